Source: an optimization exercise on an open RTL-to-GDS flow (aim: small area). Production flows keep margins and buffers that such runs may drop. Function was checked by simulation only, so behaviour that the tests miss may differ from the original. Runs are listed by start time; runs that overlapped did not see each other's results, and the first one shown may already differ from the original design. Not every run is shown, and edits may drop behaviour that the tests do not exercise. Power figures rest on the tool's default switching activity, not on a simulated workload.

File: flow/constraint.sdc
create_clock -name core_clock -period 20.0 [get_ports {clk}]
set_input_delay 4.0000 -clock core_clock [delete_from_list [all_inputs] [get_ports {clk}]]
set_output_delay 4.0000 -clock core_clock [all_outputs]
set_load 0.01 [all_outputs]
File: flow/config.mk
export PLATFORM = sky130hd
export DESIGN_NAME = sseq
export DESIGN_NICKNAME = sseq
export VERILOG_FILES = /design/flow/design.v
export SDC_FILE = /design/flow/constraint.sdc
export NUM_CORES = 4
export LEC_CHECK = 0
export CAP_MARGIN = 20
export CORE_MARGIN = 2
export CORE_UTILIZATION = 40
export SLEW_MARGIN = 20
File: flow/design.v
module sseq (
    input  wire        clk,
    input  wire        rst,           
    input  wire        cmd_valid,
    output wire        cmd_ready,
    input  wire [15:0] cmd_word,
    output reg         rsp_valid,
    output reg  [2:0]  rsp_code,
    output reg         bw_valid,
    output wire [7:0]  bw_ba,
    output reg  [7:0]  bw_reg,
    output reg  [7:0]  bw_val,
    input  wire        bw_done,
    input  wire        bw_err,        
    input  wire        tick_ms,
    output wire [7:0]  busaddr_q,
    output wire        init_q,
    output wire        busy_q,
    output wire [2:0]  lasterr_q,
    output wire        errsticky_q
);
    localparam [15:0] MULTIPLIER       = 16'd189;
    localparam [15:0] ZERO_OFFSET      = 16'h0066;
    localparam [7:0]  ANGLE_MAX        = 8'd180;
    localparam [7:0]  BUS_ADDR_DEFAULT = 8'h40;
    localparam [7:0]  CH_BASE          = 8'h08;
    localparam [7:0]  CH_STRIDE        = 8'd4;
    localparam [7:0]  PRESCALE_REG     = 8'hFE;
    localparam [7:0]  PRESCALE_50HZ    = 8'h79;
    localparam [7:0]  ALL_REG0         = 8'hFA;
    localparam [7:0]  ALL_REG1         = 8'hFB;
    localparam [7:0]  ALL_REG2         = 8'hFC;
    localparam [7:0]  ALL_REG3         = 8'hFD;
    localparam [7:0]  MODE_REG         = 8'h00;
    localparam [7:0]  MODE_WAKE        = 8'h01;
    localparam [2:0] C_OK       = 3'd0;
    localparam [2:0] C_ILLEGAL  = 3'd1;
    localparam [2:0] C_BADANGLE = 3'd2;
    localparam [2:0] C_NOTINIT  = 3'd3;
    localparam [6:0] REST_BASE  = 7'd0;   localparam [6:0] REST_LEN  = 7'd8;
    localparam [6:0] STEPF_BASE = 7'd8;   localparam [6:0] STEPF_LEN = 7'd22;
    localparam [6:0] TURNL_BASE = 7'd30;  localparam [6:0] TURNL_LEN = 7'd29;
    localparam [6:0] TURNR_BASE = 7'd59;  localparam [6:0] TURNR_LEN = 7'd29;
    localparam [1:0] K_END   = 2'd0;
    localparam [1:0] K_SET   = 2'd1;    
    localparam [1:0] K_STOP  = 2'd2;    
    localparam [1:0] K_PAUSE = 2'd3;
    localparam [1:0] S_IDLE = 2'd0;
    localparam [1:0] S_RUN  = 2'd1;
    localparam [1:0] S_WBUS = 2'd2;
    localparam [1:0] S_WTMR = 2'd3;
    function [2:0] chan_of;
        input [2:0] ls;
        begin
            case (ls)
                3'd0: chan_of = 3'd5;    
                3'd1: chan_of = 3'd4;    
                3'd2: chan_of = 3'd6;    
                3'd3: chan_of = 3'd7;    
                3'd4: chan_of = 3'd1;    
                3'd5: chan_of = 3'd0;    
                3'd6: chan_of = 3'd2;    
                default: chan_of = 3'd3;  
            endcase
        end
    endfunction
    function [15:0] script_rom;
        input [6:0] a;
        begin
            case (a)
                7'd0:  script_rom = 16'h015A; 7'd1:  script_rom = 16'h035A;
                7'd2:  script_rom = 16'h055A; 7'd3:  script_rom = 16'h075A;
                7'd4:  script_rom = 16'h005A; 7'd5:  script_rom = 16'h025A;
                7'd6:  script_rom = 16'h045A; 7'd7:  script_rom = 16'h065A;
                7'd8:  script_rom = 16'h0796; 7'd9:  script_rom = 16'h0696;
                7'd10: script_rom = 16'h075A; 7'd11: script_rom = 16'h8064;
                7'd12: script_rom = 16'h031E; 7'd13: script_rom = 16'h021E;
                7'd14: script_rom = 16'h035A; 7'd15: script_rom = 16'h8064;
                7'd16: script_rom = 16'h011E; 7'd17: script_rom = 16'h051E;
                7'd18: script_rom = 16'h0096; 7'd19: script_rom = 16'h0496;
                7'd20: script_rom = 16'h015A; 7'd21: script_rom = 16'h055A;
                7'd22: script_rom = 16'h8064; 7'd23: script_rom = 16'h031E;
                7'd24: script_rom = 16'h0796; 7'd25: script_rom = 16'h025A;
                7'd26: script_rom = 16'h065A; 7'd27: script_rom = 16'h035A;
                7'd28: script_rom = 16'h075A; 7'd29: script_rom = 16'h8064;
                7'd30: script_rom = 16'h0187; 7'd31: script_rom = 16'h002D;
                7'd32: script_rom = 16'h8064; 7'd33: script_rom = 16'h015A;
                7'd34: script_rom = 16'h8064; 7'd35: script_rom = 16'h0587;
                7'd36: script_rom = 16'h042D; 7'd37: script_rom = 16'h8064;
                7'd38: script_rom = 16'h055A; 7'd39: script_rom = 16'h8064;
                7'd40: script_rom = 16'h0787; 7'd41: script_rom = 16'h062D;
                7'd42: script_rom = 16'h8064; 7'd43: script_rom = 16'h075A;
                7'd44: script_rom = 16'h8064; 7'd45: script_rom = 16'h0387;
                7'd46: script_rom = 16'h022D; 7'd47: script_rom = 16'h8064;
                7'd48: script_rom = 16'h035A; 7'd49: script_rom = 16'h8064;
                7'd50: script_rom = 16'h015A; 7'd51: script_rom = 16'h035A;
                7'd52: script_rom = 16'h055A; 7'd53: script_rom = 16'h075A;
                7'd54: script_rom = 16'h005A; 7'd55: script_rom = 16'h025A;
                7'd56: script_rom = 16'h045A; 7'd57: script_rom = 16'h065A;
                7'd58: script_rom = 16'h8064;
                7'd59: script_rom = 16'h032D; 7'd60: script_rom = 16'h0287;
                7'd61: script_rom = 16'h8064; 7'd62: script_rom = 16'h035A;
                7'd63: script_rom = 16'h8064; 7'd64: script_rom = 16'h072D;
                7'd65: script_rom = 16'h0687; 7'd66: script_rom = 16'h8064;
                7'd67: script_rom = 16'h075A; 7'd68: script_rom = 16'h8064;
                7'd69: script_rom = 16'h052D; 7'd70: script_rom = 16'h0487;
                7'd71: script_rom = 16'h8064; 7'd72: script_rom = 16'h055A;
                7'd73: script_rom = 16'h8064; 7'd74: script_rom = 16'h012D;
                7'd75: script_rom = 16'h0087; 7'd76: script_rom = 16'h8064;
                7'd77: script_rom = 16'h015A; 7'd78: script_rom = 16'h8064;
                7'd79: script_rom = 16'h015A; 7'd80: script_rom = 16'h035A;
                7'd81: script_rom = 16'h055A; 7'd82: script_rom = 16'h075A;
                7'd83: script_rom = 16'h005A; 7'd84: script_rom = 16'h025A;
                7'd85: script_rom = 16'h045A; 7'd86: script_rom = 16'h065A;
                7'd87: script_rom = 16'h8064;
                default: script_rom = 16'h0000;
            endcase
        end
    endfunction
    reg  [1:0]  state;
    reg  [7:0]  busaddr;
    reg         init;
    reg         busy;
    reg  [2:0]  lasterr;
    reg         errsticky;
    reg  [15:0] cmdl;        
    reg  [2:0]  code;        
    reg         in_init;     
    reg  [7:0]  idx;         
    reg         half;        
    reg  [15:0] tmr;         
    assign cmd_ready   = ~busy;
    assign busy_q      = busy;
    assign busaddr_q   = busaddr;
    assign init_q      = init;
    assign lasterr_q   = lasterr;
    assign errsticky_q = errsticky;
    assign bw_ba       = busaddr;
    wire is_setaddr = (cmd_word & 16'hFF00) == 16'h1000;
    wire is_setch   = (cmd_word & 16'hF800) == 16'h2000;
    wire is_stopch  = (cmd_word & 16'hF8FF) == 16'h3000;
    wire is_stopall = cmd_word == 16'h4000;
    wire is_setlimb = (cmd_word & 16'hF800) == 16'h5000;
    wire is_man     = (cmd_word == 16'h6000) || (cmd_word == 16'h7000) ||
                      (cmd_word == 16'h8000) || (cmd_word == 16'h9000);
    reg [2:0] pre_code;
    always @(*) begin
        if (is_setch || is_setlimb)
            pre_code = (cmd_word[7:0] > ANGLE_MAX) ? C_BADANGLE : C_OK;
        else if (is_stopch || is_stopall)
            pre_code = init ? C_OK : C_NOTINIT;
        else if (is_setaddr || is_man)
            pre_code = C_OK;
        else
            pre_code = C_ILLEGAL;
    end
    wire trig = is_setch || is_setlimb || is_man;
    reg [1:0]  step_kind;
    reg [2:0]  step_ch;      
    reg [7:0]  step_deg;
    reg [15:0] step_ms;
    reg [6:0]  rom_addr;
    reg [15:0] rom_word;
    always @(*) begin
        step_kind = K_END;
        step_ch   = 3'd0;
        step_deg  = 8'd0;
        step_ms   = 16'd0;
        rom_addr  = 7'd0;
        rom_word  = 16'h0000;
        if (code == C_OK) begin
            case (cmdl[15:12])
                4'h2: if (idx == 8'd0) begin             
                    step_kind = K_SET;
                    step_ch   = cmdl[10:8];
                    step_deg  = cmdl[7:0];
                end
                4'h3: if (idx == 8'd0) begin             
                    step_kind = K_STOP;
                    step_ch   = cmdl[10:8];
                end
                4'h4: if (idx < 8'd8) begin              
                    step_kind = K_STOP;
                    step_ch   = idx[2:0];
                end
                4'h5: if (idx == 8'd0) begin             
                    step_kind = K_SET;
                    step_ch   = chan_of(cmdl[10:8]);
                    step_deg  = cmdl[7:0];
                end
                4'h6, 4'h7, 4'h8, 4'h9: begin            
                    case (cmdl[15:12])
                        4'h6: if (idx < REST_LEN)  begin step_kind = K_SET; rom_addr = REST_BASE  + idx[6:0]; end
                        4'h7: if (idx < STEPF_LEN) begin step_kind = K_SET; rom_addr = STEPF_BASE + idx[6:0]; end
                        4'h8: if (idx < TURNL_LEN) begin step_kind = K_SET; rom_addr = TURNL_BASE + idx[6:0]; end
                        default: if (idx < TURNR_LEN) begin step_kind = K_SET; rom_addr = TURNR_BASE + idx[6:0]; end
                    endcase
                    rom_word = script_rom(rom_addr);
                    if (step_kind != K_END) begin
                        if (rom_word[15]) begin
                            step_kind = K_PAUSE;
                            step_ms   = {1'b0, rom_word[14:0]};
                        end else begin
                            step_ch  = chan_of(rom_word[10:8]);
                            step_deg = rom_word[7:0];
                        end
                    end
                end
                default: step_kind = K_END;
            endcase
        end
    end
    wire [23:0] product = step_deg * MULTIPLIER;
    wire [23:0] pulse   = product / 24'd100 + ZERO_OFFSET;
    wire [7:0]  pulse_lo = pulse[7:0];
    wire [7:0]  pulse_hi = (pulse > 24'd255) ? 8'd1 : 8'd0;
    reg [7:0] next_reg;
    reg [7:0] next_val;
    always @(*) begin
        if (in_init) begin
            case (idx[2:0])
                3'd0:    begin next_reg = PRESCALE_REG; next_val = PRESCALE_50HZ; end
                3'd1:    begin next_reg = ALL_REG0;     next_val = 8'h00; end
                3'd2:    begin next_reg = ALL_REG1;     next_val = 8'h00; end
                3'd3:    begin next_reg = ALL_REG2;     next_val = 8'h00; end
                3'd4:    begin next_reg = ALL_REG3;     next_val = 8'h00; end
                default: begin next_reg = MODE_REG;     next_val = MODE_WAKE; end
            endcase
        end else begin
            next_reg = CH_BASE + CH_STRIDE * {5'd0, step_ch} + {7'd0, half};
            if (step_kind == K_SET)
                next_val = half ? pulse_hi : pulse_lo;
            else
                next_val = 8'h00;
        end
    end
    always @(posedge clk) begin
        if (rst) begin
            state     <= S_IDLE;
            busaddr   <= BUS_ADDR_DEFAULT;
            init      <= 1'b0;
            busy      <= 1'b0;
            lasterr   <= C_OK;
            errsticky <= 1'b0;
            cmdl      <= 16'h0000;
            code      <= C_OK;
            in_init   <= 1'b0;
            idx       <= 8'd0;
            half      <= 1'b0;
            tmr       <= 16'd0;
            rsp_valid <= 1'b0;
            rsp_code  <= C_OK;
            bw_valid  <= 1'b0;
            bw_reg    <= 8'h00;
            bw_val    <= 8'h00;
        end else begin
            rsp_valid <= 1'b0;
            case (state)
                S_IDLE: begin
                    if (cmd_valid) begin
                        cmdl    <= cmd_word;
                        code    <= pre_code;
                        busy    <= 1'b1;
                        in_init <= (pre_code == C_OK) && trig && !init;
                        idx     <= 8'd0;
                        half    <= 1'b0;
                        if (is_setaddr)
                            busaddr <= cmd_word[7:0];
                        state   <= S_RUN;
                    end
                end
                S_RUN: begin
                    if (in_init || step_kind == K_SET || step_kind == K_STOP) begin
                        bw_valid <= 1'b1;
                        bw_reg   <= next_reg;
                        bw_val   <= next_val;
                        state    <= S_WBUS;
                    end else if (step_kind == K_PAUSE) begin
                        tmr   <= step_ms;
                        state <= S_WTMR;
                    end else begin
                        rsp_valid <= 1'b1;
                        rsp_code  <= code;
                        lasterr   <= code;
                        if (code != C_OK)
                            errsticky <= 1'b1;
                        busy      <= 1'b0;
                        state     <= S_IDLE;
                    end
                end
                S_WBUS: begin
                    if (bw_done) begin
                        bw_valid <= 1'b0;
                        state    <= S_RUN;
                        if (in_init) begin
                            if (idx == 8'd5) begin
                                init    <= 1'b1;    
                                in_init <= 1'b0;
                                idx     <= 8'd0;
                            end else begin
                                idx <= idx + 8'd1;
                            end
                        end else if (half) begin
                            half <= 1'b0;
                            idx  <= idx + 8'd1;
                        end else begin
                            half <= 1'b1;
                        end
                    end
                end
                S_WTMR: begin
                    if (tmr == 16'd0) begin
                        idx   <= idx + 8'd1;
                        state <= S_RUN;
                    end else if (tick_ms) begin
                        tmr <= tmr - 16'd1;
                    end
                end
            endcase
        end
    end
endmodule
File: flow/run.sh
#!/bin/bash
# synth_recipe.tcl (not shown) runs the flow's synth.tcl, then flattens the netlist and writes it again
# the make line also repeats each setting of config.mk as NAME=value (left out here)
make -C /OpenROAD-flow-scripts/flow DESIGN_CONFIG=/design/flow/config.mk WORK_HOME=/design/flow/orfs CLKGATE_MAP_FILE= SYNTH_SCRIPT=/design/flow/synth_recipe.tcl finish
==> qor.yml, run 1 <==
status:
  status: "timing/DRC/antenna clean"
global_routing:
  grt_start_max_net_pins: 68
  grt_pass1_wl_um: 42660
  antenna_found_initial: 0
  grt_overflow: 0
  gr-usage-all-layers_pct: 20.81
  grt_pass1_vias: 8639
synthesis:
  yosys.area.top_type_share_pct: 16.35
  synthFlopType: "dfxtp_1"
  synth-async-reset-ratio_pct: 0
  synth_top_cell_by_area: "dfxtp_1"
  netlist_top_cells_count: "nor2_1, nand2_1, a21oi_1, dfxtp_1"
  seq_area_frac_synth_pct: 16.35
  synth_compound_area_share_pct: 30.83
  synth.area.top_cells: "dfxtp_1, ha_1, a21oi_1, nor2_1, nand2_1"
  synth_seq_cells: 75
  synth_xor_area_share_pct: 3.719
  synth-simple-area-share_pct: 26.25
  synth_edf_count: 0
  synth_comb_area_leader: "compound AO/OA/AOI/OAI gates"
  ys_warn_count: 1
  synthAdderAreaFrac_pct: 14.11
  synthMuxAreaShare_pct: 2.411
  syn_inst: 1275
  syn-cell-area_sq_um: 9185
  synth.most_common_cell: "nor2_1"
  syn_area_per_cell_sq_um: 7.204
  synth_cell_types: 98
timing:
  skew_ns: 0.005901
  worst_slew_pin_slew_ns: 1.132
  setup_tns_ns: 0
  fmax_ghz: 0.06400
  report.final.setup_viol: 0
  worst_slack_ns: 4.374
  min_period_over_period_pct: 78.13
  rsz0062_at_grt: "false"
  maxSlewHeadroom_pct: 24.51
  finalMaxSlewViolations: 0
  period_needed_ns: 15.63
  final_hold_viol_count: 0
worst_setup_path:
  worstPathMaxFanout: 42
  crit_path_max_incr_delay_ns: 0.84
  r2r-start: "idx[2]$_SDFFE_PP0P_"
  crit_type: "reg2reg"
  cp_data_required_time_ns: 20.22
  slowest_stage: "a311oi_1"
  worst_setup_path_end_kind: "flip-flop"
  startpoint_type: "flip-flop"
  cpMostUsedCell: "inv_1"
  cp.arrival_ns: 15.85
  critical_path.startpoint: "idx[2]$_SDFFE_PP0P_"
drt:
  wl_met1_um: 11960
  via_count: 9318
  met2_length_um: 12170
  avgRoutedWirePerCell_um: 16.29
  top_layer_used: "met4"
  post_drt_via_cell_ratio: 5.909
  drtAntennaViolNets: 0
  drc: 0
  wl_um: 25690
  drt-initial-drc-count: 552
  drt_pass1_iterations: 6
  dr_wl_met3_um: 1097
min_path:
  worstHoldStart: "bw_reg[2]$_SDFFE_PP0P_"
  min_path_type: "reg2reg"
layout:
  largest_register: "tmr"
  drive_gt1_share_pct: 6.347
  stdcell_count: 1577
  fillers: 2378
  biggestRegsByFlops: "tmr x16, cmdl x15"
  multiInputGateArea_sq_um: 7136
  nets: 1400
  ff_latch_area_sq_um: 1501
  syn_to_final_growth_pct: 11.18
  largest_register_ffs: 16
  diodes: 0
power:
  ir_drop_v: 0.00004766
  p_total_mw: 0.5430
  p_leak_nw: 4.083
  p_per_area_nw_per_um2: 53.17
cts:
  root_buffer: "clkbuf_16"
  cts.sinks: 75
  cts.clk_slew.worst_paths_ns: 0.06
  cts_resized: 0
  post_cts_buffers: 0
  cts_tree: "built"
  cts_buffer_depth: 2
  cts_hold_buf: 0
  clkLatencyLatePin_ns: 0.34
  cts_made_buffers: 9
  htreeDepth: 3
floorplan:
  fp-row-count: 55
  die_x_um: 155.5
  dieArea_sq_um: 24190
  core_area_sq_um: 22570
  chipHeight_um: 155.5
  start_util_pct: 40.69
  ios: 66
run:
  cap_violations: 0
placement:
  post-place-cells: 1561
  place.detailed.hpwl_um: 19550
  routabilityCongestion: 0.8702
  place_ws_ns: 4.214
  port_buffers: 62
[per-layer routing]
layer / vias up / track usage [%]
li1: 4670 / -
met1: 4361 / 28.70
met2: 262 / 35.42
met3: 25 / 1.750
met4: 0 / 4.806
met5: - / 0
[where the power goes]
part / switching, mW / total [mW] / internal (mW)
combinational: 0.141 / 0.220 / 0.0792
clock: 0.0652 / 0.166 / 0.101
sequential: 0.00455 / 0.157 / 0.153
total: 0.210 / 0.543 / 0.332
[cells in the final DEF, fill, tap and decap left out, drive strengths merged, types with 15 or more instances in the layout]
master and n:
nor2 162, nand2 157, a21oi 122, dfxtp 75, o21ai 75, ha 70
clkdlybuf4s50 61, inv 58, nor3 44, xnor2 25, a211oi 22, nand3 21
fa 21, nor4 20, o22ai 20, nand2b 19, a31oi 17, o211ai 17
or3 15, mux2i 15
[stage by stage]
step	utilization, %	hold slack, ns	area [sq um]
after global routing	45.24	0.4887	10210
after CTS	45.17	0.4631	10200
after detailed placement	43.83	0.4547	9893
after floorplan	-	0.4360	9189
after global placement	43.83	0.4505	9893
final	45.24	0.4589	10210
[layout make-up]
| class | count | share of cell area (%) |
|---|---|---|
| Multi-Input combinational cell | 1070 | 69.87 |
| Sequential cell | 75 | 14.70 |
| Timing Repair Buffer | 73 | 6.837 |
| Tap cell | 285 | 3.492 |
| Clock buffer | 11 | 2.377 |
| Inverter | 58 | 2.132 |
| Clock inverter | 5 | 0.5881 |
[worst max-delay path, delay by kind of cell, from the launching register on]
| family | cells | cell delay [ns] |
|---|---|---|
| AOI/OAI and AO/OA | 22 | 6.39 |
| and+or+nand+nor | 15 | 3.98 |
| adders and majority gates | 6 | 2.72 |
| buffers and inverters | 8 | 1.27 |
| DFF | 1 | 0.50 |
| muxes | 2 | 0.49 |
| xor gates and xnor gates | 1 | 0.11 |
[worst paths after layout]
check,to,slack (ns),cells after the start
min,bw_reg[2]$_SDFFE_PP0P_,0.46,2
max,bw_val[0]$_SDFFE_PP0P_,4.37,54
max reg2reg,bw_val[0]$_SDFFE_PP0P_,4.37,54
min reg2reg,bw_reg[2]$_SDFFE_PP0P_,0.46,2
[logic make-up after synthesis]
logic type	after synthesis
other cells	1
compound gates	403
xor+xnor	39
simple gates	514
mux	21
buf+inv	131
fa+ha+maj	91
flops	75
==> run 2: changes to the inputs <==
==> flow/design.v (replaced) <==
module sseq (
    input  wire        clk,
    input  wire        rst,           
    input  wire        cmd_valid,
    output wire        cmd_ready,
    input  wire [15:0] cmd_word,
    output reg         rsp_valid,
    output wire [2:0]  rsp_code,
    output wire        bw_valid,
    output wire [7:0]  bw_ba,
    output wire [7:0]  bw_reg,
    output wire [7:0]  bw_val,
    input  wire        bw_done,
    input  wire        bw_err,        
    input  wire        tick_ms,
    output wire [7:0]  busaddr_q,
    output wire        init_q,
    output wire        busy_q,
    output wire [2:0]  lasterr_q,
    output wire        errsticky_q
);
    localparam [2:0] K_SET     = 3'd0;    
    localparam [2:0] K_STOP    = 3'd1;    
    localparam [2:0] K_STOPALL = 3'd2;
    localparam [2:0] K_IDLE    = 3'd3;
    reg  [2:0] kind;
    reg  [5:0] pc;           
    reg  [7:0] deg;          
    reg  [7:0] busaddr;
    reg        init;
    reg  [1:0] lasterr;
    reg        errsticky;
    wire       busy = (kind != K_IDLE);
    wire [4:0] step = pc[5:1];
    wire       half = pc[0];
    assign cmd_ready   = ~busy;
    assign busy_q      = busy;
    assign busaddr_q   = busaddr;
    assign bw_ba       = busaddr;
    assign init_q      = init;
    assign lasterr_q   = {1'b0, lasterr};
    assign rsp_code    = {1'b0, lasterr};
    assign errsticky_q = errsticky;
    wire [15:0] cw = cmd_word;
    wire is_setaddr = cw[15:8] == 8'h10;
    wire is_setch   = cw[15:11] == 5'b00100;
    wire is_stopch  = cw[15:11] == 5'b00110 && cw[7:0] == 8'h00;
    wire is_stopall = cw == 16'h4000;
    wire is_setlimb = cw[15:11] == 5'b01010;
    wire is_man     = cw[11:0] == 12'h000 &&
                      (cw[15:12] == 4'h6 || cw[15:12] == 4'h7 ||
                       cw[15:12] == 4'h8 || cw[15:12] == 4'h9);
    wire is_set     = is_setch || is_setlimb;
    wire bad_angle  = cw[7:0] > 8'd180;
    reg [1:0] pre_code;
    always @(*) begin
        if (is_set)
            pre_code = bad_angle ? 2'd2 : 2'd0;
        else if (is_stopch || is_stopall)
            pre_code = init ? 2'd0 : 2'd3;
        else if (is_setaddr || is_man)
            pre_code = 2'd0;
        else
            pre_code = 2'd1;
    end
    wire go_busy = (is_set && !bad_angle) || ((is_stopch || is_stopall) && init) || is_man;
    wire need_init = !init && (is_set || is_man);
    reg [2:0] acc_ch;
    always @(*) begin
        if (is_setlimb)
            case (cw[10:8])
                3'd0: acc_ch = 3'd5;  3'd1: acc_ch = 3'd4;
                3'd2: acc_ch = 3'd6;  3'd3: acc_ch = 3'd7;
                3'd4: acc_ch = 3'd1;  3'd5: acc_ch = 3'd0;
                3'd6: acc_ch = 3'd2;  default: acc_ch = 3'd3;
            endcase
        else if (is_set || is_stopch)
            acc_ch = cw[10:8];
        else
            acc_ch = 3'd0;
    end
    reg [2:0] acc_kind;
    always @(*) begin
        if (is_set)          acc_kind = K_SET;
        else if (is_stopch)  acc_kind = K_STOP;
        else if (is_stopall) acc_kind = K_STOPALL;
        else                 acc_kind = {1'b1, cw[15], cw[12]};
    end
    reg [13:0] rom;
    always @(*) begin
        case ({kind[1:0], step})
            7'd3: rom = {1'b0, 1'b0, 3'd4, 9'd272};
            7'd4: rom = {1'b0, 1'b0, 3'd7, 9'd272};
            7'd5: rom = {1'b0, 1'b0, 3'd0, 9'd272};
            7'd6: rom = {1'b0, 1'b0, 3'd3, 9'd272};
            7'd7: rom = {1'b0, 1'b0, 3'd5, 9'd272};
            7'd8: rom = {1'b0, 1'b0, 3'd6, 9'd272};
            7'd9: rom = {1'b0, 1'b0, 3'd1, 9'd272};
            7'd10: rom = {1'b0, 1'b1, 3'd2, 9'd272};
            7'd35: rom = {1'b0, 1'b0, 3'd3, 9'd385};
            7'd36: rom = {1'b0, 1'b0, 3'd2, 9'd385};
            7'd37: rom = {1'b0, 1'b0, 3'd3, 9'd272};
            7'd38: rom = {1'b1, 1'b0, 3'd0, 9'd0};
            7'd39: rom = {1'b0, 1'b0, 3'd7, 9'd158};
            7'd40: rom = {1'b0, 1'b0, 3'd6, 9'd158};
            7'd41: rom = {1'b0, 1'b0, 3'd7, 9'd272};
            7'd42: rom = {1'b1, 1'b0, 3'd0, 9'd0};
            7'd43: rom = {1'b0, 1'b0, 3'd4, 9'd158};
            7'd44: rom = {1'b0, 1'b0, 3'd0, 9'd158};
            7'd45: rom = {1'b0, 1'b0, 3'd5, 9'd385};
            7'd46: rom = {1'b0, 1'b0, 3'd1, 9'd385};
            7'd47: rom = {1'b0, 1'b0, 3'd4, 9'd272};
            7'd48: rom = {1'b0, 1'b0, 3'd0, 9'd272};
            7'd49: rom = {1'b1, 1'b0, 3'd0, 9'd0};
            7'd50: rom = {1'b0, 1'b0, 3'd7, 9'd158};
            7'd51: rom = {1'b0, 1'b0, 3'd3, 9'd385};
            7'd52: rom = {1'b0, 1'b0, 3'd6, 9'd272};
            7'd53: rom = {1'b0, 1'b0, 3'd2, 9'd272};
            7'd54: rom = {1'b0, 1'b0, 3'd7, 9'd272};
            7'd55: rom = {1'b0, 1'b0, 3'd3, 9'd272};
            7'd56: rom = {1'b1, 1'b1, 3'd0, 9'd0};
            7'd67: rom = {1'b0, 1'b0, 3'd4, 9'd357};
            7'd68: rom = {1'b0, 1'b0, 3'd5, 9'd187};
            7'd69: rom = {1'b1, 1'b0, 3'd0, 9'd0};
            7'd70: rom = {1'b0, 1'b0, 3'd4, 9'd272};
            7'd71: rom = {1'b1, 1'b0, 3'd0, 9'd0};
            7'd72: rom = {1'b0, 1'b0, 3'd0, 9'd357};
            7'd73: rom = {1'b0, 1'b0, 3'd1, 9'd187};
            7'd74: rom = {1'b1, 1'b0, 3'd0, 9'd0};
            7'd75: rom = {1'b0, 1'b0, 3'd0, 9'd272};
            7'd76: rom = {1'b1, 1'b0, 3'd0, 9'd0};
            7'd77: rom = {1'b0, 1'b0, 3'd3, 9'd357};
            7'd78: rom = {1'b0, 1'b0, 3'd2, 9'd187};
            7'd79: rom = {1'b1, 1'b0, 3'd0, 9'd0};
            7'd80: rom = {1'b0, 1'b0, 3'd3, 9'd272};
            7'd81: rom = {1'b1, 1'b0, 3'd0, 9'd0};
            7'd82: rom = {1'b0, 1'b0, 3'd7, 9'd357};
            7'd83: rom = {1'b0, 1'b0, 3'd6, 9'd187};
            7'd84: rom = {1'b1, 1'b0, 3'd0, 9'd0};
            7'd85: rom = {1'b0, 1'b0, 3'd7, 9'd272};
            7'd86: rom = {1'b1, 1'b0, 3'd0, 9'd0};
            7'd87: rom = {1'b0, 1'b0, 3'd4, 9'd272};
            7'd88: rom = {1'b0, 1'b0, 3'd7, 9'd272};
            7'd89: rom = {1'b0, 1'b0, 3'd0, 9'd272};
            7'd90: rom = {1'b0, 1'b0, 3'd3, 9'd272};
            7'd91: rom = {1'b0, 1'b0, 3'd5, 9'd272};
            7'd92: rom = {1'b0, 1'b0, 3'd6, 9'd272};
            7'd93: rom = {1'b0, 1'b0, 3'd1, 9'd272};
            7'd94: rom = {1'b0, 1'b0, 3'd2, 9'd272};
            7'd95: rom = {1'b1, 1'b1, 3'd0, 9'd0};
            7'd99: rom = {1'b0, 1'b0, 3'd7, 9'd187};
            7'd100: rom = {1'b0, 1'b0, 3'd6, 9'd357};
            7'd101: rom = {1'b1, 1'b0, 3'd0, 9'd0};
            7'd102: rom = {1'b0, 1'b0, 3'd7, 9'd272};
            7'd103: rom = {1'b1, 1'b0, 3'd0, 9'd0};
            7'd104: rom = {1'b0, 1'b0, 3'd3, 9'd187};
            7'd105: rom = {1'b0, 1'b0, 3'd2, 9'd357};
            7'd106: rom = {1'b1, 1'b0, 3'd0, 9'd0};
            7'd107: rom = {1'b0, 1'b0, 3'd3, 9'd272};
            7'd108: rom = {1'b1, 1'b0, 3'd0, 9'd0};
            7'd109: rom = {1'b0, 1'b0, 3'd0, 9'd187};
            7'd110: rom = {1'b0, 1'b0, 3'd1, 9'd357};
            7'd111: rom = {1'b1, 1'b0, 3'd0, 9'd0};
            7'd112: rom = {1'b0, 1'b0, 3'd0, 9'd272};
            7'd113: rom = {1'b1, 1'b0, 3'd0, 9'd0};
            7'd114: rom = {1'b0, 1'b0, 3'd4, 9'd187};
            7'd115: rom = {1'b0, 1'b0, 3'd5, 9'd357};
            7'd116: rom = {1'b1, 1'b0, 3'd0, 9'd0};
            7'd117: rom = {1'b0, 1'b0, 3'd4, 9'd272};
            7'd118: rom = {1'b1, 1'b0, 3'd0, 9'd0};
            7'd119: rom = {1'b0, 1'b0, 3'd4, 9'd272};
            7'd120: rom = {1'b0, 1'b0, 3'd7, 9'd272};
            7'd121: rom = {1'b0, 1'b0, 3'd0, 9'd272};
            7'd122: rom = {1'b0, 1'b0, 3'd3, 9'd272};
            7'd123: rom = {1'b0, 1'b0, 3'd5, 9'd272};
            7'd124: rom = {1'b0, 1'b0, 3'd6, 9'd272};
            7'd125: rom = {1'b0, 1'b0, 3'd1, 9'd272};
            7'd126: rom = {1'b0, 1'b0, 3'd2, 9'd272};
            7'd127: rom = {1'b1, 1'b1, 3'd0, 9'd0};
            default: rom = 14'd0;
        endcase
    end
    wire       rom_pz   = rom[13];
    wire       rom_last = rom[12];
    wire [2:0] rom_ch   = rom[11:9];
    wire [8:0] rom_p    = rom[8:0];
    wire [17:0] qt    = {10'd0, deg} * 18'd113 + 18'd984;
    wire [8:0]  pulse = {deg, 1'b0} + 9'd102 - {4'd0, qt[14:10]};
    wire        pulse_hi = deg >= 8'd82;
    wire setstop = (kind[2:1] == 2'b00);
    wire in_init = (step[1:0] != 2'd3) && (setstop || step[4:2] == 3'd0);
    wire is_pause = kind[2] && !in_init && rom_pz;
    wire [2:0] sa_ch = step[2:0] + 3'd5;           
    reg        last;
    reg [2:0]  ch;
    reg [7:0]  wval;
    always @(*) begin
        if (setstop) begin
            last = 1'b1;
            ch   = step[4:2];
            wval = (kind[0] == 1'b0) ? (half ? {7'd0, pulse_hi} : pulse[7:0]) : 8'h00;
        end else if (kind[2] == 1'b0) begin
            last = (step == 5'd10);
            ch   = sa_ch;
            wval = 8'h00;
        end else begin
            last = rom_last;
            ch   = rom_ch;
            wval = half ? {7'd0, rom_p[8]} : rom_p[7:0];
        end
    end
    reg [7:0] ireg, ival;
    always @(*) begin
        case ({step[1:0], half})
            3'b000:  begin ireg = 8'hFE; ival = 8'h79; end
            3'b001:  begin ireg = 8'hFA; ival = 8'h00; end
            3'b010:  begin ireg = 8'hFB; ival = 8'h00; end
            3'b011:  begin ireg = 8'hFC; ival = 8'h00; end
            3'b100:  begin ireg = 8'hFD; ival = 8'h00; end
            default: begin ireg = 8'h00; ival = 8'h01; end
        endcase
    end
    wire [3:0] ch2 = {1'b0, ch} + 4'd2;
    assign bw_valid = busy && !is_pause;
    assign bw_reg   = in_init ? ireg : {2'b00, ch2, 1'b0, half};
    assign bw_val   = in_init ? ival : wval;
    wire t99 = deg[6] & deg[5] & deg[1] & deg[0];    
    always @(posedge clk) begin
        if (rst) begin
            kind      <= K_IDLE;
            busaddr   <= 8'h40;
            init      <= 1'b0;
            lasterr   <= 2'd0;
            errsticky <= 1'b0;
            rsp_valid <= 1'b0;
        end else begin
            rsp_valid <= 1'b0;
            if (!busy) begin
                if (cmd_valid) begin
                    deg <= cw[7:0];
                    pc  <= {acc_ch, need_init ? 2'b00 : 2'b11, 1'b0};
                    if (go_busy) begin
                        kind <= acc_kind;
                    end else begin
                        rsp_valid <= 1'b1;
                        lasterr   <= pre_code;
                        if (pre_code != 2'd0)
                            errsticky <= 1'b1;
                        if (is_setaddr)
                            busaddr <= cw[7:0];
                    end
                end
            end else if (bw_valid ? bw_done : (half || (tick_ms && t99))) begin
                if (half && !in_init && last) begin
                    kind      <= K_IDLE;
                    rsp_valid <= 1'b1;
                    lasterr   <= 2'd0;
                    init      <= 1'b1;
                end else begin
                    pc <= pc + 6'd1;
                end
                if (!bw_valid)
                    deg <= 8'd0;
            end else if (!bw_valid && tick_ms) begin
                deg <= deg + 8'd1;
            end
        end
    end
endmodule
==> qor.yml, run 2 <==
global_routing:
  antenna_found_initial: 0  # unchanged
  groute.layer.met1.usage_pct: 28.13  # -0.56 points
  gr-usage-all-layers_pct: 20.40  # -0.42 points
  grt_start_max_net_pins: 51  # -25%
  met2_usage_pct: 33.17  # -2.2 points
  busiest_layer: "met2"
  grt_overflow: 0  # unchanged
  use_met3_pct: 2.839  # +1.1 points
  grt_pass1_vias: 4313  # -50%
  grt_pass1_wl_um: 21720  # -49%
layout:
  stdcell_count: 770  # -51%
  final_common_cell: "ha_1"
  diodes: 0  # unchanged
  multiInputGateArea_sq_um: 3605  # -49%
  drive_gt1_share_pct: 5.104  # -1.2 points
  biggestRegsByFlops: "busaddr x8, deg x8, pc x6"
  syn_to_final_growth_pct: 15.99
  ff_latch_area_sq_um: 740.7  # -51%
  final_cell_mix: "ha_1, clkdlybuf4s50_1, nand2_1"
  nets: 728  # -48%
  fillers: 1117  # -53%
floorplan:
  ios: 66  # unchanged
  die_x_um: 112.8  # -27%
  fp-row-count: 39  # -29%
  dieArea_sq_um: 12720  # -47%
  core_area_sq_um: 11470  # -49%
  chipHeight_um: 112.8  # -27%
  start_util_pct: 41.28  # +0.58 points
run:
  cap_violations: 0  # unchanged
timing:
  period_needed_ns: 10.93  # -4.700 ns
  maxSlewHeadroom_pct: 35.19  # +11 points
  fmax_ghz: 0.09153  # +43%
  setup_tns_ns: 0  # unchanged
  rsz0062_at_grt: "false"
  finalMaxSlewViolations: 0  # unchanged
  worst_slew_pin_slew_ns: 0.9707  # -0.1616 ns
  min_period_over_period_pct: 54.63  # -24 points
  final_hold_viol_count: 0  # unchanged
  skew_ns: 0.007784  # +0.001883 ns
  report.final.setup_viol: 0  # unchanged
  holdWs_ns: 0.4464  # -0.01252 ns
cts:
  cts_resized: 0  # unchanged
  cts_tree: "built"
  root_buffer: "clkbuf_16"
  post_cts_buffers: 0  # unchanged
  cts_hold_buf: 0  # unchanged
  cts_buffer_depth: 2  # unchanged
  clkLatencyLatePin_ns: 0.28  # -0.06 ns
  htreeDepth: 2  # -1
  cts.clk_slew.worst_paths_ns: 0.05  # about the same
  cts.sinks: 30  # -60%
  cts_made_buffers: 5  # -4
synthesis:
  synth.most_common_cell: "ha_1"
  synth_cell_types: 77  # -21%
  seq_area_frac_synth_pct: 15.65  # -0.70 points
  synthFlopType: "dfxtp_1"
  synth.area.top_cells: "ha_1, edfxtp_1, dfxtp_1, a21oi_1, o21ai_0"
  ys_warn_count: 1  # unchanged
  synth_edf_count: 14  # +14
  synth_top_cell_by_area: "ha_1"
  syn-cell-area_sq_um: 4733  # -48%
  synth_seq_cells: 30  # -60%
  synth-async-reset-ratio_pct: 0  # unchanged
  yosys.area.top_type_share_pct: 19.03  # +2.7 points
  syn_inst: 603  # -53%
  netlist_top_cells_count: "ha_1, nand2_1, a21oi_1, inv_1, o21ai_0"
  syn_area_per_cell_sq_um: 7.850  # +9.0%
worst_setup_path:
  startpoint_type: "flip-flop"
  crit_path_max_incr_delay_ns: 0.59  # -0.25 ns
  cpLargestDelayFamily: "adder cells"
  critical_path.startpoint: "deg[1]$_DFFE_PP_"
  worst_setup_path_end_kind: "output pin"
  crit_type: "reg2out"
  cpMostUsedCell: "ha_1"
  cp_data_required_time_ns: 16.00  # -4.22 ns
  r2r-start: "pc[2]$_DFFE_PP_"
  cp.arrival_ns: 6.93  # -8.92 ns
  critPathBufInv: 3  # -5
  crit_chain: "inv_1 > ha_1 > inv_1 > fa_1 > fa_1 > ha_1 > ha_1 > a21oi_1 > o221ai_1 > a21oi_1 > o21ai_0 > o31ai_1 > xor2_1 > ha_1 > ha_1 > nor2b_1 > o21ai_0 > nand2b_1 > a211oi_1 > mux2_2 > a311oi_1 > clkdlybuf4s50_1"
  worstPathMaxFanout: 9  # -79%
  slowest_stage: "clkdlybuf4s50_1"
status:
  status: "timing/DRC/antenna clean"
drt:
  drtAntennaViolNets: 0  # unchanged
  wl_um: 13070  # -49%
  post_drt_via_cell_ratio: 5.879  # -0.50%
  drt-initial-drc-count: 200  # -64%
  drc: 0  # unchanged
  avgRoutedWirePerCell_um: 16.97  # +4.1%
  via_count: 4527  # -51%
  drt_pass1_iterations: 5  # -1
power:
  p_per_area_nw_per_um2: 58.73  # +10%
  sw_frac_of_total_pct: 36.88  # -1.9 points
  intPower_mw: 0.2035  # -39%
  p_sw_mw: 0.1189  # -44%
  p_leak_nw: 2.194  # -46%
  p_comb_share_pct: 50.7  # +10 points
  power_frac_seq_pct: 22.1  # -6.9 points
  ir_drop_v: 0.00005835  # +22%
  clkPwrFrac_pct: 27.2  # -3.3 points
  p_total_mw: 0.3224  # -41%
placement:
  port_buffers: 62  # unchanged
  post-place-cells: 762  # -51%
  routabilityCongestion: 0.9229  # +6.1%
  place.detailed.hpwl_um: 9852  # -50%
min_path:
  worstHoldStart: "errsticky$_SDFFE_PP0P_"
  min_path_type: "reg2reg"
[run 2: area by class of cell]
class	count	share of cell area, %
Clock buffer	7	2.598
Multi-Input combinational cell	485	65.66
Tap cell	143	3.259
Timing Repair Buffer	66	11.85
Inverter	38	2.598
Sequential cell	30	13.49
Clock inverter	1	0.5469
[run 2: worst reg2reg max path, stage by stage (launching register included)]
cell	delay, ns
edfxtp_1	0.67
inv_1	0.24
ha_1	0.59
nand2_1	0.17
a311o_1	0.40
o211ai_1	0.17
a211o_1	0.25
nand3_1	0.09
a211oi_1	0.83
[run 2: through the flow]
stage	util (%)	setup WS, ns	area, sq um
after global routing	47.88	8.692	5490
after CTS	47.88	9.073	5490
after detailed placement	46.37	9.397	5318
after floorplan	-	10.53	4737
after global placement	46.37	9.576	5318
final	47.88	9.075	5490
[run 2: power by group through the flow]
stage / registers (mW) / logic (mW) / clock network (mW)
2_1_floorplan: 0.0706 / 0.122 / 0
3_3_place_gp: 0.0725 / 0.159 / 0
3_5_place_dp: 0.0725 / 0.165 / 0
4_1_cts: 0.0713 / 0.166 / 0.0896
5_1_grt: 0.0718 / 0.185 / 0.0924
6_report: 0.0713 / 0.163 / 0.0878
[run 2: routing by layer]
| metal | vias to the layer above | share of wire (%) |
|---|---|---|
| li1 | 2238 | - |
| met1 | 2125 | 47 |
| met2 | 147 | 45 |
| met3 | 17 | 6.0 |
| met4 | 0 | 1.7 |
| met5 | - | 0 |
[run 2: path summary, 6_finish.rpt]
check                            to  slack [ns]  cells past startpoint
max                       bw_val[7]        9.07                     22
min reg2reg  errsticky$_SDFFE_PP0P_        0.45                      2
min          errsticky$_SDFFE_PP0P_        0.45                      2
max reg2reg         pc[5]$_DFFE_PP_       16.20                      8
[run 2: cells by family (layout without fill, tap and decap cells)]
family / Yosys count / in the layout / share of synthesized area, %
other: 1 / 2 / 0.07923
AND/OR/NAND/NOR: 191 / 191 / 21.41
XOR/XNOR: 24 / 24 / 4.441
flip-flops: 30 / 30 / 15.65
AO/OA/AOI/OAI: 176 / 176 / 25.14
buffers and inverters: 89 / 112 / 8.274
multiplexers: 12 / 12 / 2.591
adder cells (fa/ha/maj): 80 / 80 / 22.42
==> run 3: changes to the inputs <==
--- a/flow/config.mk
+++ b/flow/config.mk
@@ -6,4 +6,5 @@
 export NUM_CORES = 4
 export LEC_CHECK = 0
+export ABC_AREA = 1
 export CAP_MARGIN = 20
 export CORE_MARGIN = 2
==> qor.yml, run 3 <==
min_path:
  min_path_type: "reg2reg"
  worstHoldStart: "errsticky$_SDFFE_PP0P_"
synthesis:
  synth_top_cell_by_area: "ha_1"
  synthFlopType: "dfxtp_1"
  syn_area_per_cell_sq_um: 6.641  # -15%
  ys_warn_count: 1  # unchanged
  netlist_top_cells_count: "nand2_1, inv_1, ha_1, nor2_1, nand3_1"
  synth.most_common_cell: "nand2_1"
  synth_edf_count: 14  # unchanged
  synth.area.top_cells: "ha_1, nand2_1, edfxtp_1, dfxtp_1, inv_1"
  synth_cell_types: 46  # -40%
  seq_area_frac_synth_pct: 16.12  # +0.47 points
  syn-cell-area_sq_um: 4596  # -2.9%
  synth-async-reset-ratio_pct: 0  # unchanged
  yosys.area.top_type_share_pct: 19.60  # +0.57 points
  syn_inst: 692  # +15%
  synth_seq_cells: 30  # unchanged
timing:
  period_needed_ns: 10.07  # -0.8520 ns
  finalMaxSlewViolations: 0  # unchanged
  final_hold_viol_count: 0  # unchanged
  fmax_ghz: 0.09927  # +8.5%
  report.final.setup_viol: 0  # unchanged
  rsz0062_at_grt: "false"
  setup_tns_ns: 0  # unchanged
  maxSlewHeadroom_pct: 40.67  # +5.5 points
  skew_ns: 0.005699  # -0.002085 ns
  min_period_over_period_pct: 50.37  # -4.3 points
  holdWs_ns: 0.4538  # +0.007393 ns
  worst_slew_pin_slew_ns: 0.8888  # -0.08198 ns
floorplan:
  ios: 66  # unchanged
  fp-row-count: 39  # unchanged
  start_util_pct: 40.59  # -0.68 points
  die_x_um: 111.2  # -1.4%
  chipHeight_um: 111.2  # -1.4%
  dieArea_sq_um: 12360  # -2.8%
  core_area_sq_um: 11320  # -1.3%
worst_setup_path:
  crit_path_max_incr_delay_ns: 0.55  # -0.04 ns
  worst_setup_path_end_kind: "output pin"
  cp_data_required_time_ns: 16.00  # about the same
  critical_path.startpoint: "deg[1]$_DFFE_PP_"
  cp.arrival_ns: 6.07  # -0.86 ns
  worstPathMaxFanout: 8  # -1
  startpoint_type: "flip-flop"
  r2r-start: "pc[1]$_DFFE_PP_"
  cpMostUsedCell: "inv_1"
  crit_type: "reg2out"
  slowest_stage: "clkdlybuf4s50_1"
power:
  p_per_area_nw_per_um2: 69.32  # +18%
  p_leak_nw: 2.668  # +22%
  ir_drop_v: 0.00005761  # -1.3%
drt:
  drt-initial-drc-count: 261  # +31%
  drt_pass1_iterations: 5  # unchanged
  wl_um: 12660  # -3.1%
  avgRoutedWirePerCell_um: 14.54  # -14%
  drtAntennaViolNets: 0  # unchanged
  via_count: 4626  # +2.2%
  drc: 0  # unchanged
  post_drt_via_cell_ratio: 5.311  # -9.7%
placement:
  port_buffers: 62  # unchanged
  post-place-cells: 863  # +13%
  routabilityCongestion: 0.9367  # +1.5%
  place.detailed.hpwl_um: 9956  # +1.1%
  place_area_sq_um: 5185  # -2.5%
layout:
  nets: 829  # +14%
  stdcell_count: 871  # +13%
  final_cell_mix: "nand2_1, inv_1, ha_1"
  diodes: 0  # unchanged
  fillers: 1194  # +6.9%
  fin_util_pct: 47.26  # -0.62 points
  drive_gt1_share_pct: 5.220  # +0.12 points
  design_area_sq_um: 5350  # -2.6%
  syn_to_final_growth_pct: 16.42
  final_common_cell: "nand2_1"
  biggestRegsByFlops: "busaddr x8, deg x8, pc x6"
global_routing:
  grt_start_max_net_pins: 26  # -49%
  antenna_found_initial: 0  # unchanged
  grt_overflow: 0  # unchanged
  gr-usage-all-layers_pct: 20.26  # -0.14 points
  grt_pass1_wl_um: 21130  # -2.7%
  grt_pass1_vias: 4454  # +3.3%
cts:
  cts.clk_slew.worst_paths_ns: 0.05  # about the same
  cts_buffer_depth: 2  # unchanged
  cts.sinks: 30  # unchanged
  cts_hold_buf: 0  # unchanged
  clkLatencyLatePin_ns: 0.27  # about the same
  htreeDepth: 2  # unchanged
  cts_made_buffers: 5  # unchanged
  root_buffer: "clkbuf_16"
  cts_tree: "built"
  post_cts_buffers: 0  # unchanged
  cts_resized: 0  # unchanged
run:
  cap_violations: 0  # unchanged
status:
  status: "timing/DRC/antenna clean"
run 3: cell count changes after synthesis, sizes merged, moves of 12 or more:
cell    before  now
inv         36   88
nor2        33   65
nand2b      15    0
clkbuf      27    7
xnor2       18    4
nor3        17    5
o21ai       35   52
nand3       24   63
nor2b       12    0
nand2       44  169
run 3: critical path, delay by kind of cell (launching register included):
kind                     cells  cell delay (ns)
adder cells (fa/ha/maj)      8             2.68
buffers and inverters        7             1.00
AO/OA/AOI/OAI                4             0.78
AND/OR/NAND/NOR              8             0.65
flip-flops                   1             0.49
XOR/XNOR                     1             0.17
run 3: worst paths after layout:
path	end	slack, ns	depth (start not counted)
min	errsticky$_SDFFE_PP0P_	0.45	2
min reg2reg	errsticky$_SDFFE_PP0P_	0.45	2
max	bw_val[7]	9.93	28
max reg2reg	pc[5]$_DFFE_PP_	16.82	12
run 3: kinds of logic (layout without fill, tap and decap cells):
family / Yosys count / count (layout) / synth area share [%]
AND/OR/NAND/NOR: 319 / 319 / 30.44
AO/OA/AOI/OAI: 119 / 119 / 14.65
other: 1 / 2 / 0.08160
flip-flops: 30 / 30 / 16.12
adder cells (fa/ha/maj): 80 / 80 / 23.09
buffers and inverters: 124 / 159 / 12.01
XOR/XNOR: 19 / 19 / 3.621
run 3: metrics by stage:
stage	worst slack, ns	power [mW]
after floorplan	11.07	0.2317
after global placement	10.20	0.2822
after detailed placement	10.17	0.2890
after CTS	9.857	0.3755
after global routing	9.340	0.4083
final	9.927	0.3709
run 3: cell type report:
type	instances	area (sq um)	area share (%)
multi-input cells	539	3307	61.81
clock inverters	3	40.04	0.7484
inverters	88	330.3	6.174
well taps	143	178.9	3.344
flip-flops and latches	30	740.7	13.84
repair buffers	63	628.1	11.74
clock buffers	5	125.1	2.339
run 3: where the power goes:
group          total, mW  switching, mW  internal, mW  leakage, nW
clock network     0.0848         0.0266        0.0582       0.0836
registers         0.0756        0.00772        0.0679        0.260
logic              0.210          0.122        0.0887         2.32
total              0.371          0.156         0.215         2.67
run 3: per-layer routing:
metal  part of all wire, %  vias to the layer above  wire length [um]  GRT usage [%]
li1                      -                     2331                 -              -
met1                    47                     2116              5949          27.77
met2                    45                      161              5740          34.15
met3                   6.2                       18               788          2.406
met4                   1.4                        0               181          4.691
met5                     0                        -                 0              0
==> run 4: changes to the inputs <==
==> flow/design.v (replaced) <==
module sseq_core (
  rst,
  cmd_valid,
  cmd_word,
  bw_done,
  tick_ms,
  kind,
  pc,
  deg,
  busaddr,
  init,
  lasterr,
  errsticky,
  kind_n,
  pc_n,
  deg_n,
  busaddr_n,
  init_n,
  lasterr_n,
  errsticky_n,
  busy,
  cmd_ready,
  rsp_valid,
  bw_valid,
  bw_reg,
  bw_val
);
  input wire rst;
  input wire cmd_valid;
  input wire [15:0] cmd_word;
  input wire bw_done;
  input wire tick_ms;
  input wire [2:0] kind;
  input wire [5:0] pc;
  input wire [7:0] deg;
  input wire [7:0] busaddr;
  input wire init;
  input wire [1:0] lasterr;
  input wire errsticky;
  output wire [2:0] kind_n;
  output wire [5:0] pc_n;
  output wire [7:0] deg_n;
  output wire [7:0] busaddr_n;
  output wire init_n;
  output wire [1:0] lasterr_n;
  output wire errsticky_n;
  output wire busy;
  output wire cmd_ready;
  output wire rsp_valid;
  output wire bw_valid;
  output wire [7:0] bw_reg;
  output wire [7:0] bw_val;
wire new_n100, new_n101, new_n102, new_n103, new_n104, new_n105, new_n106,
    new_n107, new_n108, new_n109, new_n110, new_n111, new_n112, new_n113,
    new_n114, new_n115, new_n116, new_n117, new_n118, new_n119, new_n120,
    new_n121, new_n122, new_n123, new_n124, new_n125, new_n126, new_n127,
    new_n128, new_n129, new_n130, new_n131, new_n132, new_n133, new_n134,
    new_n135, new_n136, new_n137, new_n138, new_n139, new_n141, new_n142,
    new_n143, new_n144, new_n145, new_n146, new_n147, new_n148, new_n149,
    new_n150, new_n151, new_n152, new_n153, new_n154, new_n155, new_n156,
    new_n157, new_n158, new_n159, new_n160, new_n161, new_n162, new_n163,
    new_n164, new_n165, new_n166, new_n167, new_n168, new_n169, new_n170,
    new_n171, new_n172, new_n173, new_n174, new_n175, new_n176, new_n177,
    new_n178, new_n179, new_n180, new_n181, new_n182, new_n183, new_n184,
    new_n185, new_n186, new_n187, new_n188, new_n189, new_n190, new_n191,
    new_n192, new_n193, new_n194, new_n195, new_n196, new_n197, new_n198,
    new_n199, new_n200, new_n201, new_n202, new_n203, new_n204, new_n205,
    new_n206, new_n207, new_n208, new_n209, new_n210, new_n211, new_n212,
    new_n214, new_n215, new_n216, new_n217, new_n218, new_n219, new_n221,
    new_n222, new_n224, new_n225, new_n226, new_n227, new_n228, new_n229,
    new_n230, new_n231, new_n232, new_n233, new_n234, new_n235, new_n236,
    new_n237, new_n239, new_n240, new_n241, new_n242, new_n243, new_n244,
    new_n245, new_n246, new_n248, new_n249, new_n250, new_n251, new_n252,
    new_n254, new_n255, new_n256, new_n257, new_n258, new_n259, new_n260,
    new_n261, new_n262, new_n264, new_n265, new_n266, new_n267, new_n268,
    new_n270, new_n271, new_n272, new_n273, new_n274, new_n275, new_n276,
    new_n277, new_n278, new_n279, new_n280, new_n281, new_n283, new_n284,
    new_n285, new_n286, new_n287, new_n288, new_n289, new_n290, new_n291,
    new_n292, new_n293, new_n294, new_n296, new_n297, new_n298, new_n299,
    new_n300, new_n301, new_n302, new_n303, new_n305, new_n306, new_n307,
    new_n308, new_n309, new_n310, new_n311, new_n313, new_n314, new_n315,
    new_n316, new_n317, new_n318, new_n319, new_n320, new_n322, new_n323,
    new_n324, new_n325, new_n326, new_n327, new_n328, new_n330, new_n331,
    new_n332, new_n333, new_n334, new_n335, new_n337, new_n338, new_n339,
    new_n340, new_n341, new_n343, new_n344, new_n345, new_n347, new_n348,
    new_n349, new_n350, new_n351, new_n352, new_n353, new_n354, new_n356,
    new_n357, new_n358, new_n360, new_n361, new_n363, new_n364, new_n365,
    new_n367, new_n368, new_n370, new_n371, new_n373, new_n374, new_n376,
    new_n377, new_n379, new_n381, new_n382, new_n383, new_n384, new_n386,
    new_n387, new_n388, new_n389, new_n391, new_n394, new_n395, new_n397,
    new_n398, new_n399, new_n401, new_n402, new_n403, new_n405, new_n406,
    new_n407, new_n408, new_n409, new_n410, new_n411, new_n412, new_n413,
    new_n414, new_n415, new_n416, new_n417, new_n418, new_n419, new_n420,
    new_n421, new_n422, new_n423, new_n424, new_n425, new_n426, new_n427,
    new_n428, new_n429, new_n430, new_n431, new_n432, new_n433, new_n434,
    new_n435, new_n436, new_n437, new_n438, new_n439, new_n440, new_n441,
    new_n442, new_n443, new_n444, new_n445, new_n446, new_n447, new_n448,
    new_n449, new_n450, new_n451, new_n452, new_n453, new_n454, new_n455,
    new_n456, new_n457, new_n458, new_n459, new_n461, new_n462, new_n463,
    new_n464, new_n465, new_n466, new_n467, new_n468, new_n469, new_n470,
    new_n471, new_n472, new_n473, new_n474, new_n475, new_n476, new_n477,
    new_n478, new_n479, new_n480, new_n481, new_n482, new_n483, new_n484,
    new_n485, new_n486, new_n487, new_n488, new_n489, new_n490, new_n492,
    new_n493, new_n494, new_n495, new_n496, new_n497, new_n498, new_n499,
    new_n500, new_n501, new_n502, new_n503, new_n504, new_n505, new_n506,
    new_n507, new_n508, new_n509, new_n510, new_n511, new_n512, new_n513,
    new_n514, new_n516, new_n517, new_n518, new_n519, new_n521, new_n522,
    new_n523, new_n524, new_n525, new_n526, new_n527, new_n528, new_n529,
    new_n530, new_n531, new_n532, new_n533, new_n534, new_n535, new_n536,
    new_n537, new_n538, new_n539, new_n540, new_n541, new_n542, new_n543,
    new_n544, new_n545, new_n546, new_n547, new_n548, new_n549, new_n550,
    new_n551, new_n552, new_n553, new_n554, new_n555, new_n556, new_n557,
    new_n558, new_n559, new_n560, new_n561, new_n562, new_n563, new_n564,
    new_n565, new_n566, new_n567, new_n568, new_n569, new_n570, new_n571,
    new_n572, new_n573, new_n574, new_n575, new_n576, new_n577, new_n578,
    new_n579, new_n580, new_n581, new_n582, new_n583, new_n584, new_n585,
    new_n586, new_n587, new_n588, new_n589, new_n590, new_n591, new_n592,
    new_n593, new_n594, new_n595, new_n596, new_n597, new_n598, new_n599,
    new_n600, new_n601, new_n602, new_n603, new_n604, new_n605, new_n606,
    new_n607, new_n608, new_n609, new_n610, new_n611, new_n612, new_n613,
    new_n614, new_n615, new_n616, new_n617, new_n618, new_n619, new_n620,
    new_n621, new_n622, new_n623, new_n624, new_n625, new_n626, new_n627,
    new_n628, new_n629, new_n630, new_n631, new_n632, new_n634, new_n635,
    new_n636, new_n637, new_n638, new_n639, new_n640, new_n641, new_n642,
    new_n643, new_n644, new_n645, new_n646, new_n647, new_n649, new_n650,
    new_n651, new_n652, new_n653, new_n654, new_n656, new_n657, new_n658,
    new_n659, new_n660, new_n662, new_n663, new_n664, new_n665, new_n666,
    new_n667, new_n668, new_n670, new_n671, new_n672, new_n673, new_n675,
    new_n676, new_n677, new_n678, new_n680, new_n681, new_n682, new_n683,
    new_n684;
  assign cmd_ready = kind[1] & ~kind[2];
  assign new_n100 = ~rst & ~cmd_ready;
  assign new_n101 = pc[3] & pc[4];
  assign new_n102 = pc[1] & pc[2];
  assign new_n103 = ~pc[1] & ~pc[5];
  assign new_n104 = ~pc[2] & new_n103;
  assign new_n105 = ~new_n102 & ~new_n104;
  assign new_n106 = new_n101 & ~new_n105;
  assign new_n107 = pc[2] & new_n103;
  assign new_n108 = pc[1] & ~pc[2];
  assign new_n109 = ~pc[3] & ~new_n108;
  assign new_n110 = ~pc[4] & ~new_n109;
  assign new_n111 = ~new_n107 & ~new_n110;
  assign new_n112 = ~pc[1] & pc[5];
  assign new_n113 = pc[1] & ~pc[5];
  assign new_n114 = pc[3] & ~new_n113;
  assign new_n115 = ~new_n112 & new_n114;
  assign new_n116 = ~new_n111 & ~new_n115;
  assign new_n117 = ~new_n106 & ~new_n116;
  assign new_n118 = kind[1] & ~new_n117;
  assign new_n119 = pc[3] & ~new_n107;
  assign new_n120 = ~kind[1] & kind[2];
  assign new_n121 = kind[0] & new_n120;
  assign new_n122 = ~new_n101 & new_n121;
  assign new_n123 = ~new_n119 & new_n122;
  assign new_n124 = ~new_n118 & ~new_n123;
  assign new_n125 = ~pc[2] & ~pc[3];
  assign new_n126 = ~pc[5] & new_n125;
  assign new_n127 = pc[2] & ~pc[4];
  assign new_n128 = ~pc[3] & new_n127;
  assign new_n129 = ~new_n126 & ~new_n128;
  assign new_n130 = pc[1] & ~pc[4];
  assign new_n131 = ~pc[3] & ~new_n130;
  assign new_n132 = new_n129 & ~new_n131;
  assign new_n133 = pc[4] & new_n107;
  assign new_n134 = pc[4] & pc[5];
  assign new_n135 = ~pc[1] & ~pc[2];
  assign new_n136 = new_n134 & new_n135;
  assign new_n137 = ~new_n133 & ~new_n136;
  assign new_n138 = ~new_n132 & new_n137;
  assign new_n139 = ~new_n124 & ~new_n138;
  assign bw_valid = ~cmd_ready & ~new_n139;
  assign new_n141 = ~bw_done & bw_valid;
  assign new_n142 = ~kind[1] & ~kind[2];
  assign new_n143 = ~pc[3] & ~new_n102;
  assign new_n144 = ~pc[4] & ~pc[5];
  assign new_n145 = new_n143 & new_n144;
  assign new_n146 = ~new_n142 & ~new_n145;
  assign new_n147 = ~kind[0] & ~new_n102;
  assign new_n148 = new_n142 & ~new_n147;
  assign new_n149 = ~new_n146 & ~new_n148;
  assign new_n150 = pc[0] & ~new_n149;
  assign new_n151 = new_n134 & ~bw_valid;
  assign new_n152 = pc[1] & new_n126;
  assign new_n153 = ~kind[2] & pc[4];
  assign new_n154 = new_n152 & new_n153;
  assign new_n155 = ~kind[0] & ~pc[3];
  assign new_n156 = ~kind[1] & new_n155;
  assign new_n157 = new_n107 & new_n156;
  assign new_n158 = ~kind[0] & new_n142;
  assign new_n159 = ~new_n157 & ~new_n158;
  assign new_n160 = ~new_n154 & new_n159;
  assign new_n161 = ~new_n151 & new_n160;
  assign new_n162 = new_n150 & ~new_n161;
  assign new_n163 = ~new_n141 & new_n162;
  assign new_n164 = ~kind[0] & ~new_n163;
  assign new_n165 = new_n100 & ~new_n164;
  assign new_n166 = ~rst & cmd_valid;
  assign new_n167 = cmd_ready & new_n166;
  assign new_n168 = ~cmd_word[13] & cmd_word[14];
  assign new_n169 = ~cmd_word[11] & ~cmd_word[15];
  assign new_n170 = cmd_word[12] & new_n169;
  assign new_n171 = new_n168 & new_n170;
  assign new_n172 = cmd_word[13] & ~cmd_word[14];
  assign new_n173 = new_n169 & new_n172;
  assign new_n174 = ~cmd_word[12] & new_n173;
  assign new_n175 = ~new_n171 & ~new_n174;
  assign new_n176 = ~cmd_word[8] & ~cmd_word[9];
  assign new_n177 = ~cmd_word[10] & new_n176;
  assign new_n178 = ~cmd_word[4] & ~cmd_word[5];
  assign new_n179 = ~cmd_word[6] & ~cmd_word[7];
  assign new_n180 = new_n178 & new_n179;
  assign new_n181 = ~cmd_word[0] & ~cmd_word[1];
  assign new_n182 = ~cmd_word[2] & ~cmd_word[3];
  assign new_n183 = new_n181 & new_n182;
  assign new_n184 = new_n180 & new_n183;
  assign new_n185 = new_n177 & new_n184;
  assign new_n186 = cmd_word[13] & cmd_word[14];
  assign new_n187 = ~cmd_word[15] & ~new_n186;
  assign new_n188 = ~cmd_word[13] & ~cmd_word[14];
  assign new_n189 = cmd_word[15] & ~new_n188;
  assign new_n190 = ~cmd_word[11] & ~new_n189;
  assign new_n191 = ~new_n187 & new_n190;
  assign new_n192 = new_n185 & new_n191;
  assign new_n193 = new_n175 & ~new_n192;
  assign new_n194 = cmd_word[2] & ~new_n181;
  assign new_n195 = ~cmd_word[3] & ~new_n194;
  assign new_n196 = cmd_word[4] & cmd_word[5];
  assign new_n197 = ~new_n195 & new_n196;
  assign new_n198 = ~cmd_word[6] & ~new_n197;
  assign new_n199 = cmd_word[7] & ~new_n198;
  assign new_n200 = ~new_n193 & ~new_n199;
  assign new_n201 = new_n173 & new_n184;
  assign new_n202 = cmd_word[14] & new_n169;
  assign new_n203 = new_n185 & new_n202;
  assign new_n204 = ~new_n201 & ~new_n203;
  assign new_n205 = init & ~new_n204;
  assign new_n206 = ~new_n200 & ~new_n205;
  assign new_n207 = ~new_n186 & ~new_n188;
  assign new_n208 = cmd_word[12] & ~new_n207;
  assign new_n209 = ~cmd_word[12] & new_n168;
  assign new_n210 = ~new_n208 & ~new_n209;
  assign new_n211 = ~new_n206 & new_n210;
  assign new_n212 = new_n167 & ~new_n211;
  assign kind_n[0] = new_n165 | new_n212;
  assign new_n214 = ~cmd_ready & new_n163;
  assign new_n215 = ~rst & ~new_n214;
  assign new_n216 = cmd_valid & ~cmd_word[15];
  assign new_n217 = ~kind[2] & new_n216;
  assign new_n218 = ~new_n206 & new_n217;
  assign new_n219 = kind[1] & ~new_n218;
  assign kind_n[1] = ~new_n215 | new_n219;
  assign new_n221 = kind[2] & new_n215;
  assign new_n222 = new_n167 & new_n192;
  assign kind_n[2] = new_n221 | new_n222;
  assign new_n224 = tick_ms & ~bw_valid;
  assign new_n225 = deg[0] & new_n224;
  assign new_n226 = deg[1] & new_n225;
  assign new_n227 = deg[5] & deg[6];
  assign new_n228 = new_n226 & new_n227;
  assign new_n229 = pc[0] & ~bw_valid;
  assign new_n230 = ~new_n228 & ~new_n229;
  assign new_n231 = bw_done & ~new_n139;
  assign new_n232 = new_n230 & ~new_n231;
  assign new_n233 = new_n100 & ~new_n232;
  assign new_n234 = pc[0] & ~new_n167;
  assign new_n235 = ~new_n233 & ~new_n234;
  assign new_n236 = pc[0] & ~new_n162;
  assign new_n237 = new_n233 & new_n236;
  assign pc_n[0] = ~new_n235 & ~new_n237;
  assign new_n239 = ~init & ~new_n193;
  assign new_n240 = new_n167 & ~new_n239;
  assign new_n241 = new_n203 & new_n209;
  assign new_n242 = new_n240 & ~new_n241;
  assign new_n243 = pc[1] & ~new_n167;
  assign new_n244 = ~new_n242 & ~new_n243;
  assign new_n245 = new_n237 & ~new_n244;
  assign new_n246 = ~new_n237 & new_n244;
  assign pc_n[1] = ~new_n245 & ~new_n246;
  assign new_n248 = pc[1] & new_n237;
  assign new_n249 = pc[2] & ~new_n167;
  assign new_n250 = ~new_n248 & ~new_n249;
  assign new_n251 = new_n102 & new_n237;
  assign new_n252 = ~new_n250 & ~new_n251;
  assign pc_n[2] = new_n240 | new_n252;
  assign new_n254 = pc[3] & new_n251;
  assign new_n255 = pc[3] & ~new_n167;
  assign new_n256 = ~new_n251 & ~new_n255;
  assign new_n257 = ~new_n254 & ~new_n256;
  assign new_n258 = ~cmd_word[9] & new_n171;
  assign new_n259 = ~cmd_word[8] & ~new_n258;
  assign new_n260 = cmd_word[8] & new_n258;
  assign new_n261 = new_n167 & ~new_n260;
  assign new_n262 = ~new_n259 & new_n261;
  assign pc_n[3] = new_n257 | new_n262;
  assign new_n264 = ~cmd_word[9] & new_n167;
  assign new_n265 = ~pc[4] & ~new_n167;
  assign new_n266 = ~new_n264 & ~new_n265;
  assign new_n267 = new_n254 & ~new_n266;
  assign new_n268 = ~new_n254 & new_n266;
  assign pc_n[4] = new_n267 | new_n268;
  assign new_n270 = pc[2] & pc[4];
  assign new_n271 = pc[1] & pc[3];
  assign new_n272 = new_n270 & new_n271;
  assign new_n273 = new_n237 & new_n272;
  assign new_n274 = cmd_word[10] & ~new_n171;
  assign new_n275 = ~cmd_word[10] & new_n171;
  assign new_n276 = ~new_n274 & ~new_n275;
  assign new_n277 = new_n167 & ~new_n276;
  assign new_n278 = pc[5] & ~new_n167;
  assign new_n279 = ~new_n277 & ~new_n278;
  assign new_n280 = new_n273 & ~new_n279;
  assign new_n281 = ~new_n273 & new_n279;
  assign pc_n[5] = ~new_n280 & ~new_n281;
  assign new_n283 = new_n100 & new_n230;
  assign new_n284 = new_n224 & new_n283;
  assign new_n285 = ~new_n167 & new_n230;
  assign new_n286 = ~new_n100 & ~new_n167;
  assign new_n287 = ~new_n285 & ~new_n286;
  assign new_n288 = deg[0] & ~new_n287;
  assign new_n289 = cmd_word[12] & new_n201;
  assign new_n290 = ~cmd_word[0] & ~new_n289;
  assign new_n291 = new_n167 & ~new_n290;
  assign new_n292 = ~new_n288 & ~new_n291;
  assign new_n293 = new_n284 & ~new_n292;
  assign new_n294 = ~new_n284 & new_n292;
  assign deg_n[0] = ~new_n293 & ~new_n294;
  assign new_n296 = new_n166 & ~new_n289;
  assign new_n297 = ~cmd_word[1] & new_n296;
  assign new_n298 = ~deg[1] & ~new_n166;
  assign new_n299 = ~new_n100 & ~new_n298;
  assign new_n300 = ~new_n297 & new_n299;
  assign new_n301 = ~deg[1] & ~new_n225;
  assign new_n302 = ~new_n226 & ~new_n301;
  assign new_n303 = new_n283 & new_n302;
  assign deg_n[1] = new_n300 | new_n303;
  assign new_n305 = ~cmd_word[2] & ~new_n289;
  assign new_n306 = new_n167 & ~new_n305;
  assign new_n307 = new_n226 & new_n283;
  assign new_n308 = ~deg[2] & ~new_n307;
  assign new_n309 = deg[2] & new_n307;
  assign new_n310 = ~new_n287 & ~new_n309;
  assign new_n311 = ~new_n308 & new_n310;
  assign deg_n[2] = new_n306 | new_n311;
  assign new_n313 = deg[3] & new_n309;
  assign new_n314 = deg[3] & new_n283;
  assign new_n315 = ~new_n309 & ~new_n314;
  assign new_n316 = ~new_n313 & ~new_n315;
  assign new_n317 = ~cmd_word[3] & new_n296;
  assign new_n318 = ~deg[3] & ~new_n166;
  assign new_n319 = ~new_n100 & ~new_n318;
  assign new_n320 = ~new_n317 & new_n319;
  assign deg_n[3] = new_n316 | new_n320;
  assign new_n322 = ~cmd_word[4] & ~new_n289;
  assign new_n323 = new_n167 & ~new_n322;
  assign new_n324 = deg[4] & ~new_n287;
  assign new_n325 = ~new_n313 & ~new_n324;
  assign new_n326 = deg[3] & deg[4];
  assign new_n327 = new_n309 & new_n326;
  assign new_n328 = ~new_n325 & ~new_n327;
  assign deg_n[4] = new_n323 | new_n328;
  assign new_n330 = deg[5] & new_n327;
  assign new_n331 = deg[5] & ~new_n287;
  assign new_n332 = ~new_n327 & ~new_n331;
  assign new_n333 = ~new_n330 & ~new_n332;
  assign new_n334 = ~cmd_word[5] & ~new_n289;
  assign new_n335 = new_n167 & ~new_n334;
  assign deg_n[5] = new_n333 | new_n335;
  assign new_n337 = ~deg[6] & ~new_n167;
  assign new_n338 = ~cmd_word[6] & new_n296;
  assign new_n339 = ~new_n100 & ~new_n338;
  assign new_n340 = ~new_n285 & ~new_n339;
  assign new_n341 = ~new_n337 & ~new_n340;
  assign deg_n[6] = new_n330 | new_n341;
  assign new_n343 = deg[7] & ~new_n287;
  assign new_n344 = ~cmd_word[7] & ~new_n289;
  assign new_n345 = new_n167 & ~new_n344;
  assign deg_n[7] = new_n343 | new_n345;
  assign new_n347 = cmd_valid & cmd_ready;
  assign new_n348 = new_n206 & new_n347;
  assign new_n349 = new_n170 & new_n188;
  assign new_n350 = new_n177 & new_n349;
  assign new_n351 = new_n348 & new_n350;
  assign new_n352 = ~rst & ~new_n351;
  assign new_n353 = new_n291 & ~new_n352;
  assign new_n354 = busaddr[0] & new_n352;
  assign busaddr_n[0] = new_n353 | new_n354;
  assign new_n356 = ~cmd_word[1] & new_n351;
  assign new_n357 = ~busaddr[1] & ~new_n351;
  assign new_n358 = ~rst & ~new_n357;
  assign busaddr_n[1] = ~new_n356 & new_n358;
  assign new_n360 = new_n306 & ~new_n352;
  assign new_n361 = busaddr[2] & new_n352;
  assign busaddr_n[2] = new_n360 | new_n361;
  assign new_n363 = ~cmd_word[3] & new_n351;
  assign new_n364 = ~busaddr[3] & ~new_n351;
  assign new_n365 = ~rst & ~new_n364;
  assign busaddr_n[3] = ~new_n363 & new_n365;
  assign new_n367 = new_n323 & ~new_n352;
  assign new_n368 = busaddr[4] & new_n352;
  assign busaddr_n[4] = new_n367 | new_n368;
  assign new_n370 = new_n335 & ~new_n352;
  assign new_n371 = busaddr[5] & new_n352;
  assign busaddr_n[5] = new_n370 | new_n371;
  assign new_n373 = new_n339 & ~new_n352;
  assign new_n374 = busaddr[6] & new_n352;
  assign busaddr_n[6] = new_n373 | new_n374;
  assign new_n376 = new_n345 & ~new_n352;
  assign new_n377 = busaddr[7] & new_n352;
  assign busaddr_n[7] = new_n376 | new_n377;
  assign new_n379 = ~init & ~new_n214;
  assign init_n = ~rst & ~new_n379;
  assign new_n381 = lasterr[0] & ~new_n348;
  assign new_n382 = new_n348 & ~new_n350;
  assign new_n383 = new_n175 & new_n382;
  assign new_n384 = ~new_n381 & ~new_n383;
  assign lasterr_n[0] = new_n215 & ~new_n384;
  assign new_n386 = new_n175 & new_n204;
  assign new_n387 = new_n348 & new_n386;
  assign new_n388 = ~lasterr[1] & ~new_n348;
  assign new_n389 = ~new_n387 & ~new_n388;
  assign lasterr_n[1] = new_n215 & new_n389;
  assign new_n391 = ~errsticky & ~new_n382;
  assign errsticky_n = ~rst & ~new_n391;
  assign rsp_valid = kind[0] & cmd_ready;
  assign new_n394 = ~pc[0] & pc[1];
  assign new_n395 = ~new_n135 & ~new_n394;
  assign bw_reg[1] = new_n149 & ~new_n395;
  assign new_n397 = pc[0] & ~pc[1];
  assign new_n398 = ~new_n394 & ~new_n397;
  assign new_n399 = new_n149 & new_n398;
  assign bw_reg[6] = bw_reg[1] | new_n399;
  assign new_n401 = ~pc[0] & new_n135;
  assign new_n402 = bw_reg[6] & ~new_n401;
  assign new_n403 = ~pc[0] & new_n402;
  assign bw_reg[0] = new_n150 | new_n403;
  assign new_n405 = new_n102 & new_n116;
  assign new_n406 = pc[4] & new_n104;
  assign new_n407 = pc[2] & new_n131;
  assign new_n408 = ~new_n406 & ~new_n407;
  assign new_n409 = ~new_n405 & new_n408;
  assign new_n410 = ~new_n101 & ~new_n102;
  assign new_n411 = ~pc[5] & ~new_n272;
  assign new_n412 = ~new_n410 & new_n411;
  assign new_n413 = ~new_n104 & ~new_n128;
  assign new_n414 = ~new_n412 & new_n413;
  assign new_n415 = new_n409 & ~new_n414;
  assign new_n416 = new_n129 & ~new_n415;
  assign new_n417 = kind[1] & ~new_n416;
  assign new_n418 = ~new_n134 & ~new_n144;
  assign new_n419 = pc[1] & new_n418;
  assign new_n420 = kind[0] & pc[3];
  assign new_n421 = ~new_n155 & ~new_n420;
  assign new_n422 = new_n419 & ~new_n421;
  assign new_n423 = ~new_n419 & new_n421;
  assign new_n424 = ~new_n422 & ~new_n423;
  assign new_n425 = new_n417 & ~new_n424;
  assign new_n426 = new_n135 & new_n425;
  assign new_n427 = ~kind[0] & pc[4];
  assign new_n428 = ~pc[2] & pc[5];
  assign new_n429 = ~new_n103 & ~new_n270;
  assign new_n430 = ~new_n428 & new_n429;
  assign new_n431 = new_n427 & new_n430;
  assign new_n432 = new_n109 & new_n134;
  assign new_n433 = new_n112 & new_n155;
  assign new_n434 = kind[1] & ~new_n433;
  assign new_n435 = ~new_n432 & new_n434;
  assign new_n436 = ~new_n431 & new_n435;
  assign new_n437 = pc[5] & ~new_n143;
  assign new_n438 = kind[0] & ~pc[4];
  assign new_n439 = new_n108 & ~new_n438;
  assign new_n440 = new_n437 & new_n439;
  assign new_n441 = kind[0] & ~new_n143;
  assign new_n442 = ~new_n119 & new_n441;
  assign new_n443 = ~new_n440 & ~new_n442;
  assign new_n444 = new_n436 & new_n443;
  assign new_n445 = ~new_n426 & new_n444;
  assign new_n446 = pc[3] & new_n133;
  assign new_n447 = ~new_n430 & ~new_n446;
  assign new_n448 = kind[0] & ~new_n447;
  assign new_n449 = ~pc[1] & new_n144;
  assign new_n450 = ~kind[0] & new_n449;
  assign new_n451 = new_n120 & ~new_n152;
  assign new_n452 = ~new_n450 & new_n451;
  assign new_n453 = ~new_n405 & new_n452;
  assign new_n454 = ~new_n448 & new_n453;
  assign new_n455 = pc[1] & ~new_n155;
  assign new_n456 = new_n142 & ~new_n455;
  assign new_n457 = ~new_n149 & ~new_n456;
  assign new_n458 = ~new_n454 & new_n457;
  assign new_n459 = ~new_n445 & new_n458;
  assign bw_reg[2] = new_n399 | new_n459;
  assign new_n461 = kind[0] & new_n126;
  assign new_n462 = ~pc[3] & new_n104;
  assign new_n463 = ~kind[1] & ~new_n462;
  assign new_n464 = ~kind[0] & new_n144;
  assign new_n465 = new_n103 & new_n155;
  assign new_n466 = ~new_n464 & ~new_n465;
  assign new_n467 = ~pc[1] & ~new_n466;
  assign new_n468 = ~new_n125 & new_n438;
  assign new_n469 = ~new_n107 & new_n468;
  assign new_n470 = ~new_n467 & ~new_n469;
  assign new_n471 = new_n463 & new_n470;
  assign new_n472 = ~new_n128 & ~new_n449;
  assign new_n473 = ~new_n464 & ~new_n472;
  assign new_n474 = ~new_n448 & new_n473;
  assign new_n475 = ~new_n270 & ~new_n419;
  assign new_n476 = pc[3] & new_n147;
  assign new_n477 = ~new_n475 & new_n476;
  assign new_n478 = pc[4] & new_n112;
  assign new_n479 = kind[0] & ~pc[3];
  assign new_n480 = new_n113 & new_n479;
  assign new_n481 = ~new_n478 & ~new_n480;
  assign new_n482 = new_n434 & new_n481;
  assign new_n483 = ~new_n477 & new_n482;
  assign new_n484 = ~new_n474 & new_n483;
  assign new_n485 = ~new_n471 & ~new_n484;
  assign new_n486 = ~new_n461 & ~new_n485;
  assign new_n487 = new_n146 & new_n486;
  assign new_n488 = pc[2] & ~new_n427;
  assign new_n489 = new_n148 & new_n488;
  assign new_n490 = ~bw_reg[6] & ~new_n489;
  assign bw_reg[3] = new_n487 | ~new_n490;
  assign new_n492 = new_n127 & ~new_n479;
  assign new_n493 = kind[0] & pc[4];
  assign new_n494 = ~new_n492 & ~new_n493;
  assign new_n495 = new_n113 & ~new_n494;
  assign new_n496 = new_n135 & new_n464;
  assign new_n497 = new_n112 & new_n468;
  assign new_n498 = ~new_n496 & ~new_n497;
  assign new_n499 = new_n463 & new_n498;
  assign new_n500 = ~new_n495 & new_n499;
  assign new_n501 = pc[3] & ~new_n130;
  assign new_n502 = new_n437 & ~new_n501;
  assign new_n503 = kind[1] & ~new_n136;
  assign new_n504 = new_n472 & new_n503;
  assign new_n505 = ~new_n502 & new_n504;
  assign new_n506 = ~new_n500 & ~new_n505;
  assign new_n507 = new_n486 & ~new_n506;
  assign new_n508 = ~new_n486 & new_n506;
  assign new_n509 = new_n146 & ~new_n508;
  assign new_n510 = ~new_n507 & new_n509;
  assign new_n511 = ~kind[0] & ~new_n418;
  assign new_n512 = new_n148 & ~new_n479;
  assign new_n513 = ~new_n511 & new_n512;
  assign new_n514 = ~bw_reg[6] & ~new_n513;
  assign bw_reg[4] = new_n510 | ~new_n514;
  assign new_n516 = new_n146 & new_n508;
  assign new_n517 = ~new_n134 & ~new_n493;
  assign new_n518 = new_n148 & ~new_n517;
  assign new_n519 = ~bw_reg[6] & ~new_n518;
  assign bw_reg[5] = new_n516 | ~new_n519;
  assign new_n521 = deg[3] & ~deg[7];
  assign new_n522 = deg[2] & ~deg[6];
  assign new_n523 = ~deg[3] & deg[6];
  assign new_n524 = ~deg[2] & deg[6];
  assign new_n525 = deg[0] & new_n524;
  assign new_n526 = deg[1] & ~deg[4];
  assign new_n527 = ~deg[1] & deg[4];
  assign new_n528 = ~new_n526 & ~new_n527;
  assign new_n529 = ~new_n521 & new_n528;
  assign new_n530 = ~new_n525 & ~new_n529;
  assign new_n531 = deg[3] & ~deg[6];
  assign new_n532 = deg[7] & ~new_n326;
  assign new_n533 = ~new_n531 & new_n532;
  assign new_n534 = ~deg[0] & ~new_n524;
  assign new_n535 = ~new_n533 & new_n534;
  assign new_n536 = ~deg[3] & deg[7];
  assign new_n537 = ~new_n528 & ~new_n536;
  assign new_n538 = ~deg[2] & deg[5];
  assign new_n539 = deg[2] & ~deg[5];
  assign new_n540 = ~new_n538 & ~new_n539;
  assign new_n541 = ~new_n526 & ~new_n540;
  assign new_n542 = ~new_n537 & ~new_n541;
  assign new_n543 = ~new_n535 & new_n542;
  assign new_n544 = ~new_n530 & new_n543;
  assign new_n545 = new_n526 & ~new_n538;
  assign new_n546 = ~new_n539 & ~new_n545;
  assign new_n547 = ~new_n544 & new_n546;
  assign new_n548 = new_n523 & new_n547;
  assign new_n549 = new_n531 & ~new_n547;
  assign new_n550 = ~new_n548 & ~new_n549;
  assign new_n551 = ~deg[4] & deg[7];
  assign new_n552 = deg[4] & ~deg[7];
  assign new_n553 = ~new_n551 & ~new_n552;
  assign new_n554 = ~new_n550 & new_n553;
  assign new_n555 = new_n550 & ~new_n553;
  assign new_n556 = ~new_n554 & ~new_n555;
  assign new_n557 = ~new_n523 & ~new_n531;
  assign new_n558 = new_n547 & new_n557;
  assign new_n559 = ~new_n547 & ~new_n557;
  assign new_n560 = ~new_n558 & ~new_n559;
  assign new_n561 = ~deg[0] & new_n560;
  assign new_n562 = ~new_n556 & new_n561;
  assign new_n563 = ~new_n551 & ~new_n554;
  assign new_n564 = ~new_n549 & ~new_n563;
  assign new_n565 = ~deg[5] & new_n564;
  assign new_n566 = new_n549 & new_n552;
  assign new_n567 = deg[5] & ~new_n564;
  assign new_n568 = ~new_n566 & ~new_n567;
  assign new_n569 = ~new_n565 & new_n568;
  assign new_n570 = ~deg[1] & ~new_n569;
  assign new_n571 = new_n562 & new_n570;
  assign new_n572 = deg[0] & ~new_n560;
  assign new_n573 = new_n556 & new_n572;
  assign new_n574 = ~new_n562 & ~new_n573;
  assign new_n575 = deg[1] & new_n569;
  assign new_n576 = ~new_n570 & ~new_n575;
  assign new_n577 = new_n574 & new_n576;
  assign new_n578 = ~new_n562 & ~new_n570;
  assign new_n579 = ~new_n571 & ~new_n578;
  assign new_n580 = ~new_n577 & ~new_n579;
  assign new_n581 = ~new_n522 & ~new_n524;
  assign new_n582 = new_n565 & new_n581;
  assign new_n583 = ~new_n565 & ~new_n581;
  assign new_n584 = ~new_n582 & ~new_n583;
  assign new_n585 = ~new_n580 & ~new_n584;
  assign new_n586 = ~new_n571 & ~new_n585;
  assign new_n587 = new_n522 & new_n586;
  assign new_n588 = new_n521 & new_n587;
  assign new_n589 = ~deg[6] & deg[7];
  assign new_n590 = ~deg[2] & ~new_n589;
  assign new_n591 = ~new_n586 & new_n590;
  assign new_n592 = ~new_n521 & new_n591;
  assign new_n593 = new_n536 & ~new_n587;
  assign new_n594 = ~new_n588 & ~new_n593;
  assign new_n595 = ~new_n592 & new_n594;
  assign new_n596 = deg[4] & new_n595;
  assign new_n597 = ~new_n588 & ~new_n596;
  assign new_n598 = ~deg[5] & new_n597;
  assign new_n599 = deg[6] & ~new_n598;
  assign new_n600 = deg[7] & new_n599;
  assign new_n601 = new_n227 & new_n326;
  assign new_n602 = new_n544 & new_n601;
  assign new_n603 = new_n158 & ~new_n602;
  assign new_n604 = ~deg[7] & ~new_n599;
  assign new_n605 = new_n603 & ~new_n604;
  assign new_n606 = ~new_n600 & new_n605;
  assign new_n607 = kind[0] & ~new_n409;
  assign new_n608 = ~pc[5] & new_n493;
  assign new_n609 = ~new_n105 & new_n608;
  assign new_n610 = new_n120 & ~new_n126;
  assign new_n611 = new_n466 & new_n610;
  assign new_n612 = ~new_n609 & new_n611;
  assign new_n613 = ~kind[0] & new_n612;
  assign new_n614 = kind[2] & ~new_n134;
  assign new_n615 = ~new_n613 & new_n614;
  assign new_n616 = ~new_n607 & new_n615;
  assign new_n617 = ~kind[1] & ~new_n616;
  assign new_n618 = ~new_n139 & ~new_n617;
  assign new_n619 = ~new_n425 & new_n618;
  assign new_n620 = new_n150 & ~new_n619;
  assign new_n621 = ~new_n606 & new_n620;
  assign new_n622 = new_n560 & new_n603;
  assign new_n623 = ~pc[0] & ~new_n149;
  assign new_n624 = ~new_n112 & ~new_n271;
  assign new_n625 = new_n438 & ~new_n624;
  assign new_n626 = new_n612 & ~new_n625;
  assign new_n627 = new_n121 & ~new_n414;
  assign new_n628 = new_n626 & new_n627;
  assign new_n629 = new_n623 & ~new_n628;
  assign new_n630 = ~new_n417 & new_n629;
  assign new_n631 = ~new_n622 & new_n630;
  assign new_n632 = ~new_n402 & ~new_n631;
  assign bw_val[0] = ~new_n621 & new_n632;
  assign new_n634 = new_n417 & new_n623;
  assign new_n635 = new_n424 & new_n634;
  assign new_n636 = kind[0] & new_n142;
  assign new_n637 = new_n623 & ~new_n636;
  assign new_n638 = ~new_n626 & new_n637;
  assign new_n639 = ~new_n118 & new_n638;
  assign new_n640 = ~new_n635 & new_n639;
  assign new_n641 = ~new_n619 & new_n640;
  assign new_n642 = ~new_n561 & ~new_n572;
  assign new_n643 = new_n556 & ~new_n642;
  assign new_n644 = ~new_n556 & new_n642;
  assign new_n645 = ~new_n602 & ~new_n644;
  assign new_n646 = ~new_n643 & new_n645;
  assign new_n647 = new_n142 & ~new_n646;
  assign bw_val[1] = new_n641 & ~new_n647;
  assign new_n649 = ~new_n574 & ~new_n576;
  assign new_n650 = ~new_n577 & ~new_n649;
  assign new_n651 = new_n603 & new_n623;
  assign new_n652 = ~new_n650 & new_n651;
  assign new_n653 = new_n120 & new_n641;
  assign new_n654 = ~new_n635 & ~new_n653;
  assign bw_val[2] = new_n652 | ~new_n654;
  assign new_n656 = new_n149 & new_n401;
  assign new_n657 = new_n580 & new_n584;
  assign new_n658 = new_n142 & ~new_n585;
  assign new_n659 = ~new_n657 & new_n658;
  assign new_n660 = new_n641 & ~new_n659;
  assign bw_val[3] = new_n656 | new_n660;
  assign new_n662 = ~new_n587 & ~new_n591;
  assign new_n663 = ~new_n521 & ~new_n536;
  assign new_n664 = ~new_n662 & new_n663;
  assign new_n665 = new_n662 & ~new_n663;
  assign new_n666 = new_n142 & ~new_n665;
  assign new_n667 = ~new_n664 & new_n666;
  assign new_n668 = new_n640 & ~new_n667;
  assign bw_val[4] = new_n656 | new_n668;
  assign new_n670 = ~deg[4] & ~new_n595;
  assign new_n671 = ~new_n596 & new_n651;
  assign new_n672 = ~new_n670 & new_n671;
  assign new_n673 = ~new_n634 & ~new_n656;
  assign bw_val[5] = new_n672 | ~new_n673;
  assign new_n675 = deg[5] & ~new_n597;
  assign new_n676 = ~new_n598 & ~new_n675;
  assign new_n677 = new_n651 & ~new_n676;
  assign new_n678 = ~new_n635 & ~new_n656;
  assign bw_val[6] = new_n677 | ~new_n678;
  assign new_n680 = ~deg[6] & new_n598;
  assign new_n681 = new_n158 & ~new_n599;
  assign new_n682 = ~new_n680 & new_n681;
  assign new_n683 = ~new_n425 & ~new_n627;
  assign new_n684 = ~new_n682 & new_n683;
  assign bw_val[7] = new_n623 & ~new_n684;
  assign busy = ~cmd_ready;
  assign bw_reg[7] = bw_reg[6];
endmodule
module sseq (
    input  wire        clk,
    input  wire        rst,           
    input  wire        cmd_valid,
    output wire        cmd_ready,
    input  wire [15:0] cmd_word,
    output wire        rsp_valid,
    output wire [2:0]  rsp_code,
    output wire        bw_valid,
    output wire [7:0]  bw_ba,
    output wire [7:0]  bw_reg,
    output wire [7:0]  bw_val,
    input  wire        bw_done,
    input  wire        bw_err,        
    input  wire        tick_ms,
    output wire [7:0]  busaddr_q,
    output wire        init_q,
    output wire        busy_q,
    output wire [2:0]  lasterr_q,
    output wire        errsticky_q
);
    reg  [2:0] kind;         
    reg  [5:0] pc;           
    reg  [7:0] deg;          
    reg  [7:0] busaddr;
    reg        init;
    reg  [1:0] lasterr;
    reg        errsticky;
    wire [2:0] kind_n;
    wire [5:0] pc_n;
    wire [7:0] deg_n;
    wire [7:0] busaddr_n;
    wire       init_n;
    wire [1:0] lasterr_n;
    wire       errsticky_n;
    sseq_core core (
        .rst(rst), .cmd_valid(cmd_valid), .cmd_word(cmd_word),
        .bw_done(bw_done), .tick_ms(tick_ms),
        .kind(kind), .pc(pc), .deg(deg), .busaddr(busaddr), .init(init),
        .lasterr(lasterr), .errsticky(errsticky),
        .kind_n(kind_n), .pc_n(pc_n), .deg_n(deg_n), .busaddr_n(busaddr_n),
        .init_n(init_n), .lasterr_n(lasterr_n), .errsticky_n(errsticky_n),
        .busy(busy_q), .cmd_ready(cmd_ready), .rsp_valid(rsp_valid),
        .bw_valid(bw_valid), .bw_reg(bw_reg), .bw_val(bw_val)
    );
    always @(posedge clk) begin
        kind      <= kind_n;
        pc        <= pc_n;
        deg       <= deg_n;
        busaddr   <= busaddr_n;
        init      <= init_n;
        lasterr   <= lasterr_n;
        errsticky <= errsticky_n;
    end
    assign busaddr_q   = busaddr;
    assign bw_ba       = busaddr;
    assign init_q      = init;
    assign lasterr_q   = {1'b0, lasterr};
    assign rsp_code    = {1'b0, lasterr};
    assign errsticky_q = errsticky;
endmodule
==> flow/flow/run.sh (new file) <==
#!/bin/bash
# Standard ORFS layout with two changes: the port buffers are buf_1 cells
# (the standard flow's pick is clkdlybuf4s50_1), and CTS uses small clock
# buffers without dummy loads. Each tool's output goes to a log of its own.
set -uo pipefail
export BUFFER_PORTS_ARGS="-buffer_cell sky130_fd_sc_hd__buf_1"
export CTS_ARGS="-sink_clustering_enable -repair_clock_nets -dont_use_dummy_load -buf_list {sky130_fd_sc_hd__clkbuf_2 sky130_fd_sc_hd__clkbuf_4 sky130_fd_sc_hd__clkbuf_8}"
bash standard.sh > standard.log 2>&1
st=$?
cp -r orfs/logs flow_logs 2>/dev/null || true
exit $st
==> flow/standard.sh (new file) <==
#!/bin/bash
# synth_recipe.tcl (not shown) runs the flow's synth.tcl, then flattens the netlist and writes it again
# the make line also repeats each setting of config.mk as NAME=value (left out here)
make -C /OpenROAD-flow-scripts/flow DESIGN_CONFIG=/design/flow/config.mk WORK_HOME=/design/flow/orfs CLKGATE_MAP_FILE= SYNTH_SCRIPT=/design/flow/synth_recipe.tcl "${@:-finish}"
removed: flow/run.sh
==> qor.yml, run 4 <==
power:
  ir_drop_v: 0.00003252  # -44%
  p_per_area_nw_per_um2: 71.60  # +3.3%
  p_leak_nw: 1.738  # -35%
  p_total_mw: 0.2506  # -32%
floorplan:
  start_util_pct: 41.35  # +0.76 points
  chipHeight_um: 93.61  # -16%
  core_area_sq_um: 7767  # -31%
  ios: 66  # unchanged
  dieArea_sq_um: 8762  # -29%
  fp-row-count: 32  # -18%
  die_x_um: 93.61  # -16%
synthesis:
  synth.most_common_cell: "nand2_1"
  synth_top_cell_by_area: "nand2_1"
  synth.area.top_cells: "nand2_1, dfxtp_1, ha_1, inv_1, nor2_1"
  synth_seq_cells: 29  # -3.3%
  synthFlopType: "dfxtp_1"
  synth_cell_types: 42  # -8.7%
  netlist_top_cells_count: "nand2_1, inv_1, nor2_1, nand3_1, o21ai_0"
  synth-async-reset-ratio_pct: 0  # unchanged
  syn_inst: 529  # -24%
  ys_warn_count: 1  # unchanged
  synth_edf_count: 6  # -8
  yosys.area.top_type_share_pct: 15.66  # -3.9 points
  syn-cell-area_sq_um: 3212  # -30%
  syn_area_per_cell_sq_um: 6.072  # -8.6%
  seq_area_frac_synth_pct: 19.95  # +3.8 points
cts:
  htreeDepth: 2  # unchanged
  cts_hold_buf: 0  # unchanged
  root_buffer: "clkbuf_8"
  cts_tree: "built"
  cts_buffer_depth: 2  # unchanged
  cts_made_buffers: 5  # unchanged
  cts.sinks: 29  # -3.3%
  cts.clk_slew.worst_paths_ns: 0.06  # about the same
  clkLatencyLatePin_ns: 0.28  # about the same
  post_cts_buffers: 0  # unchanged
  cts_resized: 0  # unchanged
drt:
  drt-initial-drc-count: 322  # +23%
  drc: 0  # unchanged
  via_count: 3559  # -23%
  avgRoutedWirePerCell_um: 14.09  # -3.1%
  drtAntennaViolNets: 0  # unchanged
  drt_pass1_iterations: 5  # unchanged
  post_drt_via_cell_ratio: 5.257  # -1.0%
  wl_um: 9538  # -25%
worst_setup_path:
  reg2reg_slack_ns: 16.94  # +0.12 ns
  critical_path.startpoint: "deg[2]$_DFF_P_"
  worstPathMaxFanout: 7  # -1
  worst_setup_path_end_kind: "output pin"
  reg2reg_depth: 18  # +6
  crit_path_max_incr_delay_ns: 0.50  # -0.05 ns
  slowest_stage: "dfxtp_1"
  r2r-start: "pc[2]$_DFF_P_"
  cp.arrival_ns: 5.04  # -1.03 ns
  crit_path_end: "bw_val[0]"
  cp_data_required_time_ns: 16.00  # about the same
  crit_type: "reg2out"
  startpoint_type: "flip-flop"
  cpMostUsedCell: "nand2_1"
  reg2reg_to: "deg[4]$_DFF_P_"
timing:
  finalMaxSlewViolations: 0  # unchanged
  min_period_over_period_pct: 45.22  # -5.2 points
  maxSlewHeadroom_pct: 54.82  # +14 points
  worst_slew_pin_slew_ns: 0.6768  # -0.2119 ns
  fmax_ghz: 0.1106  # +11%
  worst_slack_ns: 10.96  # +1.030 ns
  report.final.setup_viol: 0  # unchanged
  period_needed_ns: 9.043  # -1.030 ns
  skew_ns: 0.02107  # +0.01537 ns
  rsz0062_at_grt: "false"
  setup_tns_ns: 0  # unchanged
  holdWs_ns: 0.4826  # +0.02880 ns
  final_hold_viol_count: 0  # unchanged
layout:
  drive_gt1_share_pct: 5.913  # +0.69 points
  diodes: 0  # unchanged
  final_cell_mix: "nand2_1, inv_1, buf_1"
  nets: 625  # -25%
  final_common_cell: "nand2_1"
  syn_to_final_growth_pct: 8.960
  design_area_sq_um: 3500  # -35%
min_path:
  min_path_type: "reg2reg"
  hold_path_depth: 2  # unchanged
  worstHoldStart: "lasterr[1]$_DFF_P_"
placement:
  place_area_sq_um: 3431  # -34%
  routabilityCongestion: 0.9510  # +1.5%
  place.detailed.hpwl_um: 7702  # -23%
  port_buffers: 62  # unchanged
  place_ws_ns: 11.32  # +1.153 ns
global_routing:
  grt_overflow: 0  # unchanged
  use_met3_pct: 3.062  # +0.66 points
  grt_pass1_vias: 3249  # -27%
  gr-usage-all-layers_pct: 22.14  # +1.9 points
  grt_start_max_net_pins: 16  # -38%
  groute.layer.met1.usage_pct: 31.37  # +3.6 points
  met2_usage_pct: 35.31  # +1.2 points
  antenna_found_initial: 0  # unchanged
  busiest_layer: "met2"
  grt_pass1_wl_um: 15490  # -27%
status:
  status: "timing/DRC/antenna clean"
run:
  cap_violations: 0  # unchanged
## run 4: changes by cell type in the layout (fill, tap and decap cells not counted), moves of 7 or more
cell	before	now
o21ai_0	48	31
edfxtp_1	14	6
a21oi_1	35	20
nand3_1	59	40
inv_1	81	73
dfxtp_1	16	23
nand2_1	161	134
xor2_1	15	4
clkdlybuf4s50_1	62	0
ha_1	72	25
fa_1	8	1
buf_1	0	62
## run 4: per-stage QoR
stage          std cells  utilization, %
4_1_cts              677           45.05
6_report             677           45.05
3_5_place_dp         672           44.17
3_3_place_gp         672           44.17
2_1_floorplan        530               -
5_1_grt              677           45.05
## run 4: area by class of cell
type	count	area, sq um
flip-flops and latches	29	640.6
fillers	864	4268
clock buffers	5	68.82
multi-input cells	396	2118
well taps	102	127.6
inverters	83	311.5
repair buffers	62	232.7
## run 4: cell families after synthesis
logic type,Yosys count,synth area share [%]
adders and majority gates,26,10.36
other,1,0.1168
AOI/OAI and AO/OA,88,16.09
buffers and inverters,105,14.22
DFF,29,19.95
and+or+nand+nor,276,38.18
xor gates and xnor gates,4,1.091
## run 4: worst min-delay path by stage
stage	to
global placement	errsticky$_DFF_P_
floorplan	lasterr[0]$_DFF_P_
global route	lasterr[0]$_DFF_P_
CTS	lasterr[1]$_DFF_P_
detailed placement	errsticky$_DFF_P_
finish	lasterr[1]$_DFF_P_
## run 4: critical path: cells and delay by family (launching register included)
kind	cells	cell delay (ns)
flip-flops	1	0.50
AND/OR/NAND/NOR	17	2.12
buffers and inverters	5	0.49
AO/OA/AOI/OAI	3	0.38
adder cells (fa/ha/maj)	5	1.28
## run 4: per-layer routing
layer | part of all wire (%) | routed length, um
met5 | 0 | 0
met4 | 1.4 | 136
met3 | 5.7 | 543
met2 | 43 | 4141
met1 | 49 | 4716
## run 4: power by group
| part | internal [mW] | switching [mW] | total, mW |
|---|---|---|---|
| logic | 0.0460 | 0.0850 | 0.131 |
| clock network | 0.0223 | 0.0204 | 0.0427 |
| registers | 0.0649 | 0.0119 | 0.0769 |
| total | 0.133 | 0.117 | 0.251 |

## re-timing with driven ports
In the flow no input, the clock included, has a driving cell. The finished layouts below were timed again as built, in two steps.
Step 1 assumes that a clkbuf_16 drives the clock port and a buf_2 every other input.
Step 2 adds t to the input delays and takes it off the output delays; t is the mean of the earliest and latest rising clock arrival at the registers after step 1. Input paths then give back, and output paths get back, about the clock's delay inside the block.
Three values: ideal ports, drivers, drivers and shift; two values: the first two.
run | t, ns | slack for setup (ns) | worst hold slack (ns) | worst register clock-pin slew, ns
run 1 | 0.364 | 4.374 / 4.374 / 4.374 | 0.459 / 0.459 / 0.459 | 0.06 / 0.06
run 2 | 0.302 | 9.075 / 9.047 / 9.349 | 0.446 / 0.446 / 0.446 | 0.05 / 0.05
run 3 | 0.304 | 9.927 / 9.895 / 10.199 | 0.454 / 0.454 / 0.454 | 0.05 / 0.05
run 4 | 0.298 | 10.957 / 10.930 / 11.228 | 0.483 / 0.483 / 0.483 | 0.07 / 0.07
After both steps setup and hold are still met in every run listed.
